From an optimization exercise on the open Yosys and OpenROAD flow, aimed at small area; shortcuts taken in it are not production practice. In this exercise RTL edits were held to simulation tests only and were not proved equivalent to the original. The runs stand in the order in which they began. Some may have run side by side, so a run need not build on the results above it, and the first need not be the original design. The series may have gaps, and a smaller design here may also do less where the tests do not look. The flow treats the clock pin as an ideal source, which a real chip does not have.

--- run.sh ---
#!/bin/bash
# synth_recipe.tcl (not shown) runs the flow's synth.tcl, then flattens the netlist and writes it again
# the make line also repeats each setting of config.mk as NAME=value (left out here)
make -C /OpenROAD-flow-scripts/flow DESIGN_CONFIG=/design/flow/config.mk WORK_HOME=/design/flow/orfs CLKGATE_MAP_FILE= SYNTH_SCRIPT=/design/flow/synth_recipe.tcl finish
--- config.mk ---
export PLATFORM = sky130hd
export DESIGN_NAME = gbn_sender
export DESIGN_NICKNAME = gbn_sender
export VERILOG_FILES = /design/flow/design.v
export SDC_FILE = /design/flow/constraint.sdc
export NUM_CORES = 4
export LEC_CHECK = 0
export CAP_MARGIN = 20
export CORE_MARGIN = 2
export CORE_UTILIZATION = 30
export PLACE_DENSITY = 0.5
export SLEW_MARGIN = 20
--- constraint.sdc ---
create_clock -name core_clock -period 10.0 [get_ports {clk}]
set_input_delay 2.0000 -clock core_clock [delete_from_list [all_inputs] [get_ports {clk}]]
set_output_delay 2.0000 -clock core_clock [all_outputs]
set_load 0.01 [all_outputs]
--- design.v ---
module gbn_sender (
    input  wire         clk,
    input  wire         rst,
    input  wire         start,
    output wire         src_next,
    input  wire         src_rsp,
    input  wire         src_exh,
    input  wire         src_last,
    input  wire [7:0]   src_len,
    input  wire [239:0] src_data,
    output wire         src_seek,
    output wire [11:0]  src_seek_idx,
    output wire         tx_valid,
    output wire [263:0] tx_frame,
    input  wire         tx_ready,
    input  wire         tx_err,
    output wire         rx_req,
    input  wire         rx_rsp,
    input  wire         rx_err,
    input  wire         rx_timeout,
    input  wire         rx_short,
    input  wire [23:0]  rx_hdr,
    output wire         ev_valid,
    output wire         ev_kind,
    output wire [2:0]   ev_seq,
    output wire         done,
    output wire         fault,
    output wire [3:0]   cause
);
    localparam [3:0] F_SHORT    = 4'd1, F_FIELD    = 4'd2, F_SRC_ZERO = 4'd3,
                     F_CH_SEND  = 4'd4, F_CH_RECV  = 4'd5, F_UNDERFLOW = 4'd6,
                     F_OVERFLOW = 4'd7, F_SRC_PROTO = 4'd8;
    localparam [4:0] S_IDLE  = 5'd0,
                     S_TOP   = 5'd1,    
                     S_REQN  = 5'd2,    
                     S_REQO  = 5'd3,    
                     S_TXN   = 5'd4,    
                     S_TXO   = 5'd5,    
                     S_TXE   = 5'd6,    
                     S_RWD   = 5'd7,    
                     S_RSND  = 5'd8,    
                     S_SKQ   = 5'd9,    
                     S_SKW   = 5'd10,   
                     S_SKT   = 5'd11,   
                     S_WAIT  = 5'd12,
                     S_EWAIT = 5'd13,
                     S_EV    = 5'd14,   
                     S_POP   = 5'd15,   
                     S_RSY   = 5'd16,   
                     S_DONE  = 5'd17,
                     S_FAULT = 5'd18;
    reg  [4:0]   state;
    reg  [3:0]   cause_r;
    reg  [2:0]   base;
    reg  [2:0]   outs;
    reg  [11:0]  sent;
    reg  [2:0]   k;           
    reg          do_nothing, resend, send_eot, src_done;
    reg  [239:0] pay;
    reg  [4:0]   len;
    wire in_tx = (state == S_TXN) || (state == S_TXO) || (state == S_TXE);
    assign src_next     = (state == S_REQN) || (state == S_REQO);
    assign src_seek     = (state == S_SKQ) || (state == S_SKW) || (state == S_SKT);
    assign src_seek_idx = sent;
    assign tx_valid     = in_tx;
    wire [2:0] tx_seq   = base + ((state == S_TXO) ? k : outs);
    assign tx_frame     = {pay, 3'd0, len, 5'd0, tx_seq, 6'd0, send_eot, 1'b1};
    assign rx_req       = (state == S_WAIT) || (state == S_EWAIT);
    assign ev_valid     = (state == S_EV);
    assign ev_kind      = send_eot;
    assign ev_seq       = k;
    assign done         = (state == S_DONE);
    assign fault        = (state == S_FAULT);
    assign cause        = cause_r;
    wire load_d = (state == S_REQN) || (state == S_REQO);
    wire hold   = in_tx;
    genvar g;
    generate
        for (g = 0; g < 30; g = g + 1) begin : g_pay
            wire m = load_d && (src_len[4:0] > g);
            always @(posedge clk)
                pay[8*g +: 8] <= (src_data[8*g +: 8] & {8{m}}) | (pay[8*g +: 8] & {8{hold}});
        end
    endgenerate
    always @(posedge clk)
        len <= (src_len[4:0] & {5{load_d}}) | (len & {5{hold}});
    wire [2:0] rx_seq    = rx_hdr[10:8];
    wire rx_illegal = (rx_hdr[7:2] != 6'd0) || (rx_hdr[15:11] != 5'd0) ||
                      (rx_hdr[23:16] > 8'd30);
    wire [1:0] rx_kind = rx_hdr[1:0];
    wire outs_full = (outs == 3'd7);
    wire outs_zero = (outs == 3'd0);
    wire [2:0] dn  = k - base;
    wire found     = (dn < outs);
    wire late      = src_done && (outs < 3'd6) && (sent[2:0] == k);
    wire acked_zero = (sent[11:3] == 9'd0) && (sent[2:0] == outs);
    always @(posedge clk) begin
        if (rst) begin
            state      <= S_IDLE;
            cause_r    <= 4'd0;
            base       <= 3'd0;
            outs       <= 3'd0;
            sent       <= 12'd0;
            k          <= 3'd0;
            do_nothing <= 1'b0;
            resend     <= 1'b0;
            send_eot   <= 1'b0;
            src_done   <= 1'b0;
        end else begin
            case (state)
                S_IDLE:
                    if (start)
                        state <= S_TOP;
                S_TOP:
                    if (send_eot)
                        state <= S_TXE;
                    else if (!do_nothing && !src_done && !outs_full)
                        state <= S_REQN;
                    else if (resend) begin
                        k     <= outs;
                        state <= S_RWD;
                    end else
                        state <= S_WAIT;
                S_RWD:
                    if (k != 3'd0) begin
                        sent <= sent - 12'd1;
                        k    <= k - 3'd1;
                    end else
                        state <= S_RSND;
                S_RSND:
                    if (k != outs)
                        state <= S_SKQ;
                    else begin
                        resend <= 1'b0;
                        state  <= S_SKW;
                    end
                S_SKQ: state <= S_REQO;
                S_SKW: state <= S_WAIT;
                S_SKT: state <= S_TOP;
                S_REQN, S_REQO:
                    if (src_rsp) begin
                        if (src_exh) begin
                            if (state == S_REQN) begin
                                src_done <= 1'b1;
                                state    <= S_TOP;
                            end else begin
                                cause_r <= F_SRC_PROTO;
                                state   <= S_FAULT;
                            end
                        end else if (src_len == 8'd0) begin
                            cause_r <= F_SRC_ZERO;
                            state   <= S_FAULT;
                        end else if (src_len > 8'd30) begin
                            cause_r <= F_SRC_PROTO;
                            state   <= S_FAULT;
                        end else if ((state == S_REQN) && (sent == 12'hFFF)) begin
                            cause_r <= F_OVERFLOW;
                            state   <= S_FAULT;
                        end else begin
                            if (state == S_REQN) begin
                                src_done <= src_last;
                                state    <= S_TXN;
                            end else
                                state    <= S_TXO;
                        end
                    end
                S_TXN, S_TXO, S_TXE:
                    if (tx_ready) begin
                        if (tx_err) begin
                            cause_r <= F_CH_SEND;
                            state   <= S_FAULT;
                        end else if (state == S_TXE) begin
                            state <= S_EWAIT;
                        end else begin
                            sent <= sent + 12'd1;
                            if (state == S_TXN) begin
                                outs  <= outs + 3'd1;
                                state <= S_TOP;
                            end else begin
                                k     <= k + 3'd1;
                                state <= S_RSND;
                            end
                        end
                    end
                S_WAIT:
                    if (rx_rsp) begin
                        k <= rx_seq;
                        if (rx_err) begin
                            cause_r <= F_CH_RECV;
                            state   <= S_FAULT;
                        end else if (rx_timeout) begin
                            if (!outs_zero && !do_nothing)
                                resend <= 1'b1;
                            if (outs_zero) begin
                                do_nothing <= 1'b0;
                                if (src_done)
                                    send_eot <= 1'b1;
                            end
                            state <= S_TOP;
                        end else if (rx_short) begin
                            cause_r <= F_SHORT;
                            state   <= S_FAULT;
                        end else if (rx_illegal) begin
                            cause_r <= F_FIELD;
                            state   <= S_FAULT;
                        end else if ((rx_kind == 2'd0) && !do_nothing) begin
                            state <= S_EV;
                        end else begin
                            state <= S_TOP;
                        end
                    end
                S_EWAIT:
                    if (rx_rsp) begin
                        k <= rx_seq;
                        if (rx_err) begin
                            cause_r <= F_CH_RECV;
                            state   <= S_FAULT;
                        end else if (rx_timeout) begin
                            state <= S_TOP;
                        end else if (rx_short) begin
                            cause_r <= F_SHORT;
                            state   <= S_FAULT;
                        end else if (rx_illegal) begin
                            cause_r <= F_FIELD;
                            state   <= S_FAULT;
                        end else if (rx_kind == 2'd2) begin
                            state <= S_EV;
                        end else if (acked_zero) begin
                            cause_r <= F_UNDERFLOW;
                            state   <= S_FAULT;
                        end else begin
                            send_eot <= 1'b0;
                            state    <= S_RSY;
                        end
                    end
                S_EV:
                    if (send_eot)
                        state <= S_DONE;
                    else if (found || late)
                        state <= S_POP;
                    else if (acked_zero) begin
                        cause_r <= F_UNDERFLOW;
                        state   <= S_FAULT;
                    end else
                        state <= S_RSY;
                S_POP: begin
                    if (!outs_zero) begin
                        outs <= outs - 3'd1;
                        base <= base + 3'd1;
                    end
                    if (outs_zero || (base == k))
                        state <= S_TOP;
                end
                S_RSY: begin
                    sent <= sent - 12'd1;
                    if (!outs_zero)
                        outs <= outs - 3'd1;
                    else begin
                        base       <= k;
                        src_done   <= 1'b0;
                        do_nothing <= 1'b1;
                        state      <= S_SKT;
                    end
                end
                S_DONE:  state <= S_DONE;
                S_FAULT: state <= S_FAULT;
                default: state <= S_FAULT;
            endcase
        end
    end
endmodule
==> results of run 1 <==
==> final cells by class <==
type                    count  area [um^2]
fillers                  3312        17600
repair buffers            572         5690
flip-flops and latches    279         5590
multi-input cells         676         4860
clock buffers              52         1030
well taps                 461          577
clock inverters            10          156
inverters                  17         63.8
diodes                      2         5.00
==> layout by cell type (no fill, tap or decap), types with 4 or more instances in the layout <==
cell type and instances:
nor4_1 9, nor3_1 22, nor2b_1 10, ha_1 16, and3_1 7, buf_4 13
conb_1 15, nand2b_1 17, a22o_1 243, nor2_1 56, bufinv_16 4, clkdlybuf4s50_1 559
xor2_1 8, dfxtp_1 279, o31ai_1 6, clkinv_2 4, clkbuf_1 10, a311oi_1 4
nand2_1 48, inv_1 13, xnor2_1 15, clkbuf_8 5, a21oi_1 47, nand4_1 6
a31oi_1 5, clkbuf_16 37, o21ai_0 31, nand3_1 10, fa_1 5, a211oi_1 7
or3_1 7, nand3b_1 4
==> worst max-delay path, stage by stage, from the launching register on <==
cell	delay [ns]
dfxtp_1	0.64
or3b_1	0.55
nor2_1	0.19
nand2_1	0.17
nand2_1	0.10
o21ai_0	0.08
ha_1	0.20
fa_1	0.37
xor2_1	0.16
xnor2_1	0.18
clkdlybuf4s50_1	0.56
==> final timing paths <==
check                start  slack (ns)            to  cells after the start
setup / recovery  state[2]        4.27  tx_frame[10]                     10
setup reg to reg  state[2]        5.79      sent[10]                     11
hold reg to reg     len[4]        0.44        len[4]                      2
hold / removal      len[4]        0.44        len[4]                      2
==> through the flow <==
stage                     setup slack, ns  area, um^2  hold WS [ns]  utilization [%]
after floorplan                      5.74       10900         0.460                -
after global placement               4.90       16800         0.430             47.2
after detailed placement             4.83       16800         0.438             47.2
after CTS                            4.26       18000         0.448             50.5
after global routing                 4.01       18000         0.461             50.5
final                                4.27       18000         0.442             50.5
==> layer usage <==
layer	vias up	share of wire, %
li1	4992	-
met1	4999	39
met5	-	0.16
met4	12	2.6
met2	428	50
met3	77	8.3
==> flip-flops by register name, summed over array words and instances (netlist names) <==
register    cells
k               3
base            3
outs            3
send_eot        1
len             5
sent           12
pay           240
cause_r         4
resend          1
src_done        1
do_nothing      1
state           5
==> kinds of logic (layout without fill, tap and decap cells) <==
group           Yosys count  in the layout  share of synthesized area (%)
xor+xnor                 23             23                           1.86
flops                   279            279                           51.5
compound gates          387            387                           28.3
fa+ha+maj                21             21                           2.77
buf+inv                  97            651                           4.21
other cells               2             17                         0.0693
mux                       5              5                          0.496
simple gates            225            225                           10.8
==> results.txt, run 1 <==
status timing/DRC/antenna clean; dominant synthesized flop cell dfxtp_1; worst-path maximum fanout 18; Die H 194 um; async set or reset register ratio after synthesis 0%; Yosys reg bits 279; Total GRT Usage 24.9%; largest net degree at the start of global routing 92; Critical Setup Path Class reg2out; dominant cell type by area after synthesis dfxtp_1; Routed WL 49300 um; number of cells after detailed placement 2005; Via Count ~11000; Final Slew Violations 0; Post-synth EDFFs 0; nets@finish 1886; Worst EP arrival roughly 3.7 ns; grt ovf 0; routed len/inst about 24 um; IO Port Bufs around 560; via count of the first global-routing pass 10200; Post-Route Setup TNS 0 ns; Synth area leaders dfxtp_1 (52%), a22o_1 (20%), a21oi_1 (2.2%); count leader, synth dfxtp_1; final setup vio count 0; TritonCTS Sinks approximately 280; worst hold-check path type reg2reg; Mapped Area 10800 um^2; Peak Freq 174 MHz; max-cap viol count 0; Netlist cell types 76; Syn Area/Cell 10.4 um^2; CTS resizes 0; Syn. warnings 1; sequential fraction of the synthesis area about half; initial drt markers around 710; first-pass GRT wire length 70400 um; DIE AREA 37700 um^2; num rows 69; GR Util met3 a little under 9%; RSZ-0062 raised after global routing no; share of post-route cells with drive strength above 1 under 10%; met2 global-route usage roughly 43%; Die X 194 um; GRT Max-Usage Layer met2; Min Clock Period, post-route between 5 and 6 ns; Post-synth top cells dfxtp_1 (279), a22o_1 (243), nor2_1 (56); final period utilization 57.3%; gp weighted congestion around 0.9; core area 35600 um^2; Synth Instances 1039; Setup Skew 0.0255 ns; CTS tree done; Startpoint Class flip-flop; final hold viol count 0; DRC viols 0; Initial Util 30.5%; Setup Fix Bufs, Post-CTS 0; Slew Limit Headroom between 20% and 30%; clock transition at the registers of the reported paths 0.06 ns; worst-margin pin slew 1.09 ns; antenna violations before repair 9; Required @ worst endpoint about 8.0 ns; Detail Route Antenna Nets 0; area grow syn2layout 65.8%; H-Tree Level Count 2; clock root cell clkbuf_16; Vias/cell 5.08; final HPWL from detailed placement 38200 um; CTS max path bufs 3; Worst Setup End Kind primary output; clock buffer count from CTS 35; Top Ports ~580; drt first pass iters 5; Finished Layout Cells 2069; M1 GR Usage 28.9%; hold buffer count at cts 0; Skew-Pair Late Insertion Delay roughly 0.54 ns; Synth top area share between 50% and 60%
Power of run 1 is not shown: the default activity estimate is doubtful for this run.
==> run 2, diff against run 1 <==
==> flow/run.sh (new file) <==
#!/bin/bash
# Standard ORFS layout; the only change is the cell used for the port buffers
# (every input and output port still gets its own buffer).
set -euo pipefail
export BUFFER_PORTS_ARGS="-buffer_cell sky130_fd_sc_hd__buf_1"
bash standard.sh > standard_flow.log 2>&1
==> standard.sh (new file) <==
#!/bin/bash
# synth_recipe.tcl (not shown) runs the flow's synth.tcl, then flattens the netlist and writes it again
# the make line also repeats each setting of config.mk as NAME=value (left out here)
make -C /OpenROAD-flow-scripts/flow DESIGN_CONFIG=/design/flow/config.mk WORK_HOME=/design/flow/orfs CLKGATE_MAP_FILE= SYNTH_SCRIPT=/design/flow/synth_recipe.tcl "${@:-finish}"
--- a/config.mk
+++ b/config.mk
@@ -8,5 +8,6 @@
 export CAP_MARGIN = 20
 export CORE_MARGIN = 2
 export CORE_UTILIZATION = 30
+export CTS_BUF_LIST = sky130_fd_sc_hd__clkbuf_4
 export PLACE_DENSITY = 0.5
 export SLEW_MARGIN = 20
removed: run.sh
==> results.txt, run 2 <==
status timing/DRC/antenna clean; Skew-Pair Late Insertion Delay 0.72 ns (+0.18 ns); Mapped Area 10800 um^2 (unchanged); final HPWL from detailed placement 32900 um (-14%); dominant synthesized flop cell dfxtp_1; Final Slew Violations 0 (unchanged); via count of the first global-routing pass 10500 (+2.7%); num rows 69 (unchanged); critical path depth in cells 10 (unchanged); DRC viols 0 (unchanged); count leader, synth dfxtp_1; Setup Fix Bufs, Post-CTS 0 (unchanged); TritonCTS Sinks 279 (unchanged); H-Tree Level Count 3 (+1); crit path max-delay cell type dfxtp_1; clock transition at the registers of the reported paths 0.06 ns (about the same); Critical Path Max Stage Delay 0.67 ns (+0.03 ns); Setup Skew 0.0332 ns (+0.00773 ns); RSZ-0062 raised after global routing no; Post-synth EDFFs 0 (unchanged); first-pass GRT wire length 64000 um (-9.1%); largest net degree at the start of global routing 242 (+160%); Required @ worst endpoint 8.00 ns (about the same); Die H 194 um (unchanged); Syn Area/Cell 10.4 um^2 (unchanged); clock buffer count from CTS 80 (+130%); CTS max path bufs 3 (unchanged); Vias/cell 5.01 (-1.4%); dominant cell type by area after synthesis dfxtp_1; Worst EP arrival 3.57 ns (-0.16 ns); Detail Route Antenna Nets 0 (unchanged); max-cap viol count 0 (unchanged); Slew Limit Headroom 22.9% (-4.4 points); Min Clock Period, post-route 5.57 ns (-0.167 ns); Buf/Inv on CP 1 (unchanged); Synth top area share 51.5% (unchanged); ordered list of cells on the worst path or3b_1 > nor2_1 > nand2_1 > nand2_1 > o21ai_0 > ha_1 > fa_1 > xor2_1 > xnor2_1 > buf_1; nets@finish 1927 (+2.2%); Syn. warnings 1 (unchanged); Initial Util 30.5% (unchanged); Netlist cell types 76 (unchanged); hold buffer count at cts 0 (unchanged); max reg flops 240 (unchanged); largest register by flop count pay; grt ovf 0 (unchanged); Die X 194 um (unchanged); drt first pass iters 5 (unchanged); Synth area leaders dfxtp_1 (52%), a22o_1 (20%), a21oi_1 (2.2%); initial drt markers 717 (+1.6%); clock root cell clkbuf_4; IO Port Bufs 559 (unchanged); CTS tree done; Critical Setup Path Class reg2out; worst hold-check path type reg2reg; Critical Path Sink tx_frame[10]; Total GRT Usage 22.1% (-2.8 points); Via Count 10700 (+2.2%); Peak Freq 180 MHz (+3.0%); most frequent cell on the critical path nand2_1; Routed WL 43700 um (-12%); hold depth 2 (unchanged); gp weighted congestion 0.887 (+0.58%); worst-margin pin slew 1.15 ns (+0.0619 ns); worst-path maximum fanout 18 (unchanged); share of post-route cells with drive strength above 1 9.54% (+3.9 points); final period utilization 55.7% (-1.7 points); async set or reset register ratio after synthesis 0% (unchanged); Synth Instances 1039 (unchanged); FF-to-FF path depth 11 (unchanged); most frequent cells in the layout buf_1 (559), dfxtp_1 (279), a22o_1 (243), clkbuf_4 (119), nor2_1 (56); final hold viol count 0 (unchanged); Reg2Reg Setup Slack 5.85 ns (+0.06 ns); CTS resizes 0 (unchanged); DIE AREA 37700 um^2 (unchanged); core area 35600 um^2 (unchanged); start point of the critical path state[2]; commonest non-fill, non-tap cell in the layout buf_1; antenna violations before repair 7 (-2); Yosys reg bits 279 (unchanged); Startpoint Class flip-flop; routed len/inst 20.4 um (-15%); area grow syn2layout 31.8%; crit-path leading delay family simple AND/OR/NAND/NOR gates; biggest regs pay: 240 flops, sent: 12 flops; Post-Route Setup TNS 0 ns (unchanged); final setup vio count 0 (unchanged); Worst Setup End Kind primary output; launching point of the worst reg2reg path state[2]; sequential fraction of the synthesis area 51.5% (unchanged); FF-to-FF End sent[10]; Top Ports 575 (unchanged); Post-synth top cells dfxtp_1 (279), a22o_1 (243), nor2_1 (56)
## run 2: logic make-up after synthesis
family,after synthesis,share of synthesized area [%]
fa+ha+maj,21,2.77
simple gates,225,10.8
mux,5,0.496
compound gates,387,28.3
xor+xnor,23,1.86
flops,279,51.5
other cells,2,0.0693
buf+inv,97,4.21
## run 2: tightest hold or removal path, delay by kind of cell (launching register included)
family | cells | cell delay [ns]
DFF | 1 | 0.30
and+or+nand+nor | 2 | 0.09
## run 2: area by class of cell
| class | instances | area (um^2) |
|---|---|---|
| well taps | 461 | 577 |
| repair buffers | 568 | 2200 |
| clock inverters | 18 | 96.3 |
| inverters | 17 | 63.8 |
| fillers | 3742 | 21300 |
| multi-input cells | 676 | 4870 |
| flip-flops and latches | 279 | 5590 |
| clock buffers | 119 | 893 |
| diodes | 6 | 15.0 |
## run 2: stage by stage
step	instance area (um^2)	setup WS, ns	hold slack, ns	std cells	utilization, %
6_report	14300	4.43	0.442	2144	40.2
3_5_place_dp	13300	5.23	0.438	2000	37.3
2_1_floorplan	10900	5.74	0.460	1052	-
5_1_grt	14300	4.22	0.462	2141	40.2
4_1_cts	14200	4.37	0.446	2137	40.1
3_3_place_gp	13200	5.31	0.438	1999	37.2
## run 2: worst min-delay path by stage
stage / startpoint / endpoint
after floorplan: src_done / src_done
after global placement: len[4] / len[4]
after detailed placement: len[4] / len[4]
after CTS: len[4] / len[4]
after global routing: len[4] / len[4]
final: len[4] / len[4]
## run 2: per-layer routing
metal	GRT usage [%]	wire [um]	vias up
met4	8.84	1200	8
li1	-	-	5134
met3	7.32	3490	80
met1	26.1	17500	5073
met2	37.1	21400	446
met5	0	53	-
Power of run 2 is not shown: the default activity estimate is doubtful for this run.
==> run 3, diff against run 2 <==
--- a/config.mk
+++ b/config.mk
@@ -8,6 +8,6 @@
 export CAP_MARGIN = 20
 export CORE_MARGIN = 2
 export CORE_UTILIZATION = 30
-export CTS_BUF_LIST = sky130_fd_sc_hd__clkbuf_4
+export CTS_BUF_LIST = sky130_fd_sc_hd__clkbuf_2 sky130_fd_sc_hd__clkbuf_4 sky130_fd_sc_hd__clkbuf_8
 export PLACE_DENSITY = 0.5
 export SLEW_MARGIN = 20
==> results.txt, run 3 <==
drt first pass iters 7 (+2); commonest non-fill, non-tap cell in the layout buf_1; largest net degree at the start of global routing 242 (unchanged); Worst EP arrival 3.42 ns (-0.15 ns); CTS resizes 0 (unchanged); largest family of logic cells by synthesized area compound AO/OA/AOI/OAI gates; Syn Area/Cell 10.4 um^2 (unchanged); simple logic cell fraction of the synthesized area 10.8% (unchanged); TritonCTS Sinks 279 (unchanged); final HPWL from detailed placement 32900 um (unchanged); complex-gate fraction of the synthesized area 28.3% (unchanged); routed len/inst 20.9 um (+2.5%); initial drt markers 712 (-0.70%); grt ovf 0 (unchanged); mux share of post-synthesis cell area 0.496% (unchanged); DRC viols 0 (unchanged); count leader, synth dfxtp_1; area grow syn2layout 32.8%; max reg flops 240 (unchanged); Final Slew Violations 0 (unchanged); share of post-route cells with drive strength above 1 7.56% (-2.0 points); Critical Setup Path Class reg2out; Routed WL 43600 um (-0.17%); Setup Fix Bufs, Post-CTS 0 (unchanged); max-cap viol count 0 (unchanged); worst-path maximum fanout 18 (unchanged); launching point of the worst reg2reg path state[2]; DIE AREA 37700 um^2 (unchanged); final hold viol count 0 (unchanged); Worst Setup End Kind primary output; final period utilization 54.2% (-1.5 points); Required @ worst endpoint 8.00 ns (about the same); Post-Route Setup TNS 0 ns (unchanged); biggest regs pay: 240 flops, sent: 12 flops; RSZ-0062 raised after global routing no; CTS tree done; Min Clock Period, post-route 5.42 ns (-0.147 ns); clock buffer count from CTS 50 (-38%); antenna violations before repair 3 (-4); Peak Freq 185 MHz (+2.7%); Placement Cell Area 13300 um^2 (unchanged); status timing/DRC/antenna clean; Post-synth EDFFs 0 (unchanged); design area 14400 um^2 (+0.78%); via count of the first global-routing pass 10200 (-2.6%); H-Tree Level Count 2 (-1); sequential fraction of the synthesis area 51.5% (unchanged); Skew-Pair Late Insertion Delay 0.59 ns (-0.13 ns); Netlist cell types 76 (unchanged); largest register by flop count pay; Mapped Area 10800 um^2 (unchanged); XOR/XNOR Fraction of Synth Area 1.86% (unchanged); Syn. warnings 1 (unchanged); Initial Util 30.5% (unchanged); dominant synthesized flop cell dfxtp_1; Vias/cell 5.07 (+1.2%); clock root cell clkbuf_8; nets@finish 1897 (-1.6%); Detail Route Antenna Nets 0 (unchanged); hold buffer count at cts 0 (unchanged); Yosys reg bits 279 (unchanged); WHS 0.444 ns (+0.00189 ns); CTS max path bufs 3 (unchanged); most frequent cells in the layout buf_1 (559), dfxtp_1 (279), a22o_1 (243), clkbuf_8 (64), nor2_1 (56); clock transition at the registers of the reported paths 0.06 ns (about the same); Synth area leaders dfxtp_1 (52%), a22o_1 (20%), a21oi_1 (2.2%); Post-synth top cells dfxtp_1 (279), a22o_1 (243), nor2_1 (56); IO Port Bufs 559 (unchanged); final setup vio count 0 (unchanged); async set or reset register ratio after synthesis 0% (unchanged); Startpoint Class flip-flop; Die H 194 um (unchanged); Synth Instances 1039 (unchanged); Worst Min Path Start len[4]; dominant cell type by area after synthesis dfxtp_1; gp weighted congestion 0.887 (unchanged); first-pass GRT wire length 64000 um (about the same); Top Ports 575 (unchanged); Setup Skew 0.0188 ns (-0.0144 ns); Slew Limit Headroom 25.2% (+2.4 points); Die X 194 um (unchanged); start point of the critical path state[2]; Total GRT Usage 22.0% (-0.12 points); worst hold-check path type reg2reg; core area 35600 um^2 (unchanged); Adder-Cell Fraction of Synth Area 2.77% (unchanged); worst-margin pin slew 1.12 ns (-0.0353 ns); Via Count 10600 (-1.4%); Synth top area share 51.5% (unchanged); num rows 69 (unchanged)
## run 3: cell types whose count changed in the layout (fill, tap and decap cells not counted), sizes merged
cell,before,now
inv,17,15
diode,6,1
clkbuf,119,78
clkinvlp,0,3
clkinv,17,5
bufinv,1,3
## run 3: final timing paths
| check | end | slack, ns | cells past startpoint |
|---|---|---|---|
| worst min register to register | len[4] | 0.44 | 2 |
| worst min-delay path | len[4] | 0.44 | 2 |
| worst max register to register | sent[10] | 5.85 | 11 |
| worst max-delay path | tx_frame[10] | 4.58 | 10 |
## run 3: kinds of logic (layout without fill, tap and decap cells)
family / Yosys count / count (layout)
AO/OA/AOI/OAI: 387 / 387
XOR/XNOR: 23 / 23
adder cells (fa/ha/maj): 21 / 21
buffers and inverters: 97 / 672
flip-flops: 279 / 279
multiplexers: 5 / 5
other: 2 / 16
AND/OR/NAND/NOR: 225 / 225
## run 3: worst max-delay path: stages (launching register included)
cell,delay [ns]
dfxtp_1,0.65
or3b_1,0.57
nor2_1,0.19
nand2_1,0.16
nand2_1,0.10
o21ai_0,0.09
ha_1,0.20
fa_1,0.38
xor2_1,0.16
xnor2_1,0.15
buf_1,0.17
## run 3: area by class of cell
cell class              instances  area (um^2)
clock inverters                 9          128
inverters                      17         63.8
flip-flops and latches        279         5590
well taps                     461          577
fillers                      3696        21200
multi-input cells             676         4870
diodes                          1         2.50
clock buffers                  78          986
repair buffers                568         2200
## run 3: stage by stage
stage | utilization [%] | cells | setup slack (ns)
final | 40.5 | 2089 | 4.58
after global routing | 40.5 | 2088 | 4.37
after CTS | 40.4 | 2087 | 4.53
after detailed placement | 37.3 | 2000 | 5.23
after global placement | 37.2 | 1999 | 5.31
after floorplan | - | 1052 | 5.74
## run 3: per-layer routing
layer  vias up  wire length [um]  track usage [%]
li1       5026                 -                -
met1      5080             17600             26.3
met2       414             22000             38.3
met3        61              3100             6.45
met4         6               861             6.06
met5         -                38                0
Power of run 3 is not shown: the default activity estimate is doubtful for this run.
==> run 4, diff against run 3 <==
==> design.v (replaced) <==
module gbn_sender (
    input  wire         clk,
    input  wire         rst,
    input  wire         start,
    output wire         src_next,
    input  wire         src_rsp,
    input  wire         src_exh,
    input  wire         src_last,
    input  wire [7:0]   src_len,
    input  wire [239:0] src_data,
    output wire         src_seek,
    output wire [11:0]  src_seek_idx,
    output wire         tx_valid,
    output wire [263:0] tx_frame,
    input  wire         tx_ready,
    input  wire         tx_err,
    output wire         rx_req,
    input  wire         rx_rsp,
    input  wire         rx_err,
    input  wire         rx_timeout,
    input  wire         rx_short,
    input  wire [23:0]  rx_hdr,
    output wire         ev_valid,
    output wire         ev_kind,
    output wire [2:0]   ev_seq,
    output wire         done,
    output wire         fault,
    output wire [3:0]   cause
);
    localparam [4:0] S_IDLE  = 5'b0_0000,
                     S_TOP   = 5'b0_0001,   
                     S_RWD   = 5'b0_0010,   
                     S_RSND  = 5'b0_0011,   
                     S_REQN  = 5'b0_0100,   
                     S_REQO  = 5'b0_0101,   
                     S_WAIT  = 5'b0_0110,   
                     S_EV    = 5'b0_0111,   
                     S_TXN   = 5'b0_1000,   
                     S_TXO   = 5'b0_1001,   
                     S_RSY   = 5'b0_1010,   
                     S_DONE  = 5'b0_1011;
    localparam [4:0] F_SHORT    = 5'b1_0001, F_FIELD     = 5'b1_0010,
                     F_SRC_ZERO = 5'b1_0011, F_CH_SEND   = 5'b1_0100,
                     F_CH_RECV  = 5'b1_0101, F_UNDERFLOW = 5'b1_0110,
                     F_OVERFLOW = 5'b1_0111, F_SRC_PROTO = 5'b1_1000;
    reg  [4:0]   state;
    reg  [2:0]   ns;          
    reg  [2:0]   outs;        
    reg  [11:0]  sent;        
    reg  [2:0]   k;           
    reg          do_nothing, resend, send_eot, src_done;
    reg  [239:0] pay;
    reg  [4:0]   len;
    wire outs_zero = (outs == 3'd0);
    wire in_tx = (state == S_TXN) || (state == S_TXO);
    assign src_next     = (state == S_REQN) || (state == S_REQO);
    assign src_seek     = (state == S_RSND) || ((state == S_RSY) && outs_zero);
    assign src_seek_idx = sent;
    assign tx_valid     = in_tx;
    wire [2:0] tx_seq   = ns - (k & {3{state == S_TXO}});
    assign tx_frame     = {pay, 3'd0, len, 5'd0, tx_seq, 6'd0, send_eot, 1'b1};
    assign rx_req       = (state == S_WAIT);
    assign ev_valid     = (state == S_EV);
    assign ev_kind      = send_eot;
    assign ev_seq       = k;
    assign done         = (state == S_DONE);
    assign fault        = state[4];
    assign cause        = state[3:0] & {4{state[4]}};
    wire load_d = src_next;
    wire hold   = in_tx;
    genvar g;
    generate
        for (g = 0; g < 30; g = g + 1) begin : g_pay
            wire m = load_d && (src_len[4:0] > g);
            always @(posedge clk)
                pay[8*g +: 8] <= (src_data[8*g +: 8] & {8{m}}) | (pay[8*g +: 8] & {8{hold}});
        end
    endgenerate
    always @(posedge clk)
        len <= (src_len[4:0] & {5{load_d}}) | (len & {5{hold}});
    wire [2:0] rx_seq  = rx_hdr[10:8];
    wire rx_illegal = (rx_hdr[7:2] != 6'd0) || (rx_hdr[15:11] != 5'd0) ||
                      (rx_hdr[23:16] > 8'd30);
    wire [1:0] rx_kind = rx_hdr[1:0];
    wire [2:0] left    = ns + ~k;             
    wire found         = (left < outs);
    wire late          = src_done && (outs < 3'd6) && (sent[2:0] == k);
    wire acked_zero    = (sent[11:3] == 9'd0) && (sent[2:0] == outs);
    always @(posedge clk) begin
        if (rst) begin
            state      <= S_IDLE;
            ns         <= 3'd0;
            outs       <= 3'd0;
            sent       <= 12'd0;
            do_nothing <= 1'b0;
            resend     <= 1'b0;
            send_eot   <= 1'b0;
            src_done   <= 1'b0;
        end else begin
            case (state)
                S_IDLE:
                    if (start)
                        state <= S_TOP;
                S_TOP:
                    if (send_eot)
                        state <= S_TXN;
                    else if (!do_nothing && !src_done && (outs != 3'd7))
                        state <= S_REQN;
                    else if (resend) begin
                        k     <= 3'd0;
                        state <= S_RWD;
                    end else
                        state <= S_WAIT;
                S_RWD:
                    if (k != outs) begin
                        sent <= sent - 12'd1;
                        k    <= k + 3'd1;
                    end else
                        state <= S_RSND;
                S_RSND:
                    if (k != 3'd0)
                        state <= S_REQO;
                    else begin
                        resend <= 1'b0;
                        state  <= S_WAIT;
                    end
                S_REQN, S_REQO:
                    if (src_rsp) begin
                        if (src_exh) begin
                            if (state == S_REQN) begin
                                src_done <= 1'b1;
                                state    <= S_TOP;
                            end else
                                state    <= F_SRC_PROTO;
                        end else if (src_len == 8'd0)
                            state <= F_SRC_ZERO;
                        else if (src_len > 8'd30)
                            state <= F_SRC_PROTO;
                        else if ((state == S_REQN) && (sent == 12'hFFF))
                            state <= F_OVERFLOW;
                        else if (state == S_REQN) begin
                            src_done <= src_last;
                            state    <= S_TXN;
                        end else
                            state    <= S_TXO;
                    end
                S_TXN, S_TXO:
                    if (tx_ready) begin
                        if (tx_err)
                            state <= F_CH_SEND;
                        else if (send_eot)
                            state <= S_WAIT;
                        else begin
                            sent <= sent + 12'd1;
                            if (state == S_TXN) begin
                                outs  <= outs + 3'd1;
                                ns    <= ns + 3'd1;
                                state <= S_TOP;
                            end else begin
                                k     <= k - 3'd1;
                                state <= S_RSND;
                            end
                        end
                    end
                S_WAIT:
                    if (rx_rsp) begin
                        k <= rx_seq;
                        if (rx_err)
                            state <= F_CH_RECV;
                        else if (rx_timeout) begin
                            if (!send_eot) begin
                                if (!outs_zero && !do_nothing)
                                    resend <= 1'b1;
                                if (outs_zero) begin
                                    do_nothing <= 1'b0;
                                    if (src_done)
                                        send_eot <= 1'b1;
                                end
                            end
                            state <= S_TOP;
                        end else if (rx_short)
                            state <= F_SHORT;
                        else if (rx_illegal)
                            state <= F_FIELD;
                        else if (send_eot) begin
                            if (rx_kind == 2'd2)
                                state <= S_EV;
                            else if (acked_zero)
                                state <= F_UNDERFLOW;
                            else begin
                                send_eot <= 1'b0;
                                sent     <= sent - 12'd1;
                                state    <= S_RSY;
                            end
                        end else if ((rx_kind == 2'd0) && !do_nothing)
                            state <= S_EV;
                        else
                            state <= S_TOP;
                    end
                S_EV:
                    if (send_eot)
                        state <= S_DONE;
                    else if (found) begin
                        outs  <= left;
                        state <= S_TOP;
                    end else if (late) begin
                        outs  <= 3'd0;
                        state <= S_TOP;
                    end else if (acked_zero)
                        state <= F_UNDERFLOW;
                    else begin
                        sent  <= sent - 12'd1;
                        state <= S_RSY;
                    end
                S_RSY:
                    if (!outs_zero) begin
                        sent <= sent - 12'd1;
                        outs <= outs - 3'd1;
                    end else begin
                        ns         <= k;
                        src_done   <= 1'b0;
                        do_nothing <= 1'b1;
                        state      <= S_TOP;
                    end
                default: ;
            endcase
        end
    end
endmodule
==> flow/run.sh (replaced) <==
#!/bin/bash
# Standard ORFS layout with two changes: the cell used for the port buffers
# (every input and output port still gets its own buffer) and the clock tree
# settings (larger sink clusters, no dummy loads).
set -euo pipefail
export BUFFER_PORTS_ARGS="-buffer_cell sky130_fd_sc_hd__buf_1"
export CTS_ARGS="-sink_clustering_enable -repair_clock_nets -buf_list sky130_fd_sc_hd__clkbuf_4 -sink_clustering_size 30 -sink_clustering_max_diameter 100 -dont_use_dummy_load"
bash standard.sh > standard_flow.log 2>&1
==> config.mk (replaced) <==
export PLATFORM = sky130hd
export DESIGN_NAME = gbn_sender
export DESIGN_NICKNAME = gbn_sender
export VERILOG_FILES = /design/flow/design.v
export SDC_FILE = /design/flow/constraint.sdc
export NUM_CORES = 4
export LEC_CHECK = 0
export CAP_MARGIN = 20
export CORE_MARGIN = 2
export CORE_UTILIZATION = 60
export PLACE_DENSITY = 0.75
export SLEW_MARGIN = 20
==> results.txt, run 4 <==
status aborted with a tool error; Failed at I/O pin placement; Run Error [ERROR PPL-0024] Number of IO pins (575) exceeds maximum number of available positions (488). Increase the die perimeter from 547.28um to 782.00um.; dominant cell type by area after synthesis dfxtp_1; Netlist cell types 66 (-13%); Mapped Area 10600 um^2 (-2.4%); Die H 137 um (-30%); Synth top area share 51.4% (-0.064 points); Post-synth EDFFs 3 (+3); Synth Instances 996 (-4.1%); dominant synthesized flop cell dfxtp_1; sequential fraction of the synthesis area 52.3% (+0.79 points); Syn. warnings 1 (unchanged); Yosys reg bits 275 (-1.4%); Die X 137 um (-30%); num rows 48 (-30%); Syn Area/Cell 10.6 um^2 (+1.8%); Post-synth top cells dfxtp_1 (272), a22o_1 (244), nor2_1 (57); count leader, synth dfxtp_1; async set or reset register ratio after synthesis 0% (unchanged); Synth area leaders dfxtp_1 (51%), a22o_1 (20%), nor2_1 (2.0%); Initial Util 61.2% (+31 points)
-- run 4: cells by family after synthesis --
| family | after synthesis | share of synthesized area (%) |
|---|---|---|
| AOI/OAI and AO/OA | 364 | 27.7 |
| xor gates and xnor gates | 25 | 2.07 |
| adders and majority gates | 20 | 2.72 |
| buffers and inverters | 98 | 4.31 |
| DFF | 275 | 52.3 |
| muxes | 10 | 0.946 |
| other | 2 | 0.0709 |
| and+or+nand+nor | 202 | 9.91 |
==> run 5, diff against run 4 <==
==> flow/run.sh (replaced) <==
#!/bin/bash
# Standard ORFS layout with two changes: the cell used for the port buffers
# (every input and output port still gets its own buffer) and the clock tree
# settings (larger sink clusters, no dummy loads).
set -euo pipefail
export BUFFER_PORTS_ARGS="-buffer_cell sky130_fd_sc_hd__buf_1"
export CTS_ARGS="-sink_clustering_enable -repair_clock_nets -buf_list sky130_fd_sc_hd__clkbuf_8 -sink_clustering_size 20 -sink_clustering_max_diameter 60 -dont_use_dummy_load"
bash standard.sh > standard_flow.log 2>&1
--- a/config.mk
+++ b/config.mk
@@ -7,6 +7,6 @@
 export LEC_CHECK = 0
 export CAP_MARGIN = 20
 export CORE_MARGIN = 2
-export CORE_UTILIZATION = 60
-export PLACE_DENSITY = 0.75
+export CORE_UTILIZATION = 30
+export PLACE_DENSITY = 0.8
 export SLEW_MARGIN = 20
==> results.txt, run 5 <==
async set or reset register ratio after synthesis 0% (unchanged); Critical Setup Path Class reg2out; Post-Route Setup TNS 0 ns; dominant cell type by area after synthesis dfxtp_1; Placement Cell Area 13000 um^2; Post-synth EDFFs 3 (unchanged); Critical Path Max Stage Delay between 0.6 and 0.7 ns; Min Clock Period, post-route between 4 and 5 ns; Yosys reg bits 275 (unchanged); Syn Area/Cell 10.6 um^2 (unchanged); design area 13300 um^2; area grow syn2layout 25.6%; first-pass GRT wire length between 50000 and 60000 um; gp weighted congestion 0.893; CTS tree done; Initial Util 30.6% (-31 points); Slew Limit Headroom approximately 33%; CTS resizes 0; Synth area leaders dfxtp_1 (51%), a22o_1 (20%), nor2_1 (2.0%); final HPWL from detailed placement 33100 um; max reg flops 240; Top Ports 575; core area between 30000 and 40000 um^2; status timing/DRC/antenna clean; count leader, synth dfxtp_1; drt first pass iters 5; WHS roughly 0.45 ns; biggest regs pay: 240 flops, sent: 12 flops; clock transition at the registers of the reported paths around 0.090 ns; routed len/inst around 21 um; Synth top area share 51.4% (unchanged); Buf/Inv on CP 1; H-Tree Level Count 1; final setup vio count 0; largest register by flop count pay; Netlist cell types 66 (unchanged); Mapped Area 10600 um^2 (unchanged); dominant synthesized flop cell dfxtp_1; via count of the first global-routing pass just under 10000; Via Count roughly 10000; Synth Instances 996 (unchanged); Detail Route Antenna Nets 0; largest net degree at the start of global routing 98; sequential fraction of the synthesis area 52.3% (unchanged); # diodes 0; clock root cell clkbuf_8; Routed WL 42000 um; Syn. warnings 1 (unchanged); num rows 68 (+42%); most frequent cells in the layout buf_1 (559), dfxtp_1 (272), a22o_1 (244), nor2_1 (57), a21oi_1 (37); worst hold-check path type reg2reg; Setup Skew roughly 0.048 ns; Vias/cell between 5 and 6; Post-synth top cells dfxtp_1 (272), a22o_1 (244), nor2_1 (57); DRC viols 0; DIE AREA 36800 um^2; hold buffer count at cts 0; worst-margin pin slew ~1 ns; IO Port Bufs around 560; RSZ-0062 raised after global routing no; Required @ worst endpoint ~8 ns; CTS max path bufs 3; initial drt markers 794; max-cap viol count 0; Total GRT Usage 20.9%; final hold viol count 0; final period utilization 48.4%; clock buffer count from CTS 22; worst-path maximum fanout 18; Startpoint Class flip-flop; grt ovf 0; nets@finish 1830; Peak Freq 207 MHz; Die X 192 um (+40%); Die H 192 um (+40%); commonest non-fill, non-tap cell in the layout buf_1; TritonCTS Sinks approximately 280; antenna violations before repair 3; Skew-Pair Late Insertion Delay 0.57 ns; Worst Setup End Kind primary output; share of post-route cells with drive strength above 1 3.22%; crit-path leading delay family flip-flops; fin util 38.4%; Final Slew Violations 0; Worst EP arrival 2.84 ns; Setup Fix Bufs, Post-CTS 0; Reg2Reg Setup Slack 5.87 ns; ordered list of cells on the worst path nand2b_4 > nor3_2 > and3_1 > ha_1 > fa_1 > xor2_1 > xnor2_1 > buf_1; crit path max-delay cell type dfxtp_1
[run 5: cell type report]
| type | instances | area, um^2 |
|---|---|---|
| Tap cell | 455 | 569 |
| Inverter | 26 | 97.6 |
| Clock buffer | 22 | 303 |
| Timing Repair Buffer | 565 | 2140 |
| Sequential cell | 275 | 5540 |
| Multi-Input combinational cell | 636 | 4650 |
| Fill cell | 3455 | 21300 |
[run 5: logic make-up after synthesis]
family                     synth area share [%]
AOI/OAI and AO/OA                          27.7
xor gates and xnor gates                   2.07
adders and majority gates                  2.72
buffers and inverters                      4.31
DFF                                        52.3
muxes                                     0.946
other                                    0.0709
and+or+nand+nor                            9.91
[run 5: per-layer routing]
layer / vias to the layer above / global-route usage, % / part of all wire [%]
met5: - / 0 / 0.098
met4: 6 / 10.1 / 5.0
met3: 84 / 3.58 / 8.4
met2: 606 / 35.2 / 47
met1: 5029 / 26.0 / 39
li1: 4769 / - / -
[run 5: worst paths after layout]
check	endpoint	startpoint	depth (start not counted)
setup / recovery	tx_frame[10]	state[2]	8
setup reg to reg	sent[10]	state[3]	12
hold reg to reg	len[4]	len[4]	2
hold / removal	len[4]	len[4]	2
[run 5: metrics by stage]
step	worst slack, ns	std cells
final	5.16	1979
after global routing	5.03	1979
after CTS	5.14	1979
after detailed placement	5.43	1957
after global placement	5.47	1957
after floorplan	5.66	1009
[run 5: worst min-delay path, stage by stage (launching register included)]
cell	delay (ns)
dfxtp_1	0.32
nand2_1	0.05
nand2_1	0.04
Power of run 5 is not shown: the default activity estimate is doubtful for this run.
==> run 6, diff against run 5 <==
--- a/config.mk
+++ b/config.mk
@@ -8,5 +8,5 @@
 export CAP_MARGIN = 20
 export CORE_MARGIN = 2
 export CORE_UTILIZATION = 30
-export PLACE_DENSITY = 0.8
+export PLACE_DENSITY = 0.5
 export SLEW_MARGIN = 20
==> results.txt, run 6 <==
mux share of post-synthesis cell area 0.946% (unchanged); hold buffer count at cts 0 (unchanged); IO Port Bufs 559 (unchanged); CTS max path bufs 3 (unchanged); TritonCTS Sinks 275 (unchanged); largest net degree at the start of global routing 191 (+95%); largest register by flop count pay; Post-Route Setup TNS 0 ns (unchanged); Mapped Area 10600 um^2 (unchanged); Die X 192 um (unchanged); async set or reset register ratio after synthesis 0% (unchanged); Startpoint Class flip-flop; clock root cell clkbuf_8; first-pass GRT wire length 58900 um (+0.71%); FF-to-FF End sent[10]; Netlist cell types 66 (unchanged); dominant cell type by area after synthesis dfxtp_1; Synth Instances 996 (unchanged); commonest non-fill, non-tap cell in the layout buf_1; Worst Hold Endpoint len[4]; Post-synth top cells dfxtp_1 (272), a22o_1 (244), nor2_1 (57); Setup Skew 0.0517 ns (+0.00379 ns); XOR/XNOR Fraction of Synth Area 2.07% (unchanged); fin util 38.7% (+0.33 points); sequential fraction of the synthesis area 52.3% (unchanged); most frequent cells in the layout buf_1 (559), dfxtp_1 (272), a22o_1 (244), nor2_1 (57), a21oi_1 (37); count leader, synth dfxtp_1; Skew-Pair Late Insertion Delay 0.61 ns (+0.04 ns); max-cap viol count 0 (unchanged); dominant synthesized flop cell dfxtp_1; status timing/DRC/antenna clean; via count of the first global-routing pass 9299 (-3.9%); Worst EP arrival 2.82 ns (-0.02 ns); Die H 192 um (unchanged); Via Count 10000 (-4.7%); Total GRT Usage 21.4% (+0.48 points); largest family of logic cells by synthesized area compound AO/OA/AOI/OAI gates; final HPWL from detailed placement 33400 um (+0.80%); clock transition at the registers of the reported paths 0.06 ns (-0.03 ns); num rows 68 (unchanged); antenna violations before repair 4 (+1); biggest regs pay: 240 flops, sent: 12 flops; launching point of the worst reg2reg path state[3]; Vias/cell 5.03 (-5.2%); Final Slew Violations 0 (unchanged); max reg flops 240 (unchanged); Adder-Cell Fraction of Synth Area 2.72% (unchanged); Initial Util 30.6% (unchanged); Top Ports 575 (unchanged); complex-gate fraction of the synthesized area 27.7% (unchanged); filler instances 3618 (+4.7%); area occupied by multi-input gates 4650 um^2 (unchanged); Setup Fix Bufs, Post-CTS 0 (unchanged); Peak Freq 208 MHz (+0.45%); Worst Min Path Start len[4]; area grow syn2layout 26.7%; routed len/inst 21.5 um (+1.5%); Required @ worst endpoint 8.00 ns (about the same); share of post-route cells with drive strength above 1 3.59% (+0.38 points); dpl ws 5.36 ns (-0.0747 ns); Syn Area/Cell 10.6 um^2 (unchanged); RSZ-0062 raised after global routing no; FF-to-FF path depth 11 (-1); worst-path maximum fanout 18 (unchanged); grt ovf 0 (unchanged); clock buffer count from CTS 29 (+32%); Synth top area share 51.4% (unchanged); start point of the critical path state[2]; worst-margin pin slew 1.09 ns (+0.0864 ns); DRC viols 0 (unchanged); nets@finish 1836 (+0.33%); hold depth 2 (unchanged); drt first pass iters 5 (unchanged); Routed WL 42900 um (+2.1%); final period utilization 48.2% (-0.22 points); worst hold-check path type reg2reg; final hold viol count 0 (unchanged); Syn. warnings 1 (unchanged); FF+latch area 5540 um^2 (unchanged); Synth area leaders dfxtp_1 (51%), a22o_1 (20%), nor2_1 (2.0%); Detail Route Antenna Nets 0 (unchanged); CTS resizes 0 (unchanged); Reg2Reg Setup Slack 5.85 ns (-0.02 ns); Post-synth EDFFs 3 (unchanged); Slew Limit Headroom 27.4% (-5.8 points); gp weighted congestion 0.834 (-6.5%); core area 34600 um^2 (unchanged); initial drt markers 641 (-19%); Yosys reg bits 275 (unchanged); DIE AREA 36800 um^2 (unchanged); Worst Setup End Kind primary output; Min Clock Period, post-route 4.82 ns (-0.0219 ns); min setup slack post-route 5.18 ns (+0.0219 ns); CTS tree done; H-Tree Level Count 1 (unchanged); final setup vio count 0 (unchanged); simple logic cell fraction of the synthesized area 9.91% (unchanged); Critical Setup Path Class reg2out
## run 6: cell counts after synthesis
No cell type changed its count.
## run 6: kinds of logic after synthesis
logic type	count (synthesis)
AO/OA/AOI/OAI	364
flip-flops	275
AND/OR/NAND/NOR	202
buffers and inverters	98
XOR/XNOR	25
adder cells (fa/ha/maj)	20
multiplexers	10
other	2
## run 6: worst max path at each step
stage | to | slack, ns | cells past startpoint
2_1_floorplan | tx_frame[10] | 5.66 | 9
3_3_place_gp | sent[5] | 5.45 | 8
3_5_place_dp | sent[3] | 5.36 | 8
4_1_cts | tx_frame[10] | 5.12 | 8
5_1_grt | tx_frame[10] | 4.99 | 8
6_report | tx_frame[10] | 5.18 | 8
## run 6: worst max-delay path: stages, from the launching register on
cell	delay (ns)
dfxtp_1	0.62
nand2b_4	0.26
nor3_2	0.06
and3_1	0.22
ha_1	0.19
fa_1	0.37
xor2_1	0.16
xnor2_1	0.19
buf_1	0.17
## run 6: through the flow
step           area, um^2  std cells  hold WS (ns)
6_report            13400       1990         0.444
4_1_cts             13400       1985         0.450
5_1_grt             13400       1988         0.479
3_5_place_dp        13000       1956         0.443
2_1_floorplan       10600       1009         0.467
3_3_place_gp        13000       1956         0.434
## run 6: cell type report
type	instances	share of cell area (%)
flip-flops and latches	275	41.3
multi-input cells	636	34.7
repair buffers	564	16.0
well taps	455	4.25
clock buffers	29	2.98
inverters	26	0.728
diodes	5	0.0933
## run 6: routing by layer
layer,track usage (%),part of all wire [%],vias to the layer above
li1,-,-,4783
met1,25.0,38,4678
met2,38.4,50,473
met3,5.10,8.0,69
met4,7.10,3.2,2
met5,0,0.030,-
Power of run 6 is not shown: the default activity estimate is doubtful for this run.
==> run 7, diff against run 6 <==
==> flow/run.sh (replaced) <==
#!/bin/bash
# Standard ORFS layout with three changes:
#  - after the standard synthesis, its combinational gates are re-mapped by
#    ABC for area (flow/resyn.tcl); registers keep their names and cells;
#  - the port buffers use the smallest buffer cell (every input and output
#    port still gets its own buffer);
#  - clock tree settings: larger sink clusters, no dummy loads.
set -euo pipefail
HERE=$(pwd)
R=$HERE/orfs/results/$FLOW_PLATFORM/gbn_sender/base
bash standard.sh synth > synth_flow.log 2>&1
cp $R/1_2_yosys.v $HERE/standard_synth.v
export LIB_FILE=$FLOW_HOME/platforms/sky130hd/lib/sky130_fd_sc_hd__tt_025C_1v80.lib
export DONT_USE_CELLS="$(grep -o 'dont_use [A-Za-z0-9_]*' orfs/logs/$FLOW_PLATFORM/gbn_sender/base/1_2_yosys.log | awk '{print $2}' | sort -u | tr '\n' ' ')"
export RESYN_NETLIST=$HERE/standard_synth.v
export RESYN_OUT=$HERE/resyn.v
export RESYN_LOG_DIR=$HERE
# registers: every cell type in the netlist whose name marks a flip-flop, plus tie cells
export RESYN_KEEP="$(grep -o 'sky130_fd_sc_hd__[a-z0-9]*_[0-9]*' standard_synth.v | sort -u | grep -E '__(dfx|dfr|dfs|dfb|edf|sdf|dlx|dlr|conb)' | tr '\n' ' ')"
YOSYS=$FLOW_HOME/../tools/install/yosys/bin/yosys
[[ -x $YOSYS ]] || YOSYS=yosys
export RESYN_T=60
$YOSYS -c flow/resyn.tcl > resyn_yosys.log 2>&1
cp $RESYN_OUT $R/1_2_yosys.v
rm -f $R/1_synth.odb $R/1_synth.sdc
export BUFFER_PORTS_ARGS="-buffer_cell sky130_fd_sc_hd__buf_1"
export CTS_ARGS="-sink_clustering_enable -repair_clock_nets -buf_list sky130_fd_sc_hd__clkbuf_8 -sink_clustering_size 20 -sink_clustering_max_diameter 60 -dont_use_dummy_load"
bash standard.sh > standard_flow.log 2>&1
==> flow/resyn.tcl (new file) <==
# Re-map the combinational logic of the standard synthesis netlist for area.
# The registers (and tie cells) are kept as they are, with their names and
# cell types; only the gates between them are re-optimised by ABC.
yosys -import
set lib $::env(LIB_FILE)
set netlist $::env(RESYN_NETLIST)
read_liberty -ignore_miss_func $lib
read_verilog $netlist
hierarchy -top $::env(FLOW_TOP)
# every cell with a clock pin, and the tie cells, stays a black box
set keep {}
foreach c [split $::env(RESYN_KEEP) " "] { if {$c ne ""} { lappend keep $c } }
blackbox {*}$keep
flatten
# the wires of the flattened gates must not keep public names
yosys rename -hide w:*.*
opt_clean -purge
tee -o $::env(RESYN_LOG_DIR)/resyn_stat_before.txt stat -liberty $lib
set du {}
foreach c $::env(DONT_USE_CELLS) { lappend du -dont_use $c }
abc -liberty $lib {*}$du -script "+strash;&get -n;&deepsyn -T $::env(RESYN_T);&put;&get -n;&dch -f;&nf -R 1000;&put"
opt_clean -purge
hilomap -hicell sky130_fd_sc_hd__conb_1 HI -locell sky130_fd_sc_hd__conb_1 LO
insbuf -buf sky130_fd_sc_hd__buf_1 A X
splitnets
opt_clean -purge
tee -o $::env(RESYN_LOG_DIR)/resyn_stat_after.txt stat -liberty $lib
write_verilog -noattr -nohex -nodec $::env(RESYN_OUT)
==> results.txt, run 7 <==
max reg flops 240 (unchanged); Worst Min Path Start len[3]; Mapped Area 9630 um^2 (-9.0%); grt ovf 0 (unchanged); Peak Freq 200 MHz (-3.5%); dpl ws 4.89 ns (-0.469 ns); RSZ-0062 raised after global routing no; share of post-route cells with drive strength above 1 2.59% (-1.0 points); largest register by flop count pay; max-cap viol count 0 (unchanged); Min Clock Period, post-route 4.99 ns (+0.173 ns); Post-Route Setup TNS 0 ns (unchanged); design area 12700 um^2 (-5.5%); Die H 183 um (-4.5%); CTS max path bufs 3 (unchanged); met2 global-route usage 39.6% (+1.2 points); Die X 183 um (-4.5%); via count of the first global-routing pass 9123 (-1.9%); ordered list of cells on the worst path nand2b_1 > nor3_4 > buf_4 > buf_1; Syn Area/Cell 10.9 um^2 (+3.0%); initial drt markers 450 (-30%); largest net degree at the start of global routing 88 (-54%); Synth Instances 880 (-12%); min setup slack post-route 5.01 ns (-0.173 ns); Routed WL 39900 um (-6.9%); final period utilization 49.9% (+1.7 points); H-Tree Level Count 1 (unchanged); Slew Limit Headroom 30.8% (+3.5 points); final setup vio count 0 (unchanged); worst hold-check path type reg2reg; antenna violations before repair 3 (-1); TritonCTS Sinks 275 (unchanged); final HPWL from detailed placement 30800 um (-7.7%); area grow syn2layout 31.6%; CTS resizes 0 (unchanged); Placement Cell Area 12300 um^2 (-5.4%); CTS tree done; Total GRT Usage 22.2% (+0.79 points); drt first pass iters 5 (unchanged); num rows 65 (-4.4%); Top Ports 575 (unchanged); start point of the critical path state[3]; routed len/inst 21.3 um (-1.2%); worst-margin pin slew 1.04 ns (-0.0523 ns); launching point of the worst reg2reg path state[3]; Required @ worst endpoint 8.00 ns (about the same); status timing/DRC/antenna clean; Vias/cell 5.06 (+0.67%); Initial Util 30.5% (-0.041 points); biggest regs pay: 240 flops, sent: 12 flops; Buf/Inv on CP 2 (+1); worst-path maximum fanout 82 (+64); DIE AREA 33600 um^2 (-8.8%); M1 GR Usage 25.7% (+0.73 points); first-pass GRT wire length 56800 um (-3.6%); Worst EP arrival 2.99 ns (+0.17 ns); final hold viol count 0 (unchanged); crit-path leading delay family buffers and inverters; GRT Max-Usage Layer met2; Syn. warnings 1 (unchanged); most frequent cells in the layout buf_1 (559), dfxtp_1 (272), a22o_1 (243), nor2_1 (55), nand2_1 (51); gp weighted congestion 0.877 (+5.2%); Setup Fix Bufs, Post-CTS 0 (unchanged); Detail Route Antenna Nets 0 (unchanged); GR Util met3 5.96% (+0.86 points); Skew-Pair Late Insertion Delay 0.61 ns (about the same); Critical Path Max Stage Delay 0.82 ns (+0.20 ns); crit path max-delay cell type buf_4; clock root cell clkbuf_8; Setup Skew 0.0700 ns (+0.0183 ns); Via Count 9485 (-5.2%); clock buffer count from CTS 27 (-6.9%); core area 31600 um^2 (-8.9%); Critical Setup Path Class reg2out; Final Slew Violations 0 (unchanged); clock transition at the registers of the reported paths 0.06 ns (about the same); hold buffer count at cts 0 (unchanged); commonest non-fill, non-tap cell in the layout buf_1; Startpoint Class flip-flop; Worst Setup End Kind primary output; DRC viols 0 (unchanged); nets@finish 1755 (-4.4%); IO Port Bufs 559 (unchanged)
-- run 7: layout make-up --
class	count	area, um^2
diodes	3	7.51
inverters	8	30.0
flip-flops and latches	275	5540
repair buffers	568	2170
well taps	402	503
clock buffers	27	372
fillers	3315	18900
multi-input cells	591	4060
-- run 7: worst register-to-register path: stages, from the launching register on --
cell and delay (ns):
dfxtp_1 0.48, nor2_1 0.43, nand3b_1 0.41, clkinv_1 0.44, nand2_1 0.36, nand3_1 0.55, a21boi_0 0.85, a22o_1 0.23
-- run 7: stage by stage --
step	std cells	hold slack (ns)	util (%)
CTS	1871	0.445	40.1
detailed placement	1844	0.437	39.0
global route	1873	0.470	40.2
global placement	1844	0.434	39.0
floorplan	893	0.467	-
finish	1874	0.440	40.2
-- run 7: path summary, 6_finish.rpt --
kind / endpoint / slack (ns) / depth (start not counted)
max: tx_valid / 5.01 / 4
min: len[3] / 0.44 / 2
max reg2reg: pay[36] / 6.18 / 7
min reg2reg: len[3] / 0.44 / 2
-- run 7: routing by layer --
metal / up-vias / part of all wire, %
li1: 4550 / -
met1: 4445 / 39
met2: 427 / 50
met3: 63 / 8.1
met4: 0 / 3.0
met5: - / 0
Power of run 7 is not shown: the default activity estimate is doubtful for this run.
==> run 8, diff against run 7 <==
==> flow/run.sh (replaced) <==
#!/bin/bash
# Standard ORFS layout with three changes:
#  - after the standard synthesis, its combinational gates are re-mapped by
#    ABC for area (flow/resyn.tcl); registers keep their names and cells;
#  - the port buffers use the smallest buffer cell (every input and output
#    port still gets its own buffer);
#  - clock tree: several sink-clustering settings are tried on the placed
#    design (flow/cts_try.tcl) and the one with the least clock buffer area
#    whose clock-pin slew stays well under the limit is used, without dummy
#    loads.
set -euo pipefail
HERE=$(pwd)
R=$HERE/orfs/results/$FLOW_PLATFORM/gbn_sender/base
L=$HERE/orfs/logs/$FLOW_PLATFORM/gbn_sender/base
OPENROAD=$FLOW_HOME/../tools/install/OpenROAD/bin/openroad
[[ -x $OPENROAD ]] || OPENROAD=openroad
YOSYS=$FLOW_HOME/../tools/install/yosys/bin/yosys
[[ -x $YOSYS ]] || YOSYS=yosys

# 1. standard synthesis, then area re-mapping of its gates
bash standard.sh synth > synth_flow.log 2>&1
cp $R/1_2_yosys.v $HERE/standard_synth.v
export LIB_FILE=$FLOW_HOME/platforms/sky130hd/lib/sky130_fd_sc_hd__tt_025C_1v80.lib
export DONT_USE_CELLS="$(grep -o 'dont_use [A-Za-z0-9_]*' $L/1_2_yosys.log | awk '{print $2}' | sort -u | tr '\n' ' ')"
export RESYN_NETLIST=$HERE/standard_synth.v
export RESYN_OUT=$HERE/resyn.v
export RESYN_LOG_DIR=$HERE
export RESYN_T=60
# registers (every flip-flop cell type in the netlist) and tie cells stay as they are
export RESYN_KEEP="$(grep -o 'sky130_fd_sc_hd__[a-z0-9]*_[0-9]*' standard_synth.v | sort -u | grep -E '__(dfx|dfr|dfs|dfb|edf|sdf|dlx|dlr|conb)' | tr '\n' ' ')"
$YOSYS -c flow/resyn.tcl > resyn_yosys.log 2>&1
cp $RESYN_OUT $R/1_2_yosys.v
rm -f $R/1_synth.odb $R/1_synth.sdc

# 2. floorplan and placement, port buffers of the smallest buffer cell
export BUFFER_PORTS_ARGS="-buffer_cell sky130_fd_sc_hd__buf_1"
bash standard.sh place > place_flow.log 2>&1

# 3. pick the clock tree setting
C4=sky130_fd_sc_hd__clkbuf_4; C8=sky130_fd_sc_hd__clkbuf_8; C16=sky130_fd_sc_hd__clkbuf_16
TRIES=(
  "$C4 8 40" "$C4 8 50" "$C4 8 60" "$C4 10 40" "$C4 10 50" "$C4 10 60" "$C4 12 50" "$C4 15 60"
  "$C8 16 50" "$C8 16 60" "$C8 20 50" "$C8 20 60" "$C8 20 80" "$C8 25 70"
  "$C16 30 70" "$C16 30 80"
)
export TRY_ODB=$R/3_place.odb TRY_SDC=$R/3_place.sdc
: > cts_try.log
i=0
for t in "${TRIES[@]}"; do
  set -- $t
  (
    export TRY_ARGS="-sink_clustering_enable -repair_clock_nets -dont_use_dummy_load -buf_list $1 -sink_clustering_size $2 -sink_clustering_max_diameter $3"
    r=$($OPENROAD -no_init -exit flow/cts_try.tcl > cts_try_$i.log 2>&1; grep TRY_RESULT cts_try_$i.log || true)
    echo "$t $r" >> cts_try.log
  ) &
  i=$((i+1))
  if (( i % ${NUM_CORES:-4} == 0 )); then wait; fi
done
wait
BEST=$(awk '$4=="TRY_RESULT" && $6+0 < 0.100 {print $5, $1, $2, $3}' cts_try.log | sort -g | head -1)
if [[ -n "$BEST" ]]; then
  set -- $BEST
  CTS_PICK="-buf_list $2 -sink_clustering_size $3 -sink_clustering_max_diameter $4"
else
  CTS_PICK="-buf_list $C8 -sink_clustering_size 20 -sink_clustering_max_diameter 40"
fi
echo "picked: $CTS_PICK" >> cts_try.log
export CTS_ARGS="-sink_clustering_enable -repair_clock_nets -dont_use_dummy_load $CTS_PICK"

# 4. the rest of the standard flow
bash standard.sh > standard_flow.log 2>&1
==> flow/cts_try.tcl (new file) <==
# Try one clock tree setting on the placed design and report the clock
# buffer area and the worst flip-flop clock-pin slew (placement parasitics).
set P $::env(FLOW_HOME)/platforms/sky130hd
read_lef $P/lef/sky130_fd_sc_hd.tlef
read_lef $P/lef/sky130_fd_sc_hd_merged.lef
read_liberty $P/lib/sky130_fd_sc_hd__tt_025C_1v80.lib
read_db $::env(TRY_ODB)
read_sdc $::env(TRY_SDC)
source $P/setRC.tcl
set_dont_use $::env(DONT_USE_CELLS)
repair_clock_inverters
eval clock_tree_synthesis $::env(TRY_ARGS)
set_propagated_clock [all_clocks]
estimate_parasitics -placement
set a 0
foreach inst [[ord::get_db_block] getInsts] {
  set m [$inst getMaster]
  if {[string match "*clkbuf*" [$m getName]]} {
    set a [expr {$a + [$m getWidth] * [$m getHeight] / 1e6}]
  }
}
set worst 0
foreach pin [get_pins -hierarchical */CLK] {
  set s [get_property $pin slew_max]
  if {$s > $worst} { set worst $s }
}
puts "TRY_RESULT $a $worst"
==> results.txt, run 8 <==
status timing/DRC/antenna clean; Die X 183 um (unchanged); Die H 183 um (unchanged); first-pass GRT wire length 57400 um (+0.98%); Critical Path Max Stage Delay 0.81 ns (about the same); Min Clock Period, post-route 5.07 ns (+0.0800 ns); nets@finish 1772 (+0.97%); Skew-Pair Late Insertion Delay 0.63 ns (+0.02 ns); gp weighted congestion 0.877 (unchanged); Peak Freq 197 MHz (-1.6%); Top Ports 575 (unchanged); worst hold-check path type reg2reg; Startpoint Class flip-flop; Final Slew Violations 0 (unchanged); initial drt markers 503 (+12%); FF-to-FF End sent[11]; CTS resizes 0 (unchanged); crit-path leading delay family buffers and inverters; crit path max-delay cell type buf_4; clock transition at the registers of the reported paths 0.09 ns (+0.03 ns); TritonCTS Sinks 275 (unchanged); Worst Hold Endpoint len[3]; hold depth 2 (unchanged); Required @ worst endpoint 8.00 ns (about the same); worst-margin pin slew 1.04 ns (+0.000610 ns); Post-Route Setup TNS 0 ns (unchanged); final HPWL from detailed placement 30800 um (unchanged); Total GRT Usage 22.6% (+0.33 points); biggest regs pay: 240 flops, sent: 12 flops; commonest non-fill, non-tap cell in the layout buf_1; routed len/inst 21.3 um (-0.10%); area grow syn2layout 31.2%; Setup Skew 0.0341 ns (-0.0359 ns); Detail Route Antenna Nets 0 (unchanged); Worst EP arrival 3.07 ns (+0.08 ns); filler instances 3340 (+0.75%); final period utilization 50.7% (+0.80 points); grt ovf 0 (unchanged); Worst Min Path Start len[3]; DRC viols 0 (unchanged); Buf/Inv on CP 2 (unchanged); max-cap viol count 0 (unchanged); drt first pass iters 6 (+1); Via Count 9596 (+1.2%); Critical Setup Path Class reg2out; share of post-route cells with drive strength above 1 3.70% (+1.1 points); Vias/cell 5.07 (+0.21%); final hold viol count 0 (unchanged); num rows 65 (unchanged); Reg2Reg Setup Slack 6.22 ns (+0.04 ns); max reg flops 240 (unchanged); Slew Limit Headroom 30.8% (-0.041 points); Routed WL 40200 um (+0.85%); hold buffer count at cts 0 (unchanged); Worst Setup End Kind primary output; largest net degree at the start of global routing 88 (unchanged); worst-path maximum fanout 82 (unchanged); IO Port Bufs 559 (unchanged); final setup vio count 0 (unchanged); clock buffer count from CTS 44 (+63%); Syn. warnings 1 (unchanged); ordered list of cells on the worst path nand2b_1 > nor3_4 > buf_4 > buf_1; most frequent cells in the layout buf_1 (559), dfxtp_1 (272), a22o_1 (243), nor2_1 (55), nand2_1 (51); via count of the first global-routing pass 9265 (+1.6%); Syn Area/Cell 10.9 um^2 (unchanged); Mapped Area 9630 um^2 (unchanged); CTS tree done; largest register by flop count pay; RSZ-0062 raised after global routing no; antenna violations before repair 5 (+2); Initial Util 30.5% (unchanged); launching point of the worst reg2reg path state[3]; Setup Fix Bufs, Post-CTS 0 (unchanged); Synth Instances 880 (unchanged); FF-to-FF path depth 13 (+6); core area 31600 um^2 (unchanged); DIE AREA 33600 um^2 (unchanged)
run 8: per-stage QoR:
step	worst slack (ns)	util (%)	area, um^2	instances	hold WS (ns)
after floorplan	1.69	-	9690	893	0.467
after global placement	4.97	39.0	12300	1844	0.434
after detailed placement	4.89	39.0	12300	1844	0.437
after CTS	4.89	40.0	12600	1888	0.447
after global routing	4.65	40.0	12600	1891	0.474
final	4.93	40.0	12600	1892	0.443
run 8: worst min-delay path: stages (launching register included):
cell and delay (ns):
dfxtp_1 0.31, nand2_1 0.05, nand2_1 0.04
run 8: cell type report:
class                   count  area [um^2]  area share [%]
multi-input cells         591         4060            32.1
inverters                   8         30.0           0.238
diodes                      4         10.0          0.0792
flip-flops and latches    275         5540            43.8
repair buffers            568         2170            17.1
clock buffers              44          330            2.61
well taps                 402          503            3.98
run 8: worst max path at each step:
stage               startpoint      endpoint  slack, ns  depth (start not counted)
finish                state[3]      tx_valid       4.93                          4
global route          state[1]      src_seek       4.65                          7
CTS                   state[3]      tx_valid       4.89                          4
detailed placement  rx_hdr[13]      sent[11]       4.89                         16
global placement    rx_hdr[13]      sent[11]       4.97                         16
floorplan             state[3]  tx_frame[10]       1.69                          7
run 8: metal layers:
metal	GRT usage [%]	vias up	routed length (um)
met2	39.9	423	20200
li1	-	4604	-
met3	6.73	72	3250
met1	25.8	4495	15700
met5	0	-	13
met4	7.81	2	1090
Power of run 8 is not shown: the default activity estimate is doubtful for this run.
==> run 9, diff against run 8 <==
--- a/design.v
+++ b/design.v
@@ -38,7 +38,8 @@
                      S_TXN   = 5'b0_1000,   
                      S_TXO   = 5'b0_1001,   
                      S_RSY   = 5'b0_1010,   
-                     S_DONE  = 5'b0_1011;
+                     S_DONE  = 5'b0_1011,
+                     S_SKT   = 5'b0_1100;   
     localparam [4:0] F_SHORT    = 5'b1_0001, F_FIELD     = 5'b1_0010,
                      F_SRC_ZERO = 5'b1_0011, F_CH_SEND   = 5'b1_0100,
                      F_CH_RECV  = 5'b1_0101, F_UNDERFLOW = 5'b1_0110,
@@ -54,10 +55,10 @@
     wire outs_zero = (outs == 3'd0);
     wire in_tx = (state == S_TXN) || (state == S_TXO);
     assign src_next     = (state == S_REQN) || (state == S_REQO);
-    assign src_seek     = (state == S_RSND) || ((state == S_RSY) && outs_zero);
+    assign src_seek     = (state == S_RSND) || (state == S_SKT);
     assign src_seek_idx = sent;
     assign tx_valid     = in_tx;
-    wire [2:0] tx_seq   = ns - (k & {3{state == S_TXO}});
+    wire [2:0] tx_seq   = ns;
     assign tx_frame     = {pay, 3'd0, len, 5'd0, tx_seq, 6'd0, send_eot, 1'b1};
     assign rx_req       = (state == S_WAIT);
     assign ev_valid     = (state == S_EV);
@@ -114,11 +115,14 @@
                 S_RWD:
                     if (k != outs) begin
                         sent <= sent - 12'd1;
+                        ns   <= ns - 3'd1;
                         k    <= k + 3'd1;
-                    end else
+                    end else begin
+                        k     <= 3'd0;
                         state <= S_RSND;
+                    end
                 S_RSND:
-                    if (k != 3'd0)
+                    if (k != outs)
                         state <= S_REQO;
                     else begin
                         resend <= 1'b0;
@@ -157,7 +161,8 @@
                                 ns    <= ns + 3'd1;
                                 state <= S_TOP;
                             end else begin
-                                k     <= k - 3'd1;
+                                ns    <= ns + 3'd1;
+                                k     <= k + 3'd1;
                                 state <= S_RSND;
                             end
                         end
@@ -189,7 +194,6 @@
                                 state <= F_UNDERFLOW;
                             else begin
                                 send_eot <= 1'b0;
-                                sent     <= sent - 12'd1;
                                 state    <= S_RSY;
                             end
                         end else if ((rx_kind == 2'd0) && !do_nothing)
@@ -208,20 +212,21 @@
                         state <= S_TOP;
                     end else if (acked_zero)
                         state <= F_UNDERFLOW;
-                    else begin
-                        sent  <= sent - 12'd1;
+                    else
                         state <= S_RSY;
-                    end
-                S_RSY:
-                    if (!outs_zero) begin
-                        sent <= sent - 12'd1;
+                S_RSY: begin
+                    sent <= sent - 12'd1;
+                    if (!outs_zero)
                         outs <= outs - 3'd1;
-                    end else begin
-                        ns         <= k;
-                        src_done   <= 1'b0;
-                        do_nothing <= 1'b1;
-                        state      <= S_TOP;
-                    end
+                    else
+                        state <= S_SKT;
+                end
+                S_SKT: begin
+                    ns         <= k;
+                    src_done   <= 1'b0;
+                    do_nothing <= 1'b1;
+                    state      <= S_TOP;
+                end
                 default: ;
             endcase
         end
==> results.txt, run 9 <==
num rows 65 (unchanged); Detail Route Antenna Nets 0 (unchanged); max reg flops 240 (unchanged); CTS resizes 0 (unchanged); Metal-1 WL 16700 um (+6.5%); RSZ-0062 raised after global routing no; IO Port Bufs 559 (unchanged); via count of the first global-routing pass 9174 (-0.98%); Startpoint Class flip-flop; Mapped Area 9510 um^2 (-1.3%); grt ovf 0 (unchanged); WL met2 21600 um (+6.8%); CTS tree done; largest register by flop count pay; first-pass GRT wire length 60900 um (+6.1%); Setup Skew 0.0836 ns (+0.0495 ns); Synth Instances 865 (-1.7%); routed len/inst 22.8 um (+7.4%); Reg2Reg Setup Slack 6.55 ns (+0.33 ns); Post-Route Setup TNS 0 ns (unchanged); Syn Area/Cell 11.0 um^2 (+0.44%); gp weighted congestion 0.897 (+2.2%); Worst EP arrival 2.57 ns (-0.50 ns); initial drt markers 549 (+9.1%); final hold viol count 0 (unchanged); DIE AREA 33100 um^2 (-1.2%); Slew Limit Headroom 27.5% (-3.2 points); TritonCTS Sinks 275 (unchanged); DRC viols 0 (unchanged); max-cap viol count 0 (unchanged); Worst Setup End Kind primary output; core area 31400 um^2 (-0.52%); drt first pass iters 5 (-1); biggest regs pay: 240 flops, sent: 12 flops; Total GRT Usage 24.6% (+2.0 points); Min Clock Period, post-route 4.57 ns (-0.500 ns); final setup vio count 0 (unchanged); Die H 182 um (-0.62%); Setup Fix Bufs, Post-CTS 0 (unchanged); clock buffer count from CTS 44 (unchanged); Vias/cell 5.11 (+0.65%); launching point of the worst reg2reg path state[4]; Required @ worst endpoint 8.00 ns (about the same); most frequent cells in the layout buf_1 (559), dfxtp_1 (272), a22o_1 (242), nand2_1 (54), nor2_1 (53); filler instances 3287 (-1.6%); Die X 182 um (-0.62%); FF-to-FF path depth 7 (-6); worst hold-check path type reg2reg; Peak Freq 219 MHz (+11%); Top Ports 575 (unchanged); Final Slew Violations 0 (unchanged); Skew-Pair Late Insertion Delay 0.68 ns (+0.05 ns); share of post-route cells with drive strength above 1 3.54% (-0.16 points); FF-to-FF End pay[101]; worst-margin pin slew 1.09 ns (+0.0487 ns); final HPWL from detailed placement 33500 um (+8.7%); top sig layer met5; largest net degree at the start of global routing 197 (+120%); Initial Util 30.3% (-0.23 points); final period utilization 45.7% (-5.0 points); start point of the critical path state[4]; nets@finish 1756 (-0.90%); Via Count 9572 (-0.25%); antenna violations before repair 5 (unchanged); Met3 Wirelength 3320 um (+2.2%); hold buffer count at cts 0 (unchanged); Routed WL 42800 um (+6.4%); commonest non-fill, non-tap cell in the layout buf_1; worst-path maximum fanout 16 (-80%); Critical Path Sink src_next; area grow syn2layout 31.5%; status timing/DRC/antenna clean; clock transition at the registers of the reported paths 0.10 ns (about the same); Syn. warnings 1 (unchanged); Critical Setup Path Class reg2out
run 9: critical path: stages (launching register included):
cell	delay [ns]
dfxtp_1	0.77
nor2_1	0.22
nand2_1	0.36
clkinv_1	0.38
buf_1	0.24
run 9: final cells by class:
| cell class | count | area, um^2 | area share (%) |
|---|---|---|---|
| Timing Repair Buffer | 566 | 2160 | 17.3 |
| Sequential cell | 275 | 5540 | 44.3 |
| Tap cell | 402 | 503 | 4.02 |
| Multi-Input combinational cell | 575 | 3930 | 31.4 |
| Antenna cell | 3 | 7.51 | 0.0600 |
| Clock buffer | 44 | 330 | 2.64 |
| Inverter | 10 | 37.5 | 0.300 |
run 9: worst min-delay path by stage:
stage | slack [ns] | depth (start not counted) | to | startpoint
2_1_floorplan | 0.45 | 2 | resend | resend
3_3_place_gp | 0.43 | 2 | len[2] | len[2]
3_5_place_dp | 0.43 | 2 | len[3] | len[3]
4_1_cts | 0.45 | 2 | len[3] | len[3]
5_1_grt | 0.48 | 2 | len[3] | len[3]
6_report | 0.45 | 2 | len[3] | len[3]
run 9: per-layer routing:
metal,vias up,GRT usage (%)
met5,-,0
met4,2,7.48
met3,80,6.96
met2,466,44.0
met1,4503,28.4
li1,4521,-
run 9: metrics by stage:
step                      utilization, %  instances  hold WS [ns]  cell area (um^2)  setup slack, ns
after floorplan                        -        878         0.452              9560            0.270
after global placement              38.8       1828         0.430             12200             5.84
after detailed placement            38.8       1828         0.433             12200             5.74
after CTS                           39.8       1872         0.448             12500             5.39
after global routing                39.8       1874         0.480             12500             5.22
final                               39.8       1875         0.446             12500             5.43
Power of run 9 is not shown: the default activity estimate is doubtful for this run.
==> run 10, diff against run 9 <==
--- a/design.v
+++ b/design.v
@@ -72,7 +72,7 @@
     genvar g;
     generate
         for (g = 0; g < 30; g = g + 1) begin : g_pay
-            wire m = load_d && (src_len[4:0] > g);
+            wire m = load_d && ((g == 0) || (src_len[4:0] > g));
             always @(posedge clk)
                 pay[8*g +: 8] <= (src_data[8*g +: 8] & {8{m}}) | (pay[8*g +: 8] & {8{hold}});
         end
--- a/flow/run.sh
+++ b/flow/run.sh
@@ -40,6 +40,7 @@
 C4=sky130_fd_sc_hd__clkbuf_4; C8=sky130_fd_sc_hd__clkbuf_8; C16=sky130_fd_sc_hd__clkbuf_16
 TRIES=(
   "$C4 8 40" "$C4 8 50" "$C4 8 60" "$C4 10 40" "$C4 10 50" "$C4 10 60" "$C4 12 50" "$C4 15 60"
+  "$C4 9 50" "$C4 9 55" "$C4 8 55" "$C4 10 45" "$C4 12 40" "$C4 6 60" "$C4 6 80" "$C8 18 55"
   "$C8 16 50" "$C8 16 60" "$C8 20 50" "$C8 20 60" "$C8 20 80" "$C8 25 70"
   "$C16 30 70" "$C16 30 80"
 )
@@ -57,7 +58,7 @@
   if (( i % ${NUM_CORES:-4} == 0 )); then wait; fi
 done
 wait
-BEST=$(awk '$4=="TRY_RESULT" && $6+0 < 0.100 {print $5, $1, $2, $3}' cts_try.log | sort -g | head -1)
+BEST=$(awk '$4=="TRY_RESULT" && $6+0 < 0.110 {print $5, $1, $2, $3}' cts_try.log | sort -g | head -1)
 if [[ -n "$BEST" ]]; then
   set -- $BEST
   CTS_PICK="-buf_list $2 -sink_clustering_size $3 -sink_clustering_max_diameter $4"
--- a/flow/resyn.tcl
+++ b/flow/resyn.tcl
@@ -18,7 +18,7 @@
 tee -o $::env(RESYN_LOG_DIR)/resyn_stat_before.txt stat -liberty $lib
 set du {}
 foreach c $::env(DONT_USE_CELLS) { lappend du -dont_use $c }
-abc -liberty $lib {*}$du -script "+strash;&get -n;&deepsyn -T $::env(RESYN_T);&put;&get -n;&dch -f;&nf -R 1000;&put"
+abc -liberty $lib {*}$du -script "+strash;&get -n;&deepsyn -T $::env(RESYN_T);&put;&get -n;&dch -f;&nf -R 1000;&st;&dch -f;&nf -R 1000;&put"
 opt_clean -purge
 hilomap -hicell sky130_fd_sc_hd__conb_1 HI -locell sky130_fd_sc_hd__conb_1 LO
 insbuf -buf sky130_fd_sc_hd__buf_1 A X
==> results.txt, run 10 <==
status timing/DRC/antenna clean; Finished Layout Cells 1854 (-1.1%); Skew-Pair Late Insertion Delay 0.65 ns (-0.03 ns); final setup vio count 0 (unchanged); TritonCTS Sinks 275 (unchanged); clock buffer count from CTS 40 (-9.1%); via count of the first global-routing pass 9212 (+0.41%); WHS 0.444 ns (-0.00151 ns); number of cells after detailed placement 1812 (-0.88%); design area 12400 um^2 (-0.93%); launching point of the worst reg2reg path state[3]; Peak Freq 216 MHz (-1.5%); num rows 64 (-1.5%); area grow syn2layout 31.2%; clock transition at the registers of the reported paths 0.09 ns (about the same); Die X 181 um (-0.35%); Die H 181 um (-0.35%); Buf/Inv on CP 3 (+1); final hold viol count 0 (unchanged); most frequent cells in the layout buf_1 (559), dfxtp_1 (272), a22o_1 (242), nor2_1 (50), nand2_1 (45); first-pass GRT wire length 58300 um (-4.1%); FF-to-FF path depth 7 (unchanged); Setup Skew 0.0474 ns (-0.0363 ns); worst-path maximum fanout 19 (+3); Worst Min Path Start len[3]; Initial Util 30.6% (+0.33 points); hold buffer count at cts 0 (unchanged); Total GRT Usage 23.3% (-1.3 points); initial drt markers 455 (-17%); largest register by flop count pay; crit path max-delay cell type clkinv_1; Detail Route Antenna Nets 0 (unchanged); Startpoint Class flip-flop; Via Count 9379 (-2.0%); routed len/inst 21.6 um (-5.5%); Reg2Reg Setup Slack 6.10 ns (-0.45 ns); FF-to-FF End pay[35]; Worst Hold Endpoint len[3]; Final Slew Violations 0 (unchanged); largest net degree at the start of global routing 98 (-50%); worst-margin pin slew 1.09 ns (+0.00485 ns); Worst Setup End Kind primary output; CTS resizes 0 (unchanged); Min Clock Period, post-route 4.64 ns (+0.0687 ns); Critical Path Max Stage Delay 0.69 ns (-0.08 ns); Setup Fix Bufs, Post-CTS 0 (unchanged); final period utilization 46.4% (+0.69 points); crit-path leading delay family buffers and inverters; Routed WL 40000 um (-6.5%); antenna violations before repair 3 (-2); DIE AREA 32900 um^2 (-0.71%); CTS tree done; Top Ports 575 (unchanged); Synth Instances 855 (-1.2%); drt first pass iters 6 (+1); commonest non-fill, non-tap cell in the layout buf_1; Placement Cell Area 12100 um^2 (-0.69%); nets@finish 1742 (-0.80%); max reg flops 240 (unchanged); RSZ-0062 raised after global routing no; gp weighted congestion 0.891 (-0.68%); ordered list of cells on the worst path buf_4 > nand2b_1 > or3_1 > clkinv_1 > buf_1; hold depth 2 (unchanged); Syn Area/Cell 11.0 um^2 (+0.44%); Slew Limit Headroom 26.7% (-0.81 points); core area 30800 um^2 (-1.8%); IO Port Bufs 559 (unchanged); Post-Route Setup TNS 0 ns (unchanged); final HPWL from detailed placement 31000 um (-7.3%); Worst EP arrival 2.64 ns (+0.07 ns); Critical Setup Path Class reg2out; DRC viols 0 (unchanged); Mapped Area 9440 um^2 (-0.72%); grt ovf 0 (unchanged); worst hold-check path type reg2reg; Required @ worst endpoint 8.00 ns (about the same); Syn. warnings 1 (unchanged); biggest regs pay: 240 flops, sent: 12 flops; share of post-route cells with drive strength above 1 3.43% (-0.10 points); Vias/cell 5.06 (-0.91%); max-cap viol count 0 (unchanged)
==> run 10: routing by layer <==
| layer | up-vias | track usage, % | routed length [um] |
|---|---|---|---|
| met4 | 2 | 7.84 | 1150 |
| met2 | 433 | 41.3 | 19900 |
| met3 | 61 | 5.40 | 2750 |
| li1 | 4471 | - | - |
| met5 | - | 0 | 11 |
| met1 | 4412 | 27.6 | 16200 |
==> run 10: metrics by stage <==
step | util, % | setup WS, ns
3_3_place_gp | 39.2 | 5.60
3_5_place_dp | 39.2 | 5.52
5_1_grt | 40.2 | 5.11
2_1_floorplan | - | 3.56
4_1_cts | 40.2 | 5.25
6_report | 40.2 | 5.36
==> run 10: worst reg2reg max path: stages (launching register included) <==
cell,delay (ns)
dfxtp_1,0.53
clkinv_1,0.29
nor2_1,0.32
nand2_1,0.19
clkinv_4,0.40
buf_4,0.82
buf_4,0.98
a22o_1,0.30
==> run 10: worst max path at each step <==
| stage | from | end | slack [ns] | cells past startpoint |
|---|---|---|---|---|
| after floorplan | state[4] | sent[11] | 3.56 | 11 |
| after global placement | src_len[4] | pay[193] | 5.60 | 6 |
| after detailed placement | src_len[4] | pay[199] | 5.52 | 6 |
| after CTS | state[1] | src_next | 5.25 | 5 |
| after global routing | state[1] | src_next | 5.11 | 5 |
| final | state[1] | src_next | 5.36 | 5 |
==> run 10: area by class of cell <==
cell class	instances	area, um^2
sequential	275	5540
fill	3287	18400
inverter	17	68.8
multi-input combinational	558	3830
tap	396	495
timing repair buffer	566	2150
clock buffer	40	300
antenna	2	5.00
Power of run 10 is not shown: the default activity estimate is doubtful for this run.
==> run 11, diff against run 10 <==
--- a/design.v
+++ b/design.v
@@ -190,8 +190,6 @@
                         else if (send_eot) begin
                             if (rx_kind == 2'd2)
                                 state <= S_EV;
-                            else if (acked_zero)
-                                state <= F_UNDERFLOW;
                             else begin
                                 send_eot <= 1'b0;
                                 state    <= S_RSY;
@@ -210,17 +208,18 @@
                     end else if (late) begin
                         outs  <= 3'd0;
                         state <= S_TOP;
-                    end else if (acked_zero)
+                    end else
+                        state <= S_RSY;
+                S_RSY:
+                    if (acked_zero)
                         state <= F_UNDERFLOW;
-                    else
-                        state <= S_RSY;
-                S_RSY: begin
-                    sent <= sent - 12'd1;
-                    if (!outs_zero)
-                        outs <= outs - 3'd1;
-                    else
-                        state <= S_SKT;
-                end
+                    else begin
+                        sent <= sent - 12'd1;
+                        if (!outs_zero)
+                            outs <= outs - 3'd1;
+                        else
+                            state <= S_SKT;
+                    end
                 S_SKT: begin
                     ns         <= k;
                     src_done   <= 1'b0;
--- a/flow/run.sh
+++ b/flow/run.sh
@@ -7,7 +7,8 @@
 #  - clock tree: several sink-clustering settings are tried on the placed
 #    design (flow/cts_try.tcl) and the one with the least clock buffer area
 #    whose clock-pin slew stays well under the limit is used, without dummy
-#    loads.
+#    loads; if the routed slew (flow/clk_slew.tcl) is still too close to the
+#    limit, the layout is redone from the clock tree with a tighter setting.
 set -euo pipefail
 HERE=$(pwd)
 R=$HERE/orfs/results/$FLOW_PLATFORM/gbn_sender/base
@@ -58,15 +59,23 @@
   if (( i % ${NUM_CORES:-4} == 0 )); then wait; fi
 done
 wait
-BEST=$(awk '$4=="TRY_RESULT" && $6+0 < 0.110 {print $5, $1, $2, $3}' cts_try.log | sort -g | head -1)
-if [[ -n "$BEST" ]]; then
-  set -- $BEST
-  CTS_PICK="-buf_list $2 -sink_clustering_size $3 -sink_clustering_max_diameter $4"
-else
-  CTS_PICK="-buf_list $C8 -sink_clustering_size 20 -sink_clustering_max_diameter 40"
-fi
-echo "picked: $CTS_PICK" >> cts_try.log
-export CTS_ARGS="-sink_clustering_enable -repair_clock_nets -dont_use_dummy_load $CTS_PICK"
+# candidates under the estimated-slew bound, least clock buffer area first
+awk '$4=="TRY_RESULT" && $6+0 < 0.100 {print $5, $6, $1, $2, $3}' cts_try.log | sort -g > cts_cands.log
+if [[ ! -s cts_cands.log ]]; then echo "0 0 $C8 20 40" > cts_cands.log; fi
 
-# 4. the rest of the standard flow
-bash standard.sh > standard_flow.log 2>&1
+export CHK_ODB=$R/6_final.odb CHK_SDC=$R/6_final.sdc CHK_SPEF=$R/6_final.spef
+LIMIT_EST=1
+for attempt in 1 2 3; do
+  PICK=$(awk -v lim=$LIMIT_EST '$2+0 < lim {print; exit}' cts_cands.log)
+  [[ -n "$PICK" ]] || PICK=$(sort -k2 -g cts_cands.log | head -1)
+  set -- $PICK
+  LIMIT_EST=$(awk -v s=$2 'BEGIN {print s - 0.006}')
+  export CTS_ARGS="-sink_clustering_enable -repair_clock_nets -dont_use_dummy_load -buf_list $3 -sink_clustering_size $4 -sink_clustering_max_diameter $5"
+  echo "attempt $attempt: $CTS_ARGS" >> cts_try.log
+  rm -f $R/4_* $R/5_* $R/6_* out/final.def
+  bash standard.sh > standard_flow_$attempt.log 2>&1
+  $OPENROAD -no_init -exit flow/clk_slew.tcl > clk_slew_$attempt.log 2>&1 || true
+  SLEW=$(awk '/^CLK_SLEW/ {print $2}' clk_slew_$attempt.log)
+  echo "attempt $attempt: routed clock-pin slew ${SLEW:-unknown} ps" >> cts_try.log
+  if [[ -n "$SLEW" ]] && awk -v s=$SLEW 'BEGIN {exit !(s < 110)}'; then break; fi
+done
==> flow/clk_slew.tcl (new file) <==
# Worst flip-flop clock-pin slew of the finished layout, with ORFS's own
# extracted parasitics (both edges, early and late), in ps.
set P $::env(FLOW_HOME)/platforms/sky130hd
read_lef $P/lef/sky130_fd_sc_hd.tlef
read_lef $P/lef/sky130_fd_sc_hd_merged.lef
read_liberty $P/lib/sky130_fd_sc_hd__tt_025C_1v80.lib
read_db $::env(CHK_ODB)
read_sdc $::env(CHK_SDC)
read_spef $::env(CHK_SPEF)
set_propagated_clock [all_clocks]
set worst 0
foreach pin [get_pins -hierarchical */CLK] {
  foreach a {min max} {
    foreach e {rise fall} {
      set s [get_property $pin slew_${a}_$e]
      if {[string is double -strict $s] && $s > $worst} { set worst $s }
    }
  }
}
puts "CLK_SLEW [expr {$worst * 1000.0}]"
==> results.txt, run 11 <==
status timing/DRC/antenna clean; launching point of the worst reg2reg path state[1]; Peak Freq 203 MHz (-6.0%); final hold viol count 0 (unchanged); nets@finish 1740 (-0.11%); start point of the critical path state[1]; Setup Skew 0.0472 ns (-0.000173 ns); DIE AREA 33000 um^2 (+0.41%); Routed WL 38700 um (-3.4%); Skew-Pair Late Insertion Delay 0.66 ns (about the same); max-cap viol count 0 (unchanged); ordered list of cells on the worst path nor2_1 > nand2b_1 > clkinv_4 > buf_1; M1 GR Usage 27.6% (about the same); Min Clock Period, post-route 4.93 ns (+0.295 ns); worst-path maximum fanout 120 (+101); max reg flops 240 (unchanged); initial drt markers 461 (+1.3%); biggest regs pay: 240 flops, sent: 12 flops; Initial Util 30.3% (-0.34 points); Syn Area/Cell 11.2 um^2 (+1.0%); Final Slew Violations 0 (unchanged); routed len/inst 20.8 um (-3.6%); FF-to-FF path depth 12 (+5); largest register by flop count pay; drt first pass iters 5 (-1); Critical Path Max Stage Delay 0.73 ns (+0.04 ns); first-pass GRT wire length 56300 um (-3.5%); Critical Setup Path Class reg2out; IO Port Bufs 559 (unchanged); WHS 0.444 ns (+0.0000850 ns); num rows 65 (+1.6%); CTS tree done; FF-to-FF End sent[11]; area grow syn2layout 31.3% (about the same); most frequent cells in the layout buf_1 (559), dfxtp_1 (272), a22o_1 (244), nand2_1 (47); worst-margin pin slew 0.981 ns (-0.111 ns); Top Ports 575 (unchanged); Die X 182 um (+0.21%); Vias/cell 5.05 (-0.14%); core area 31300 um^2 (+1.6%); fin util 39.8% (-0.43 points); Critical Path Sink tx_valid; Worst EP arrival 2.93 ns (+0.29 ns); Mapped Area 9480 um^2 (+0.42%); Slew Limit Headroom 33.9% (+7.2 points); clock buffer count from CTS 43 (+7.5%); clock transition at the registers of the reported paths 0.07 ns (-0.02 ns); Post-Route Setup TNS 0 ns (unchanged); final setup vio count 0 (unchanged); crit path max-delay cell type dfxtp_1; TritonCTS Sinks 275 (unchanged); Startpoint Class flip-flop; Synth Instances 850 (-0.58%); gp weighted congestion 0.874 (-1.9%); Setup Fix Bufs, Post-CTS 0 (unchanged); Detail Route Antenna Nets 0 (unchanged); Worst Min Path Start len[4]; RSZ-0062 raised after global routing no; Via Count 9391 (+0.13%); Total GRT Usage 22.3% (-0.99 points); DRC viols 0 (unchanged); Required @ worst endpoint 8.00 ns (about the same); commonest non-fill, non-tap cell in the layout buf_1; via count of the first global-routing pass 9110 (-1.1%); final period utilization 49.3% (+3.0 points); Die H 182 um (+0.21%); final HPWL from detailed placement 29800 um (-4.0%); grt ovf 0 (unchanged); Reg2Reg Setup Slack 5.90 ns (-0.20 ns); worst hold-check path type reg2reg; GRT Max-Usage Layer met2; hold buffer count at cts 0 (unchanged); antenna violations before repair 6 (+3); Syn. warnings 1 (unchanged); GR Util met3 6.04% (+0.64 points); CTS resizes 0 (unchanged); Worst Setup End Kind primary output; largest net degree at the start of global routing 121 (+23%); met2 global-route usage 38.0% (-3.3 points); share of post-route cells with drive strength above 1 3.51% (+0.073 points)
run 11: metrics by stage:
stage | setup slack [ns] | instance area, um^2 | std cells
4_1_cts | 5.04 | 12400 | 1856
3_3_place_gp | 5.23 | 12100 | 1812
5_1_grt | 4.84 | 12400 | 1858
3_5_place_dp | 5.09 | 12100 | 1813
2_1_floorplan | 3.04 | 9530 | 863
6_report | 5.07 | 12400 | 1859
run 11: layout make-up:
class	count	area (um^2)
repair buffers	566	2150
clock buffers	43	323
multi-input cells	558	3880
flip-flops and latches	275	5540
diodes	3	7.51
fillers	3295	18900
well taps	402	503
inverters	12	50.0
run 11: worst max-delay path: cells and delay by family (launching register included):
family | cells | cell delay [ns]
AND/OR/NAND/NOR | 2 | 0.46
flip-flops | 1 | 0.73
buffers and inverters | 2 | 1.05
run 11: worst min-delay path by stage:
stage,endpoint,depth (start not counted)
final,len[4],2
after global placement,len[4],2
after CTS,len[2],2
after global routing,len[4],2
after detailed placement,len[2],2
after floorplan,resend,2
run 11: per-layer routing:
metal	vias to the layer above	part of all wire [%]	wire length, um
met3	70	7.7	2980
met1	4430	42	16300
met2	410	48	18500
met4	2	2.4	921
li1	4479	-	-
met5	-	0.023	9
Power of run 11 is not shown: the default activity estimate is doubtful for this run.
==> run 12, diff against run 11 <==
--- a/config.mk
+++ b/config.mk
@@ -7,6 +7,6 @@
 export LEC_CHECK = 0
 export CAP_MARGIN = 20
 export CORE_MARGIN = 2
-export CORE_UTILIZATION = 30
+export CORE_UTILIZATION = 36
 export PLACE_DENSITY = 0.5
 export SLEW_MARGIN = 20
==> results.txt, run 12 <==
drt first pass iters 5 (unchanged); worst hold-check path type reg2reg; filler instances 2664 (-19%); grt ovf 0 (unchanged); Worst Setup End Kind primary output; Total GRT Usage 28.2% (+5.9 points); Synth Instances 850 (unchanged); Critical Setup Path Class reg2out; RSZ-0062 raised after global routing no; core area 26000 um^2 (-17%); FF+latch area 5540 um^2 (unchanged); largest register by flop count pay; via count of the first global-routing pass 9046 (-0.70%); gp weighted congestion 0.935 (+7.0%); final hold viol count 0 (unchanged); Via Count 9557 (+1.8%); CTS resizes 0 (unchanged); max reg flops 240 (unchanged); worst-path maximum fanout 17 (-86%); antenna violations before repair 3 (-3); Die X 166 um (-8.5%); status timing/DRC/antenna clean; first-pass GRT wire length 59800 um (+6.2%); Worst EP arrival 2.95 ns (+0.02 ns); Initial Util 36.5% (+6.2 points); Routed WL 40700 um (+5.2%); area grow syn2layout 30.5%; final HPWL from detailed placement 31500 um (+5.8%); Post-Route Setup TNS 0 ns (unchanged); Setup Fix Bufs, Post-CTS 0 (unchanged); largest net degree at the start of global routing 100 (-17%); worst-margin pin slew 1.05 ns (+0.0722 ns); clock buffer count from CTS 41 (-4.7%); IO Port Bufs 559 (unchanged); TritonCTS Sinks 275 (unchanged); Min Clock Period, post-route 4.95 ns (+0.0110 ns); Vias/cell 5.33 (+5.6%); Required @ worst endpoint 8.00 ns (about the same); area occupied by multi-input gates 3880 um^2 (unchanged); share of post-route cells with drive strength above 1 3.51% (unchanged); Skew-Pair Late Insertion Delay 0.66 ns (about the same); Setup Skew 0.0585 ns (+0.0113 ns); initial drt markers 553 (+20%); Die H 166 um (-8.5%); final setup vio count 0 (unchanged); DRC viols 0 (unchanged); hold buffer count at cts 0 (unchanged); routed len/inst 22.7 um (+9.2%); Syn Area/Cell 11.2 um^2 (unchanged); Top Ports 575 (unchanged); max-cap viol count 0 (unchanged); nets@finish 1740 (unchanged); Peak Freq 202 MHz (-0.22%); num rows 59 (-9.2%); Final Slew Violations 0 (unchanged); CTS tree done; biggest regs pay: 240 flops, sent: 12 flops; final period utilization 49.5% (+0.11 points); most frequent cells in the layout buf_1 (559), dfxtp_1 (272), a22o_1 (244), nand2_1 (47), nor2_1 (43); commonest non-fill, non-tap cell in the layout buf_1; Syn. warnings 1 (unchanged); DIE AREA 27700 um^2 (-16%); Mapped Area 9480 um^2 (unchanged); clock transition at the registers of the reported paths 0.10 ns (+0.03 ns); Slew Limit Headroom 29.1% (-4.9 points); Detail Route Antenna Nets 0 (unchanged); Startpoint Class flip-flop
run 12: final cells by class:
cell class                 instances  area share (%)
antenna                            3          0.0607
clock buffer                      41            2.49
inverter                          12           0.425
multi-input combinational        558            31.4
sequential                       275            44.7
tap                              335            3.39
timing repair buffer             568            17.5
run 12: routing by layer:
metal	global-route usage (%)	vias up	part of all wire, %
met5	0	-	0.034
met4	8.66	2	3.0
met3	6.86	72	7.8
met2	48.7	451	49
met1	34.8	4563	40
li1	-	4469	-
run 12: through the flow:
step	instances	hold slack (ns)	util [%]	setup WS, ns	cell area [um^2]
3_3_place_gp	1748	0.432	46.4	5.27	12100
3_5_place_dp	1748	0.433	46.4	5.23	12100
4_1_cts	1789	0.448	47.6	5.06	12400
6_report	1792	0.444	47.6	5.05	12400
5_1_grt	1791	0.459	47.6	4.85	12400
2_1_floorplan	863	0.444	-	3.04	9530
run 12: critical path, cell delays in order, from the launching register on:
cell and delay, ns:
dfxtp_1 0.77, clkinv_1 0.29, or3_1 0.52, nor2_1 0.48
buf_1 0.22
run 12: path summary, 6_finish.rpt:
path	startpoint	cells past startpoint	end	slack, ns
worst max-delay path	state[1]	4	rx_req	5.05
worst min-delay path	len[4]	2	len[4]	0.44
worst max register to register	state[1]	14	sent[10]	5.91
worst min register to register	len[4]	2	len[4]	0.44
Power of run 12 is not shown: the default activity estimate is doubtful for this run.
==> run 13, diff against run 12 <==
--- a/flow/run.sh
+++ b/flow/run.sh
@@ -26,7 +26,7 @@
 export RESYN_NETLIST=$HERE/standard_synth.v
 export RESYN_OUT=$HERE/resyn.v
 export RESYN_LOG_DIR=$HERE
-export RESYN_T=60
+export RESYN_T=180
 # registers (every flip-flop cell type in the netlist) and tie cells stay as they are
 export RESYN_KEEP="$(grep -o 'sky130_fd_sc_hd__[a-z0-9]*_[0-9]*' standard_synth.v | sort -u | grep -E '__(dfx|dfr|dfs|dfb|edf|sdf|dlx|dlr|conb)' | tr '\n' ' ')"
 $YOSYS -c flow/resyn.tcl > resyn_yosys.log 2>&1
--- a/config.mk
+++ b/config.mk
@@ -7,6 +7,6 @@
 export LEC_CHECK = 0
 export CAP_MARGIN = 20
 export CORE_MARGIN = 2
-export CORE_UTILIZATION = 36
+export CORE_UTILIZATION = 30
 export PLACE_DENSITY = 0.5
 export SLEW_MARGIN = 20
==> results.txt, run 13 <==
CTS tree done; Met3 Wirelength 2980 um (-5.7%); max-cap viol count 0 (unchanged); Routed WL 38700 um (-5.0%); Peak Freq 203 MHz (+0.22%); ordered list of cells on the worst path nor2_1 > nand2b_1 > clkinv_4 > buf_1; worst hold-check path type reg2reg; Placement Cell Area 12100 um^2 (+0.53%); initial drt markers 461 (-17%); Setup Skew 0.0472 ns (-0.0113 ns); final HPWL from detailed placement 29800 um (-5.4%); via count of the first global-routing pass 9110 (+0.71%); most frequent cells in the layout buf_1 (559), dfxtp_1 (272), a22o_1 (244), nand2_1 (47); final hold viol count 0 (unchanged); crit-path leading delay family buffers and inverters; FF-to-FF End sent[11]; clock transition at the registers of the reported paths 0.07 ns (-0.03 ns); num rows 65 (+10%); Worst Setup End Kind primary output; filler instances 3295 (+24%); DIE AREA 33000 um^2 (+19%); Total GRT Usage 22.3% (-5.9 points); Via Count 9391 (-1.7%); Reg2Reg Setup Slack 5.90 ns (about the same); Syn. warnings 1 (unchanged); Vias/cell 5.05 (-5.3%); status timing/DRC/antenna clean; Top Ports 575 (unchanged); drt first pass iters 5 (unchanged); launching point of the worst reg2reg path state[1]; Required @ worst endpoint 8.00 ns (about the same); nets@finish 1740 (unchanged); WL met2 18500 um (-7.1%); DRC viols 0 (unchanged); Die H 182 um (+9.3%); largest register by flop count pay; Initial Util 30.3% (-6.2 points); crit path max-delay cell type dfxtp_1; CTS resizes 0 (unchanged); Worst EP arrival 2.93 ns (-0.02 ns); hold depth 2 (unchanged); Mapped Area 9480 um^2 (unchanged); Min Clock Period, post-route 4.93 ns (-0.0110 ns); dpl ws 5.09 ns (-0.142 ns); max reg flops 240 (unchanged); Worst Hold Endpoint len[4]; design area 12400 um^2 (+0.64%); Critical Setup Path Class reg2out; Slew Limit Headroom 33.9% (+4.9 points); Skew-Pair Late Insertion Delay 0.66 ns (about the same); top sig layer met5; grt ovf 0 (unchanged); worst-path maximum fanout 120 (+103); Detail Route Antenna Nets 0 (unchanged); Final Slew Violations 0 (unchanged); Post-Route Setup TNS 0 ns (unchanged); FF-to-FF path depth 12 (-2); commonest non-fill, non-tap cell in the layout buf_1; gp weighted congestion 0.874 (-6.6%); biggest regs pay: 240 flops, sent: 12 flops; worst-margin pin slew 0.981 ns (-0.0722 ns); routed len/inst 20.8 um (-8.4%); IO Port Bufs 559 (unchanged); min setup slack post-route 5.07 ns (+0.0110 ns); RSZ-0062 raised after global routing no; Worst Min Path Start len[4]; Buf/Inv on CP 2 (unchanged); final setup vio count 0 (unchanged); hold buffer count at cts 0 (unchanged); clock buffer count from CTS 43 (+4.9%); Syn Area/Cell 11.2 um^2 (unchanged); share of post-route cells with drive strength above 1 3.51% (unchanged); Startpoint Class flip-flop; TritonCTS Sinks 275 (unchanged); Metal-1 WL 16300 um (-0.76%); Synth Instances 850 (unchanged); final period utilization 49.3% (-0.11 points); Setup Fix Bufs, Post-CTS 0 (unchanged); Die X 182 um (+9.3%); first-pass GRT wire length 56300 um (-5.9%); area grow syn2layout 31.3%; Critical Path Max Stage Delay 0.73 ns (-0.04 ns); antenna violations before repair 6 (+3); core area 31300 um^2 (+20%); largest net degree at the start of global routing 121 (+21%)
[run 13: cell type report]
class / count / area, um^2 / area share [%]
Antenna cell: 3 / 7.51 / 0.0603
Sequential cell: 275 / 5540 / 44.5
Timing Repair Buffer: 566 / 2150 / 17.3
Multi-Input combinational cell: 558 / 3880 / 31.2
Inverter: 12 / 50.0 / 0.402
Tap cell: 402 / 503 / 4.04
Clock buffer: 43 / 323 / 2.59
[run 13: through the flow]
step | instances | util (%) | hold slack [ns]
after global placement | 1812 | 38.7 | 0.432
after detailed placement | 1813 | 38.7 | 0.438
after CTS | 1856 | 39.7 | 0.449
after floorplan | 863 | - | 0.444
final | 1859 | 39.8 | 0.444
after global routing | 1858 | 39.8 | 0.466
[run 13: worst reg2reg max path: cells and delay by family (launching register included)]
kind                   cells  cell delay [ns]
AOI/OAI and AO/OA          4             0.68
buffers and inverters      1             0.71
DFF                        1             0.73
and+or+nand+nor            7             1.89
[run 13: worst max path at each step]
stage / startpoint / to / slack (ns) / depth (start not counted)
global route: state[1] / tx_valid / 4.84 / 4
CTS: state[1] / tx_valid / 5.04 / 4
floorplan: state[1] / sent[11] / 3.04 / 12
finish: state[1] / tx_valid / 5.07 / 4
detailed placement: tx_err / sent[11] / 5.09 / 14
global placement: tx_err / sent[11] / 5.23 / 14
[run 13: metal layers]
layer,global-route usage (%),vias up
met5,0,-
met4,6.24,2
met3,6.04,70
met2,38.0,410
met1,27.6,4430
li1,-,4479
Power of run 13 is not shown: the default activity estimate is doubtful for this run.

-- what the ideal ports hide --
The results above use ideal ports. As a check the final layouts listed here were re-extracted and re-timed, cells and wires unchanged.
Step 1, drivers: a clkbuf_16 drives clk and a buf_2 each remaining input, both assumed.
Step 2, shift: input delay + t, output delay - t, t = (earliest + latest rising clock arrival at the registers) / 2. This alone moves slack from input paths to output paths.
Three values: ideal ports, drivers, drivers and shift; two values: the first two.
| run | t (ns) | setup WS [ns] | worst hold slack (ns) |
|---|---|---|---|
| run 1 | 0.586 | 4.267 / 4.212 / 4.798 | 0.442 / 0.442 / 0.442 |
| run 2 | 0.761 | 4.434 / 4.383 / 5.144 | 0.442 / 0.442 / 0.442 |
| run 3 | 0.635 | 4.581 / 4.531 / 5.165 | 0.444 / 0.444 / 0.444 |
| run 5 | 0.593 | 5.161 / 5.114 / 5.322 | 0.450 / 0.450 / 0.450 |
| run 6 | 0.631 | 5.183 / 5.139 / 5.368 | 0.444 / 0.444 / 0.444 |
| run 7 | 0.612 | 5.009 / 4.964 / 4.967 | 0.440 / 0.440 / 0.440 |
| run 8 | 0.671 | 4.929 / 4.882 / 4.939 | 0.443 / 0.443 / 0.443 |
| run 9 | 0.684 | 5.429 / 5.383 / 5.633 | 0.446 / 0.446 / 0.446 |
| run 10 | 0.658 | 5.361 / 5.317 / 5.569 | 0.444 / 0.444 / 0.444 |
| run 11 | 0.668 | 5.065 / 5.019 / 5.068 | 0.444 / 0.444 / 0.444 |
| run 12 | 0.676 | 5.054 / 5.004 / 5.163 | 0.444 / 0.444 / 0.444 |
| run 13 | 0.668 | 5.065 / 5.019 / 5.068 | 0.444 / 0.444 / 0.444 |
After both steps every run listed still meets setup and hold. For run 7, which loses most, drivers alone change the setup slack by -0.045 ns; drivers and shift together by -0.042 ns.
